Background: an optimization exercise with open tools, aiming at small area, a short achievable clock period and few clock cycles per item. Do not read the settings as production practice. Only simulation tests tie the RTL to the original design; equivalence was not proved. Order is by start time. A run may have started before the one above it ended, and the first run may already hold edits. Some runs may be left out. An edit can pass the tests and still lose a function that they never use.

==> design.v <==
module curve_cal (
    input  wire        clk,
    input  wire        rst,
    input  wire        in_valid,
    output wire        in_ready,
    input  wire [15:0] in_raw_x,
    input  wire [15:0] in_raw_y,
    input  wire [31:0] in_hoff,
    input  wire [31:0] in_voff,
    input  wire [63:0] in_xscale,
    input  wire [63:0] in_yscale,
    output wire        out_valid,
    input  wire        out_ready,
    output wire [31:0] out_coord_x,
    output wire [31:0] out_coord_y,
    output wire [63:0] out_x,
    output wire [63:0] out_y
);
    localparam [1:0] S_IDLE = 2'd0,
                     S_MULX = 2'd1,
                     S_MULY = 2'd2,
                     S_OUT  = 2'd3;
    reg [1:0]  state;
    reg [31:0] coord_x_q;
    reg [31:0] coord_y_q;
    reg [63:0] xscale_q;
    reg [63:0] yscale_q;
    reg [63:0] x_q;
    reg [63:0] y_q;
    wire signed [33:0] diff_x = $signed({18'd0, in_raw_x}) - $signed({{2{in_hoff[31]}}, in_hoff});
    wire signed [33:0] diff_y = $signed({18'd0, in_raw_y}) - $signed({{2{in_voff[31]}}, in_voff});
    wire [31:0] clamp_x = diff_x[33] ? 32'd0 : diff_x[31:0];
    wire [31:0] clamp_y = diff_y[33] ? 32'd0 : diff_y[31:0];
    wire [31:0] mul_int   = (state == S_MULX) ? coord_x_q : coord_y_q;
    wire [63:0] mul_scale = (state == S_MULX) ? xscale_q  : yscale_q;
    wire [63:0] mul_a;
    wire [63:0] mul_p;
    cc_u32_to_f64 u_conv (
        .u (mul_int),
        .f (mul_a)
    );
    cc_fmul64 u_mul (
        .a (mul_a),
        .b (mul_scale),
        .p (mul_p)
    );
    always @(posedge clk) begin
        if (rst) begin
            state <= S_IDLE;
        end else begin
            case (state)
                S_IDLE: if (in_valid) begin
                    coord_x_q <= clamp_x;
                    coord_y_q <= clamp_y;
                    xscale_q  <= in_xscale;
                    yscale_q  <= in_yscale;
                    state     <= S_MULX;
                end
                S_MULX: begin
                    x_q   <= mul_p;
                    state <= S_MULY;
                end
                S_MULY: begin
                    y_q   <= mul_p;
                    state <= S_OUT;
                end
                S_OUT: if (out_ready) begin
                    state <= S_IDLE;
                end
                default: state <= S_IDLE;
            endcase
        end
    end
    assign in_ready    = (state == S_IDLE);
    assign out_valid   = (state == S_OUT);
    assign out_coord_x = coord_x_q;
    assign out_coord_y = coord_y_q;
    assign out_x       = x_q;
    assign out_y       = y_q;
endmodule
module cc_u32_to_f64 (
    input  wire [31:0] u,
    output reg  [63:0] f
);
    integer     i;
    reg [5:0]   lz;
    reg [31:0]  norm;
    always @(*) begin
        lz = 6'd32;
        for (i = 0; i <= 31; i = i + 1)
            if (u[i]) lz = 6'd31 - i[5:0];
        norm = u << lz;
        if (u == 32'd0)
            f = 64'd0;
        else
            f = {1'b0, 11'd1054 - {5'd0, lz}, norm[30:0], 21'd0};
    end
endmodule
module cc_fmul64 (
    input  wire [63:0] a,
    input  wire [63:0] b,
    output reg  [63:0] p
);
    wire        sa = a[63];
    wire        sb = b[63];
    wire [10:0] ea = a[62:52];
    wire [10:0] eb = b[62:52];
    wire [51:0] fa = a[51:0];
    wire [51:0] fb = b[51:0];
    wire a_zero = (ea == 11'd0)    && (fa == 52'd0);
    wire b_zero = (eb == 11'd0)    && (fb == 52'd0);
    wire a_inf  = (ea == 11'h7ff)  && (fa == 52'd0);
    wire b_inf  = (eb == 11'h7ff)  && (fb == 52'd0);
    wire a_nan  = (ea == 11'h7ff)  && (fa != 52'd0);
    wire b_nan  = (eb == 11'h7ff)  && (fb != 52'd0);
    wire        s  = sa ^ sb;
    wire [52:0] ma = {ea != 11'd0, fa};
    wire [52:0] mb = {eb != 11'd0, fb};
    wire [10:0] ea_eff = (ea == 11'd0) ? 11'd1 : ea;
    wire [10:0] eb_eff = (eb == 11'd0) ? 11'd1 : eb;
    wire [105:0] prod = ma * mb;
    integer         i;
    reg [6:0]       lz;
    reg [105:0]     pn;
    reg signed [13:0] e;
    reg [7:0]       sh;
    reg [213:0]     wide;
    reg [105:0]     ps;
    reg             sticky;
    reg             guard;
    reg             lsb;
    reg [10:0]      e_field;
    reg [62:0]      mag;
    always @(*) begin
        lz = 7'd106;
        for (i = 0; i <= 105; i = i + 1)
            if (prod[i]) lz = 7'd105 - i[6:0];
        pn = prod << lz;
        e = $signed({3'd0, ea_eff}) + $signed({3'd0, eb_eff}) - $signed({7'd0, lz}) - 14'sd1022;
        if (e >= 14'sd1) begin
            sh      = 8'd0;
            e_field = e[10:0];
        end else if (e < -14'sd106) begin
            sh      = 8'd108;
            e_field = 11'd0;
        end else begin
            sh      = 8'd1 - e[7:0];
            e_field = 11'd0;
        end
        wide   = {pn, 108'd0} >> sh;
        ps     = wide[213:108];
        sticky = (|wide[107:0]) | (|ps[51:0]);
        guard  = ps[52];
        lsb    = ps[53];
        mag    = {e_field, ps[104:53]} + {62'd0, guard & (sticky | lsb)};
        if (a_nan || b_nan || (a_inf && b_zero) || (a_zero && b_inf))
            p = 64'h7ff8_0000_0000_0000;
        else if (a_inf || b_inf)
            p = {s, 11'h7ff, 52'd0};
        else if (a_zero || b_zero)
            p = {s, 63'd0};
        else if (e >= 14'sd2047)
            p = {s, 11'h7ff, 52'd0};
        else
            p = {s, mag};
    end
endmodule
==> run.sh <==
#!/bin/bash
# synth_recipe.tcl (not shown) runs the flow's synth.tcl, then flattens the netlist and writes it again
# the make line also repeats each setting of config.mk as NAME=value (left out here)
make -C /OpenROAD-flow-scripts/flow DESIGN_CONFIG=/design/flow/config.mk WORK_HOME=/design/flow/orfs CLKGATE_MAP_FILE= SYNTH_SCRIPT=/design/flow/synth_recipe.tcl finish
==> config.mk <==
export PLATFORM = sky130hd
export DESIGN_NAME = curve_cal
export DESIGN_NICKNAME = curve_cal
export VERILOG_FILES = /design/flow/design.v
export SDC_FILE = /design/flow/constraint.sdc
export NUM_CORES = 4
export LEC_CHECK = 0
export CAP_MARGIN = 20
export CORE_MARGIN = 2
export CORE_UTILIZATION = 40
export SLEW_MARGIN = 20
==> constraint.sdc <==
create_clock -name core_clock -period 40.0 [get_ports {clk}]
set_input_delay 8.0000 -clock core_clock [delete_from_list [all_inputs] [get_ports {clk}]]
set_output_delay 8.0000 -clock core_clock [all_outputs]
set_load 0.01 [all_outputs]
==> flow_metrics.tcl, run 1 <==
set metrics [dict create \
    status "timing/DRC/antenna clean" \
    hold_viol_final 0 \
    fin_crit_ns 27.35 \
    dpl.cell_count 14700 \
    clock_sinks 322 \
    htree_num_levels 2 \
    tns_ns 0 \
    synth_comb_area_leader "adder cells" \
    overflow 0 \
    fp.dieH_um 491.1 \
    max_cap_violations 0 \
    core_area_um2 235600 \
    rsz0062_at_grt "no" \
    insertion_delay_ns 0.70 \
    max-slew-margin-rel_pct 11.20 \
    pre_cts_ws_ns 13.28 \
    synth_xor_area_share_pct 1.743 \
    worst-path-max-fanout 83 \
    cts_setup_buffers 0 \
    synthesis.instances 11530 \
    rows 178 \
    slew_violations 0 \
    synth-edff-count 320 \
    initialDrtViolationCount 11850 \
    placed_cell_area_um2 103700 \
    synthArstFlopShare_pct 0 \
    grt_use_total_pct 40.12 \
    worst_ep_arrival_time_ns 27.77 \
    finalClockSkew_ns 0.04745 \
    cts_root_buf "clkbuf_16" \
    yosys_register_bits 322 \
    drc 0 \
    grt_max_degree 95 \
    die_x_um 491.1 \
    cp_slowest_cell "o21ai_1" \
    nFillCells 23540 \
    tightest_slew_ns 1.332 \
    cts.clk_slew.worst_paths_ns 0.06 \
    vias 94620 \
    vias_per_cell 6.398 \
    min_period_over_period_pct 68.36 \
    antenna_left 0 \
    synth_area_um2 94890 \
    slowest_delay_ns 0.84 \
    ys.flop_type "edfxtp_1" \
    setup_viol 0 \
    drt_wl_total_um 492400 \
    wl_per_cell_um 33.29 \
    worst_slack_ns 12.65 \
    synth.area.mux_share_pct 2.948 \
    final_area_um2 105200 \
    cpMostUsedCell "fa_1" \
    synth_seq_area_share_pct 10.17 \
    syn-num-nets 13820 \
    place_hpwl_um 387300 \
    syn_area_per_cell_um2 8.231 \
    antenna_found_initial 36 \
    syn2layout_area_growth_pct 10.82 \
    io_pins 422 \
    start_util_pct 40.27 \
    grt_pass1_wl_um 706500 \
    synth-compound-area-share_pct 16.30 \
    synth-simple-area-share_pct 19.52 \
    mostFrequentLayoutCells "nor2_1, inv_1, fa_1" \
    io_buffer_count 421 \
    critPathRequiredTime_ns 40.43 \
    gp_congestion 1.052 \
    cts_tree "done" \
    crit_buf_inv 14 \
    layout-drive-gt1-share_pct 7.173 \
    numCtsBuffers 40 \
    dieArea_um2 241100 \
    start_kind "flip-flop" \
    nets 13890 \
    synth-adder-area-share_pct 39.37 \
    critPathTopFamily "compound AO/OA/AOI/OAI gates" \
    critPathKind "flip-flop to flip-flop" \
    endpoint_kind "flip-flop" \
    min_path_type "flip-flop to flip-flop" \
    yosysWarnings 3 \
    layout_commonest_cell "nor2_1" \
    max_freq_mhz 36.57 \
    final-instance-count-excl-fill 14790 \
    post_cts_resized 0 \
    first_pass_iters 7 \
    grt_pass1_vias 96540 \
    cts_hold_buf 0 \
    synth.distinct_cells 140 \
    clock_path_buffers 3 \
]
==> sequential cells by signal (all words and copies together) (netlist names) <==
signal and count:
y_q 64, coord_x_q 32, yscale_q 64, xscale_q 64, coord_y_q 32, x_q 64
state 2
==> metrics by stage <==
| step | utilization [%] | hold slack, ns |
|---|---|---|
| finish | 44.63 | 0.5746 |
| floorplan | - | 0.5071 |
| detailed placement | 44.00 | 0.5676 |
| global route | 44.62 | 0.6222 |
| global placement | 43.95 | 0.5485 |
| CTS | 44.58 | 0.5780 |
==> cells by family after synthesis <==
kind of cell,Yosys count
AND/OR/NAND/NOR,4097
buffers and inverters,2447
AO/OA/AOI/OAI,2157
adder cells (fa/ha/maj),2065
flip-flops,322
multiplexers,253
XOR/XNOR,188
==> routing by layer <==
layer	part of all wire [%]	global-route usage [%]	vias to the layer above	routed length [um]
met2	41	57.38	6324	200500
met5	0.040	0	-	198
li1	-	-	38760	-
met1	41	55.50	48170	204100
met4	5.0	16.65	32	24790
met3	13	12.96	1338	62770
==> Yosys cell counts (44+ instances only) <==
| library cell | n | area share, % |
|---|---|---|
| a211oi_1 | 125 | 0.99 |
| a21o_1 | 118 | 0.93 |
| a21oi_1 | 389 | 2.1 |
| a221oi_1 | 56 | 0.52 |
| a22oi_1 | 62 | 0.49 |
| a31oi_1 | 82 | 0.54 |
| a32oi_1 | 45 | 0.42 |
| and2_1 | 70 | 0.46 |
| and3_1 | 77 | 0.51 |
| buf_1 | 46 | 0.18 |
| buf_2 | 90 | 0.47 |
| clkbuf_1 | 552 | 2.2 |
| edfxtp_1 | 320 | 10 |
| fa_1 | 1535 | 32 |
| ha_1 | 530 | 7.0 |
| inv_1 | 1729 | 6.8 |
| mux2_2 | 45 | 0.53 |
| mux2i_1 | 190 | 2.0 |
| nand2_1 | 687 | 2.7 |
| nand2b_1 | 110 | 0.73 |
| nand3_1 | 193 | 1.0 |
| nand4_1 | 108 | 0.71 |
| nor2_1 | 2113 | 8.4 |
| nor3_1 | 230 | 1.2 |
| nor4_1 | 86 | 0.57 |
| o211ai_1 | 118 | 0.93 |
| o21a_1 | 56 | 0.44 |
| o21ai_0 | 299 | 1.6 |
| o221ai_1 | 44 | 0.41 |
| o22ai_1 | 93 | 0.61 |
| o31ai_1 | 65 | 0.51 |
| or2_2 | 100 | 0.66 |
| or3_1 | 99 | 0.65 |
| xnor2_1 | 119 | 1.1 |
| xor2_1 | 68 | 0.63 |
==> worst reg2reg max path, delay by kind of cell (launching register included) <==
| family | cells | cell delay [ns] |
|---|---|---|
| AOI/OAI and AO/OA | 24 | 8.12 |
| adders and majority gates | 14 | 6.51 |
| and+or+nand+nor | 21 | 6.04 |
| buffers and inverters | 14 | 4.96 |
| muxes | 3 | 0.82 |
| DFF | 1 | 0.33 |
| xor gates and xnor gates | 1 | 0.29 |
==> path summary, 6_finish.rpt <==
| kind | end | cells after the start | slack (ns) | startpoint |
|---|---|---|---|---|
| max | y_q[56] | 77 | 12.65 | state[1] |
| min | state[1] | 2 | 0.57 | state[1] |
| max reg2reg | y_q[56] | 77 | 12.65 | state[1] |
| min reg2reg | state[1] | 2 | 0.57 | state[1] |
==> final cells by class <==
cell class	instances	area, um2	area share (%)
well taps	3150	3941	3.748
clock buffers	47	1027	0.9768
flip-flops and latches	322	9649	9.176
clock inverters	26	322.8	0.3070
multi-input cells	8760	77020	73.24
repair buffers	739	6664	6.337
inverters	1733	6505	6.186
diodes	13	32.53	0.03093
Testbench counts, summed over its fixed seeds: cycles 8,192, items 2,048.
Power of run 1 is left out: the tool's default activity adds up to more than one toggle a clock period on the data nets, which glitch-free logic cannot reach.
--- run 2: outline of the changes from run 1 ---
design.v: 167 -> 1646 lines; modules unchanged: 0
  curve_cal: edited, 80 -> 93 lines
  cc_clamp: new, 10 lines
  cc_front: new, 52 lines
  cc_back: new, 31 lines
  cc_mul17: new, 1460 lines, shown in part
  removed: cc_u32_to_f64, cc_fmul64
==> module curve_cal as of run 2 <==
module curve_cal (
    input  wire        clk,
    input  wire        rst,
    input  wire        in_valid,
    output wire        in_ready,
    input  wire [15:0] in_raw_x,
    input  wire [15:0] in_raw_y,
    input  wire [31:0] in_hoff,
    input  wire [31:0] in_voff,
    input  wire [63:0] in_xscale,
    input  wire [63:0] in_yscale,
    output wire        out_valid,
    input  wire        out_ready,
    output wire [31:0] out_coord_x,
    output wire [31:0] out_coord_y,
    output wire [63:0] out_x,
    output wire [63:0] out_y
);
    localparam W2 = 140;     
    wire [31:0] cx_in, cy_in;
    wire        mbx_in, mby_in;
    cc_clamp u_cx (.raw(in_raw_x), .off(in_hoff), .coord(cx_in), .maybe_big(mbx_in));
    cc_clamp u_cy (.raw(in_raw_y), .off(in_voff), .coord(cy_in), .maybe_big(mby_in));
    reg         rdy_q;       
    reg         v1;
    reg         mb1;         
    reg  [31:0] cx1_q, cy1_q;
    reg  [63:0] xs1_q, ys1_q;
    reg         ph;          
    reg         v2;
    reg  [W2-1:0] s2x_q, s2y_q;
    reg         ov;
    reg  [191:0] o_q;        
    reg         qv;
    reg  [191:0] q_q;
    wire        bigx, bigy;
    wire        adv    = ~qv;                          
    wire        busy   = v1 & (bigx | bigy) & ~ph;     
    wire        en1    = adv & ~busy;                  
    wire        s1_free = ~v1 | en1;
    wire        take   = in_valid & rdy_q;
    wire        o_free = ~ov | out_ready;
    wire [W2-1:0] s2x_d, s2y_d;
    wire [63:0]   rx, ry;
    wire [191:0]  r = {s2x_q[139:108], s2y_q[139:108], rx, ry};
    cc_front u_fx (.clk(clk), .en(adv), .ph(ph), .coord(cx1_q), .scale(xs1_q), .big(bigx), .st(s2x_d));
    cc_front u_fy (.clk(clk), .en(adv), .ph(ph), .coord(cy1_q), .scale(ys1_q), .big(bigy), .st(s2y_d));
    cc_back  u_bx (.st(s2x_q), .res(rx));
    cc_back  u_by (.st(s2y_q), .res(ry));
    wire v1_n  = take | (v1 & ~en1);
    wire mb1_n = s1_free ? (mbx_in | mby_in) : mb1;
    wire ph_n  = adv ? busy : ph;
    wire qv_n  = ~o_free & (qv | v2);
    always @(posedge clk) begin
        if (rst) begin
            rdy_q <= 1'b1;
            v1    <= 1'b0;
            mb1   <= 1'b0;
            ph    <= 1'b0;
            v2    <= 1'b0;
            ov    <= 1'b0;
            qv    <= 1'b0;
        end else begin
            rdy_q <= ~v1_n | (~qv_n & ~(mb1_n & ~ph_n));
            v1    <= v1_n;
            mb1   <= mb1_n;
            ph    <= ph_n;
            if (adv) v2 <= v1 & ~busy;
            if (o_free) ov <= qv | (v2 & adv);
            qv    <= qv_n;
        end
    end
    always @(posedge clk) begin
        if (s1_free) begin
            cx1_q <= cx_in;
            cy1_q <= cy_in;
            xs1_q <= in_xscale;
            ys1_q <= in_yscale;
        end
        if (adv) begin
            s2x_q <= s2x_d;
            s2y_q <= s2y_d;
        end
        if (~qv) q_q <= r;
        if (o_free) o_q <= qv ? q_q : r;
    end
    assign in_ready    = rdy_q;
    assign out_valid   = ov;
    assign out_coord_x = o_q[191:160];
    assign out_coord_y = o_q[159:128];
    assign out_x       = o_q[127:64];
    assign out_y       = o_q[63:0];
endmodule
==> module cc_clamp as of run 2 <==
module cc_clamp (
    input  wire [15:0] raw,
    input  wire [31:0] off,
    output wire [31:0] coord,
    output wire        maybe_big
);
    wire signed [33:0] diff = $signed({18'd0, raw}) - $signed({{2{off[31]}}, off});
    assign coord     = diff[33] ? 32'd0 : diff[31:0];
    assign maybe_big = off[31] & ~(&off[30:16]);
endmodule
==> module cc_front as of run 2 <==
module cc_front (
    input  wire         clk,
    input  wire         en,
    input  wire         ph,
    input  wire [31:0]  coord,
    input  wire [63:0]  scale,
    output wire         big,
    output wire [139:0] st
);
    wire        sb = scale[63];
    wire [10:0] eb = scale[62:52];
    wire [51:0] fb = scale[51:0];
    wire        e_zero = (eb == 11'd0);
    wire        e_max  = (eb == 11'h7ff);
    wire        f_zero = (fb == 52'd0);
    wire [52:0] m      = {~e_zero, fb};
    wire [10:0] eb_eff = e_zero ? 11'd1 : eb;
    assign big = |coord[31:17];
    wire        hi = big & ~ph;
    reg  [67:0] acc_q;
    wire [16:0] op = hi ? {2'd0, coord[31:17]} : coord[16:0];
    wire [67:0] ad = (big & ph) ? acc_q : 68'd0;
    wire [84:0] p;
    cc_mul17 u_mul (.a(op), .m(m), .add(ad), .p(p));
    always @(posedge clk)
        if (en & hi) acc_q <= p[67:0];
    integer i;
    reg [4:0]  lc;
    reg [5:0]  lm;
    always @(*) begin
        lc = 5'd0;
        for (i = 0; i < 32; i = i + 1)
            if (coord[i]) lc = i[4:0];
        lm = 6'd0;
        for (i = 0; i < 53; i = i + 1)
            if (m[i]) lm = i[5:0];
    end
    wire [6:0]  sa   = 7'd83 - {2'd0, lc} - {1'b0, lm};
    wire [11:0] cap  = {1'b0, eb_eff} + 12'd31;
    wire        capd = (cap <= {5'd0, sa});
    wire [6:0]  s1   = capd ? cap[6:0] : sa;
    wire        more = ~capd;
    wire [11:0] ebase = capd ? 12'd0 : (cap - {5'd0, sa});
    wire c_zero = (coord == 32'd0);
    wire b_nan  = e_max & ~f_zero;
    wire b_inf  = e_max & f_zero;
    wire b_zero = e_zero & f_zero;
    wire [1:0] kind = (b_nan | (b_inf & c_zero)) ? 2'd3 :
                      b_inf                      ? 2'd2 :
                      (b_zero | c_zero)          ? 2'd1 : 2'd0;
    assign st = {coord, p, s1, more, ebase, sb, kind};
endmodule
==> module cc_back as of run 2 <==
module cc_back (
    input  wire [139:0] st,
    output wire [63:0]  res
);
    wire [84:0] p     = st[107:23];
    wire [6:0]  s1    = st[22:16];
    wire        more  = st[15];
    wire [11:0] ebase = st[14:3];
    wire        sb    = st[2];
    wire [1:0]  kind  = st[1:0];
    wire [84:0] pa = p << s1;
    wire        ex = more & ~pa[84];
    wire [84:0] pn = ex ? {pa[83:0], 1'b0} : pa;
    wire [11:0] em1 = ebase - {11'd0, ex};
    wire        ovf = (em1 >= 12'd2046);
    wire [10:0] e   = em1[10:0] + {10'd0, pn[84]};
    wire        guard  = pn[31];
    wire        sticky = |pn[30:0];
    wire        inc    = guard & (sticky | pn[32]);
    wire [62:0] mag    = {e, pn[83:32]} + {62'd0, inc};
    reg [63:0] r;
    always @(*) begin
        case (kind)
            2'd3:    r = 64'h7ff8_0000_0000_0000;
            2'd2:    r = {sb, 11'h7ff, 52'd0};
            2'd1:    r = {sb, 63'd0};
            default: r = ovf ? {sb, 11'h7ff, 52'd0} : {sb, mag};
        endcase
    end
    assign res = r;
endmodule
==> module cc_mul17 as of run 2, first 32 of 1460 lines <==
module cc_mul17 (
    input  wire [16:0] a,
    input  wire [52:0] m,
    input  wire [67:0] add,
    output wire [84:0] p
);
    wire [18:0] ax = {{1{1'b0}}, a, 1'b0};
    wire [54:0] mx = {1'b0, m, 1'b0};
    wire b0_one = ax[1] ^ ax[0];
    wire b0_two = (ax[2] & ~ax[1] & ~ax[0]) | (~ax[2] & ax[1] & ax[0]);
    wire b0_neg = ax[2];
    wire [53:0] pp0;
    assign pp0[0] = ((b0_one & mx[1]) | (b0_two & mx[0])) ^ b0_neg;
    assign pp0[1] = ((b0_one & mx[2]) | (b0_two & mx[1])) ^ b0_neg;
    assign pp0[2] = ((b0_one & mx[3]) | (b0_two & mx[2])) ^ b0_neg;
    assign pp0[3] = ((b0_one & mx[4]) | (b0_two & mx[3])) ^ b0_neg;
    assign pp0[4] = ((b0_one & mx[5]) | (b0_two & mx[4])) ^ b0_neg;
    assign pp0[5] = ((b0_one & mx[6]) | (b0_two & mx[5])) ^ b0_neg;
    assign pp0[6] = ((b0_one & mx[7]) | (b0_two & mx[6])) ^ b0_neg;
    assign pp0[7] = ((b0_one & mx[8]) | (b0_two & mx[7])) ^ b0_neg;
    assign pp0[8] = ((b0_one & mx[9]) | (b0_two & mx[8])) ^ b0_neg;
    assign pp0[9] = ((b0_one & mx[10]) | (b0_two & mx[9])) ^ b0_neg;
    assign pp0[10] = ((b0_one & mx[11]) | (b0_two & mx[10])) ^ b0_neg;
    assign pp0[11] = ((b0_one & mx[12]) | (b0_two & mx[11])) ^ b0_neg;
    assign pp0[12] = ((b0_one & mx[13]) | (b0_two & mx[12])) ^ b0_neg;
    assign pp0[13] = ((b0_one & mx[14]) | (b0_two & mx[13])) ^ b0_neg;
    assign pp0[14] = ((b0_one & mx[15]) | (b0_two & mx[14])) ^ b0_neg;
    assign pp0[15] = ((b0_one & mx[16]) | (b0_two & mx[15])) ^ b0_neg;
    assign pp0[16] = ((b0_one & mx[17]) | (b0_two & mx[16])) ^ b0_neg;
    assign pp0[17] = ((b0_one & mx[18]) | (b0_two & mx[17])) ^ b0_neg;
    assign pp0[18] = ((b0_one & mx[19]) | (b0_two & mx[18])) ^ b0_neg;
    assign pp0[19] = ((b0_one & mx[20]) | (b0_two & mx[19])) ^ b0_neg;
--- a/config.mk
+++ b/config.mk
@@ -6,4 +6,5 @@
 export NUM_CORES = 4
 export LEC_CHECK = 0
+export ABC_AREA = 1
 export CAP_MARGIN = 20
 export CORE_MARGIN = 2
==> flow_metrics.tcl, run 2 <==
set metrics [dict create \
    tns_ns 0 \
    clock_sinks 999 \
    mostFrequentLayoutCells "inv_1, nand2_1, xor2_1" \
    reg_top3 "o_q x192, q_q x192" \
    start_kind "input port" \
    yosysWarnings 3 \
    syn_area_per_cell_um2 8.141 \
    max_cap_violations 0 \
    core_area_um2 251400 \
    setup_viol 0 \
    synth.distinct_cells 76 \
    synth_top_area_share_pct 23.77 \
    cp_slowest_cell "clkdlybuf4s50_1" \
    critPathRequiredTime_ns 40.64 \
    drc 0 \
    clock_path_buffers 3 \
    cts.clk_slew.worst_paths_ns 0.06 \
    htree_num_levels 3 \
    antenna_found_initial 38 \
    first_pass_iters 8 \
    hold_viol_final 0 \
    synth_area_um2 101100 \
    endpoint_kind "flip-flop" \
    drt_wl_total_um 360600 \
    slew_violations 0 \
    final_core_util_pct 44.61 \
    fp.dieH_um 506.7 \
    crit_start "in_raw_x[0]" \
    insertion_delay_ns 0.82 \
    max_freq_mhz 76.61 \
    ys.flop_type "edfxtp_1" \
    vias_per_cell 5.499 \
    synth_area_leaders "edfxtp_1, fa_1, xor2_1" \
    synthesis.instances 12420 \
    yosysMostFrequentCell "inv_1" \
    hp-start "s2y_q[130]" \
    rr_worst_depth 40 \
    rows 184 \
    io_pins 422 \
    slowest_delay_ns 0.46 \
    regArea_um2 28010 \
    cts_hold_buf 0 \
    grt_max_degree 134 \
    yosysTopAreaCell "edfxtp_1" \
    fin_crit_ns 13.05 \
    nFillCells 25400 \
    cts_tree "done" \
    synth_seq_area_share_pct 27.71 \
    grt_use_total_pct 27.42 \
    numCtsBuffers 116 \
    start_util_pct 40.21 \
    synthArstFlopShare_pct 0 \
    post_cts_resized 0 \
    min_path_type "flip-flop to flip-flop" \
    io_buffer_count 421 \
    place_hpwl_um 270700 \
    synthTopCellsByCount "inv_1, nand2_1, xor2_1, nor2_1, o22ai_1" \
    grt_pass1_wl_um 537400 \
    holdPathEnd "q_q[150]" \
    initialDrtViolationCount 9326 \
    wl_per_cell_um 22.66 \
    critPathKind "input port to flip-flop" \
    overflow 0 \
    worst_ep_arrival_time_ns 13.70 \
    cts_root_buf "clkbuf_16" \
    rsz0062_at_grt "no" \
    yosys_register_bits 999 \
    vias 87520 \
    syn2layout_area_growth_pct 10.96 \
    worstReg2RegEnd "s2y_q[103]" \
    synth-edff-count 800 \
    antenna_left 0 \
    critPathTopFamily "simple AND/OR/NAND/NOR gates" \
    finalClockSkew_ns 0.08219 \
    hold_depth 2 \
    layout-drive-gt1-share_pct 4.899 \
    status "timing/DRC/antenna clean" \
    min_period_over_period_pct 32.63 \
    max-slew-margin-rel_pct 18.30 \
    worst-path-max-fanout 20 \
    nets 13820 \
    r2r-start "cy1_q[27]" \
    syn-num-nets 13790 \
    crit_buf_inv 7 \
    cts_setup_buffers 0 \
    grt_pass1_vias 84040 \
    tightest_slew_ns 1.217 \
    multiInputGateArea_um2 62200 \
    r2r_setup_slack_ns 28.59 \
    gp_congestion 0.9794 \
    dieArea_um2 256800 \
    layout_commonest_cell "inv_1" \
    die_x_um 506.7 \
]
-- run 2: changes by cell type after synthesis, moves of 480 or more --
cell      change
fa_1        -705
nand2_1    +1288
nor2_1     -1145
xor2_1      +947
edfxtp_1    +480
o22ai_1     +871
-- run 2: metal layers --
| layer | GRT usage, % | wire (um) | share of wire [%] |
|---|---|---|---|
| met3 | 6.735 | 37000 | 10 |
| met4 | 10.23 | 14650 | 4.1 |
| met5 | 0 | 196 | 0.054 |
| met2 | 39.54 | 149500 | 41 |
| met1 | 39.46 | 159200 | 44 |
-- run 2: tightest hold or removal path, delay by kind of cell (launching register included) --
| kind | cells | cell delay, ns |
|---|---|---|
| flip-flops | 1 | 0.32 |
| AND/OR/NAND/NOR | 2 | 0.12 |
-- run 2: final cells by class --
cell class | instances | area share [%]
inverters | 2186 | 7.342
well taps | 3348 | 3.735
repair buffers | 580 | 4.850
clock buffers | 142 | 2.783
multi-input cells | 8571 | 55.45
clock inverters | 75 | 0.8277
flip-flops and latches | 999 | 24.97
diodes | 15 | 0.03347
-- run 2: cells by family (layout without fill, tap and decap cells) --
kind of cell / after synthesis / count (layout) / synth area share (%)
AO/OA/AOI/OAI: 2662 / 2662 / 15.53
XOR/XNOR: 1110 / 1110 / 9.617
adder cells (fa/ha/maj): 1140 / 1140 / 20.27
buffers and inverters: 2847 / 2983 / 10.96
flip-flops: 999 / 999 / 27.71
multiplexers: 194 / 194 / 1.921
other: 0 / 15 / 0
AND/OR/NAND/NOR: 3465 / 3465 / 13.99
-- run 2: per-stage QoR --
step | hold slack, ns | setup WS (ns) | cells | cell area, um2
floorplan | 0.4003 | 27.72 | 12420 | 101100
global placement | 0.4060 | 26.16 | 15680 | 108000
detailed placement | 0.4079 | 26.16 | 15680 | 108000
CTS | 0.3970 | 26.97 | 15900 | 112100
global route | 0.4316 | 26.42 | 15910 | 112100
finish | 0.4104 | 26.95 | 15920 | 112200
-- run 2: worst max path at each step --
stage	cells after the start	to	slack, ns
2_1_floorplan	2	o_q[0]	27.72
3_3_place_gp	30	cx1_q[25]	26.16
3_5_place_dp	30	cx1_q[29]	26.16
4_1_cts	30	cx1_q[19]	26.97
5_1_grt	30	cx1_q[27]	26.42
6_report	30	cx1_q[19]	26.95
Testbench counts for the RTL of run 2, summed over its fixed seeds: cycles 2,072, items 2,048.
Power of run 2 is left out for the same reason.
==> inputs of run 3 (changes only) <==
--- a/design.v
+++ b/design.v
@@ -19,11 +19,12 @@
     localparam W2 = 140;     
     wire [31:0] cx_in, cy_in;
-    wire        mbx_in, mby_in;
-    cc_clamp u_cx (.raw(in_raw_x), .off(in_hoff), .coord(cx_in), .maybe_big(mbx_in));
-    cc_clamp u_cy (.raw(in_raw_y), .off(in_voff), .coord(cy_in), .maybe_big(mby_in));
+    wire        bx_in, by_in, mbx_in, mby_in;
+    cc_clamp u_cx (.raw(in_raw_x), .off(in_hoff), .coord(cx_in), .big(bx_in), .maybe_big(mbx_in));
+    cc_clamp u_cy (.raw(in_raw_y), .off(in_voff), .coord(cy_in), .big(by_in), .maybe_big(mby_in));
     reg         rdy_q;       
     reg         v1;
     reg         mb1;         
     reg  [31:0] cx1_q, cy1_q;
+    reg         bx1_q, by1_q;    
     reg  [63:0] xs1_q, ys1_q;
     reg         ph;          
@@ -34,7 +35,6 @@
     reg         qv;
     reg  [191:0] q_q;
-    wire        bigx, bigy;
     wire        adv    = ~qv;                          
-    wire        busy   = v1 & (bigx | bigy) & ~ph;     
+    wire        busy   = v1 & (bx1_q | by1_q) & ~ph;   
     wire        en1    = adv & ~busy;                  
     wire        s1_free = ~v1 | en1;
@@ -44,6 +44,6 @@
     wire [63:0]   rx, ry;
     wire [191:0]  r = {s2x_q[139:108], s2y_q[139:108], rx, ry};
-    cc_front u_fx (.clk(clk), .en(adv), .ph(ph), .coord(cx1_q), .scale(xs1_q), .big(bigx), .st(s2x_d));
-    cc_front u_fy (.clk(clk), .en(adv), .ph(ph), .coord(cy1_q), .scale(ys1_q), .big(bigy), .st(s2y_d));
+    cc_front u_fx (.ph(ph), .coord(cx1_q), .big(bx1_q), .scale(xs1_q), .acc(s2x_q[90:23]), .st(s2x_d));
+    cc_front u_fy (.ph(ph), .coord(cy1_q), .big(by1_q), .scale(ys1_q), .acc(s2y_q[90:23]), .st(s2y_d));
     cc_back  u_bx (.st(s2x_q), .res(rx));
     cc_back  u_by (.st(s2y_q), .res(ry));
@@ -75,4 +75,6 @@
             cx1_q <= cx_in;
             cy1_q <= cy_in;
+            bx1_q <= bx_in;
+            by1_q <= by_in;
             xs1_q <= in_xscale;
             ys1_q <= in_yscale;
@@ -96,17 +98,24 @@
     input  wire [31:0] off,
     output wire [31:0] coord,
+    output wire        big,
     output wire        maybe_big
 );
-    wire signed [33:0] diff = $signed({18'd0, raw}) - $signed({{2{off[31]}}, off});
-    assign coord     = diff[33] ? 32'd0 : diff[31:0];
+    wire [16:0] lo  = {1'b0, raw} + {1'b0, ~off[15:0]} + 17'd1;
+    wire        c16 = lo[16];                  
+    wire [15:0] h0  = ~off[31:16];
+    wire [15:0] h1  = ~off[31:16] + 16'd1;
+    wire        neg = ~off[31] & ((|off[30:16]) | ~c16);
+    wire [15:0] h   = c16 ? h1 : h0;
+    wire        hb  = c16 ? (|h1[15:1]) : (|h0[15:1]);
+    assign coord     = neg ? 32'd0 : {h, lo[15:0]};
+    assign big       = ~neg & hb;
     assign maybe_big = off[31] & ~(&off[30:16]);
 endmodule
 module cc_front (
-    input  wire         clk,
-    input  wire         en,
     input  wire         ph,
     input  wire [31:0]  coord,
+    input  wire         big,
     input  wire [63:0]  scale,
-    output wire         big,
+    input  wire [67:0]  acc,
     output wire [139:0] st
 );
@@ -119,13 +128,9 @@
     wire [52:0] m      = {~e_zero, fb};
     wire [10:0] eb_eff = e_zero ? 11'd1 : eb;
-    assign big = |coord[31:17];
     wire        hi = big & ~ph;
-    reg  [67:0] acc_q;
     wire [16:0] op = hi ? {2'd0, coord[31:17]} : coord[16:0];
-    wire [67:0] ad = (big & ph) ? acc_q : 68'd0;
+    wire [67:0] ad = (big & ph) ? acc : 68'd0;
     wire [84:0] p;
     cc_mul17 u_mul (.a(op), .m(m), .add(ad), .p(p));
-    always @(posedge clk)
-        if (en & hi) acc_q <= p[67:0];
     integer i;
     reg [4:0]  lc;
==> flow_metrics.tcl, run 3 <==
set metrics [dict create \
    hold_viol_final 0 \
    critPathRequiredTime_ns 40.51 \
    overflow 0 \
    first_pass_iters 7 \
    drt_wl_total_um 365000 \
    slowest_delay_ns 0.66 \
    min_period_over_period_pct 29.53 \
    syn-num-nets 13570 \
    initialDrtViolationCount 9369 \
    max-slew-margin-rel_pct 18.99 \
    synth_xor_area_share_pct 10.18 \
    max_cap_violations 0 \
    hold_depth 0 \
    yosysMostFrequentCell "inv_1" \
    io_pins 422 \
    cts_tree "done" \
    reg_top3 "o_q x192, q_q x192" \
    r2r_setup_slack_ns 29.64 \
    insertion_delay_ns 0.79 \
    vias 87730 \
    start_util_pct 40.27 \
    place_hpwl_um 274100 \
    nets 13560 \
    antenna_left 0 \
    fin_crit_ns 11.81 \
    crit_buf_inv 7 \
    hp-start "ys1_q[63]" \
    dpl.cell_count 15270 \
    antenna_found_initial 16 \
    cpMostUsedCell "nand2_1" \
    vias_per_cell 5.673 \
    status "timing/DRC/antenna clean" \
    grt_pass1_wl_um 548300 \
    grt_pass1_vias 87980 \
    numCtsBuffers 100 \
    drc 0 \
    cts.clk_slew.worst_paths_ns 0.06 \
    rsz0062_at_grt "no" \
    cts_setup_buffers 0 \
    synth-edff-count 666 \
    critPathKind "input port to flip-flop" \
    io_buffer_count 421 \
    finalClockSkew_ns 0.03697 \
    slew_violations 0 \
    mostFrequentLayoutCells "inv_1, nand2_1, xor2_1" \
    synthArstFlopShare_pct 0 \
    start_kind "input port" \
    synth-simple-area-share_pct 14.32 \
    worst-path-max-fanout 27 \
    final-instance-count-excl-fill 15470 \
    layout_commonest_cell "inv_1" \
    htree_num_levels 3 \
    clock_path_buffers 3 \
    yosys_register_bits 865 \
    cts_root_buf "clkbuf_16" \
    worst_ep_arrival_time_ns 12.32 \
    synth.area.mux_share_pct 2.519 \
    synth_top_area_share_pct 20.63 \
    grt_max_degree 130 \
    min_path_type "flip-flop to flip-flop" \
    syn_area_per_cell_um2 7.950 \
    synth-compound-area-share_pct 15.83 \
    synthTopCellsByCount "inv_1, nand2_1, xor2_1, o22ai_1, nor2_1" \
    cp_slowest_cell "clkinv_1" \
    clock_sinks 865 \
    cts_hold_buf 0 \
    critPathTopFamily "buffers and inverters" \
    worstReg2RegEnd "s2x_q[103]" \
    synth_area_leaders "edfxtp_1, fa_1, xor2_1" \
    yosysTopAreaCell "edfxtp_1" \
    r2r-start "bx1_q" \
    wl_per_cell_um 23.60 \
    fp.dieH_um 496.3 \
    layout-drive-gt1-share_pct 4.302 \
    tns_ns 0 \
    grt_use_total_pct 29.07 \
    core_area_um2 240800 \
    endpoint_kind "flip-flop" \
    setup_viol 0 \
    synth_area_um2 96960 \
    synth_comb_area_leader "adder cells" \
    gp_congestion 0.9779 \
    synth-adder-area-share_pct 21.16 \
    rr_worst_depth 34 \
    yosysWarnings 3 \
    synthesis.instances 12200 \
    crit_start "in_voff[2]" \
    max_freq_mhz 84.66 \
    synth_seq_area_share_pct 24.73 \
    synth.distinct_cells 76 \
    tightest_slew_ns 1.215 \
    dieArea_um2 246400 \
    syn2layout_area_growth_pct 10.41 \
    ys.flop_type "edfxtp_1" \
    holdPathEnd "s2y_q[2]" \
    die_x_um 496.3 \
    post_cts_resized 0 \
    rows 180 \
]
## run 3: cell families after synthesis
group                      after synthesis
DFF                                    865
AOI/OAI and AO/OA                     2598
muxes                                  244
adders and majority gates             1142
and+or+nand+nor                       3391
xor gates and xnor gates              1127
buffers and inverters                 2829
## run 3: final cells by class
cell class / instances / area, um2
Antenna cell: 8 / 20.02
Clock buffer: 135 / 2785
Clock inverter: 55 / 739.5
Fill cell: 24050 / 133700
Inverter: 2155 / 8115
Multi-Input combinational cell: 8502 / 62160
Sequential cell: 865 / 23990
Tap cell: 3185 / 3985
Timing Repair Buffer: 561 / 5265
## run 3: routing by layer
layer  vias to the layer above  track usage [%]  part of all wire [%]
li1                      39840                -                     -
met1                     42530            39.41                    42
met2                      4522            44.72                    43
met3                       826            7.005                    10
met4                        14            11.18                   4.3
met5                         -          0.05792                 0.026
## run 3: how the worst max path moves through the flow
stage / endpoint / slack, ns / depth (start not counted)
after global routing: cy1_q[14] / 27.56 / 29
after floorplan: o_q[0] / 27.72 / 2
final: cy1_q[14] / 28.19 / 29
after global placement: cy1_q[14] / 27.30 / 29
after CTS: cy1_q[14] / 28.24 / 29
after detailed placement: cy1_q[14] / 27.41 / 29
## run 3: worst reg2reg max path: cells and delay by family (launching register included)
family	cells	cell delay, ns
adder cells (fa/ha/maj)	6	2.94
flip-flops	1	0.47
XOR/XNOR	2	0.34
buffers and inverters	5	0.50
AND/OR/NAND/NOR	7	1.85
AO/OA/AOI/OAI	14	4.04
## run 3: through the flow
stage | area, um2 | utilization, % | hold WS (ns) | setup slack [ns]
3_3_place_gp | 103500 | 43.00 | 0.4272 | 27.30
5_1_grt | 107000 | 44.46 | 0.4473 | 27.56
2_1_floorplan | 96960 | - | 0.4003 | 27.72
6_report | 107100 | 44.47 | 0.4348 | 28.19
4_1_cts | 107000 | 44.46 | 0.4458 | 28.24
3_5_place_dp | 103500 | 43.00 | 0.4319 | 27.41
Testbench counts for the RTL of run 3, summed over its fixed seeds: cycles 2,072, items 2,048.
Power of run 3 is left out for the same reason.
==> inputs of run 4 (changes only) <==
--- a/design.v
+++ b/design.v
@@ -17,71 +17,71 @@
     output wire [63:0] out_y
 );
-    localparam W2 = 140;     
-    wire [31:0] cx_in, cy_in;
-    wire        bx_in, by_in, mbx_in, mby_in;
-    cc_clamp u_cx (.raw(in_raw_x), .off(in_hoff), .coord(cx_in), .big(bx_in), .maybe_big(mbx_in));
-    cc_clamp u_cy (.raw(in_raw_y), .off(in_voff), .coord(cy_in), .big(by_in), .maybe_big(mby_in));
-    reg         rdy_q;       
-    reg         v1;
-    reg         mb1;         
-    reg  [31:0] cx1_q, cy1_q;
-    reg         bx1_q, by1_q;    
-    reg  [63:0] xs1_q, ys1_q;
-    reg         ph;          
-    reg         v2;
+    localparam W2 = 106;     
+    localparam W3 = 140;     
+    reg          rdy_q;      
+    reg          v1;
+    reg  [223:0] s1_q;       
+    reg          v2;
+    reg          ph;         
     reg  [W2-1:0] s2x_q, s2y_q;
-    reg         ov;
+    reg          v3;
+    reg  [W3-1:0] s3x_q, s3y_q;
+    reg          ov;
     reg  [191:0] o_q;        
-    reg         qv;
+    reg          qv;
     reg  [191:0] q_q;
-    wire        adv    = ~qv;                          
-    wire        busy   = v1 & (bx1_q | by1_q) & ~ph;   
-    wire        en1    = adv & ~busy;                  
-    wire        s1_free = ~v1 | en1;
-    wire        take   = in_valid & rdy_q;
-    wire        o_free = ~ov | out_ready;
     wire [W2-1:0] s2x_d, s2y_d;
+    wire [W3-1:0] s3x_d, s3y_d;
     wire [63:0]   rx, ry;
-    wire [191:0]  r = {s2x_q[139:108], s2y_q[139:108], rx, ry};
-    cc_front u_fx (.ph(ph), .coord(cx1_q), .big(bx1_q), .scale(xs1_q), .acc(s2x_q[90:23]), .st(s2x_d));
-    cc_front u_fy (.ph(ph), .coord(cy1_q), .big(by1_q), .scale(ys1_q), .acc(s2y_q[90:23]), .st(s2y_d));
-    cc_back  u_bx (.st(s2x_q), .res(rx));
-    cc_back  u_by (.st(s2y_q), .res(ry));
-    wire v1_n  = take | (v1 & ~en1);
-    wire mb1_n = s1_free ? (mbx_in | mby_in) : mb1;
-    wire ph_n  = adv ? busy : ph;
-    wire qv_n  = ~o_free & (qv | v2);
+    wire [191:0]  r = {s3x_q[139:108], s3y_q[139:108], rx, ry};
+    wire bigx = s2x_q[105 - 32];             
+    wire bigy = s2y_q[105 - 32];
+    wire adv    = ~qv;                       
+    wire busy   = v2 & (bigx | bigy) & ~ph;  
+    wire en2    = adv & ~busy;               
+    wire s1_free = ~v1 | en2;
+    wire take   = in_valid & rdy_q;
+    wire o_free = ~ov | out_ready;
+    cc_prep  u_px (.raw(s1_q[223:208]), .off(s1_q[191:160]), .scale(s1_q[127:64]), .st(s2x_d));
+    cc_prep  u_py (.raw(s1_q[207:192]), .off(s1_q[159:128]), .scale(s1_q[63:0]),   .st(s2y_d));
+    cc_mulst u_mx (.ph(ph), .s2(s2x_q), .acc(s3x_q[90:23]), .st(s3x_d));
+    cc_mulst u_my (.ph(ph), .s2(s2y_q), .acc(s3y_q[90:23]), .st(s3y_d));
+    cc_back  u_bx (.st(s3x_q), .res(rx));
+    cc_back  u_by (.st(s3y_q), .res(ry));
+    wire v1_n   = take | (v1 & ~en2);
+    wire v2_n   = en2 ? v1 : v2;
+    wire ph_n   = adv ? busy : ph;
+    wire big2_n = en2 ? (s2x_d[105 - 32] | s2y_d[105 - 32]) : (bigx | bigy);
+    wire qv_n   = ~o_free & (qv | v3);
+    wire busy_n = v2_n & big2_n & ~ph_n;
     always @(posedge clk) begin
         if (rst) begin
             rdy_q <= 1'b1;
             v1    <= 1'b0;
-            mb1   <= 1'b0;
-            ph    <= 1'b0;
             v2    <= 1'b0;
+            ph    <= 1'b0;
+            v3    <= 1'b0;
             ov    <= 1'b0;
             qv    <= 1'b0;
         end else begin
-            rdy_q <= ~v1_n | (~qv_n & ~(mb1_n & ~ph_n));
+            rdy_q <= ~v1_n | (~qv_n & ~busy_n);
             v1    <= v1_n;
-            mb1   <= mb1_n;
+            v2    <= v2_n;
             ph    <= ph_n;
-            if (adv) v2 <= v1 & ~busy;
-            if (o_free) ov <= qv | (v2 & adv);
+            if (adv) v3 <= v2 & ~busy;
+            if (o_free) ov <= qv | (v3 & adv);
             qv    <= qv_n;
         end
     end
     always @(posedge clk) begin
-        if (s1_free) begin
-            cx1_q <= cx_in;
-            cy1_q <= cy_in;
-            bx1_q <= bx_in;
-            by1_q <= by_in;
-            xs1_q <= in_xscale;
-            ys1_q <= in_yscale;
-        end
-        if (adv) begin
+        if (s1_free) s1_q <= {in_raw_x, in_raw_y, in_hoff, in_voff, in_xscale, in_yscale};
+        if (en2) begin
             s2x_q <= s2x_d;
             s2y_q <= s2y_d;
         end
+        if (adv) begin
+            s3x_q <= s3x_d;
+            s3y_q <= s3y_d;
+        end
         if (~qv) q_q <= r;
         if (o_free) o_q <= qv ? q_q : r;
@@ -94,30 +94,13 @@
     assign out_y       = o_q[63:0];
 endmodule
-module cc_clamp (
-    input  wire [15:0] raw,
-    input  wire [31:0] off,
-    output wire [31:0] coord,
-    output wire        big,
-    output wire        maybe_big
-);
-    wire [16:0] lo  = {1'b0, raw} + {1'b0, ~off[15:0]} + 17'd1;
-    wire        c16 = lo[16];                  
-    wire [15:0] h0  = ~off[31:16];
-    wire [15:0] h1  = ~off[31:16] + 16'd1;
-    wire        neg = ~off[31] & ((|off[30:16]) | ~c16);
-    wire [15:0] h   = c16 ? h1 : h0;
-    wire        hb  = c16 ? (|h1[15:1]) : (|h0[15:1]);
-    assign coord     = neg ? 32'd0 : {h, lo[15:0]};
-    assign big       = ~neg & hb;
-    assign maybe_big = off[31] & ~(&off[30:16]);
-endmodule
-module cc_front (
-    input  wire         ph,
-    input  wire [31:0]  coord,
-    input  wire         big,
+module cc_prep (
+    input  wire [15:0]  raw,
+    input  wire [31:0]  off,
     input  wire [63:0]  scale,
-    input  wire [67:0]  acc,
-    output wire [139:0] st
+    output wire [105:0] st
 );
+    wire signed [33:0] diff = $signed({18'd0, raw}) - $signed({{2{off[31]}}, off});
+    wire [31:0] coord = diff[33] ? 32'd0 : diff[31:0];
+    wire        big   = |coord[31:17];
     wire        sb = scale[63];
     wire [10:0] eb = scale[62:52];
@@ -128,4 +111,33 @@
     wire [52:0] m      = {~e_zero, fb};
     wire [10:0] eb_eff = e_zero ? 11'd1 : eb;
+    integer i;
+    reg [5:0] lm;
+    always @(*) begin
+        lm = 6'd0;
+        for (i = 0; i < 53; i = i + 1)
+            if (m[i]) lm = i[5:0];
+    end
+    wire c_zero = (coord == 32'd0);
+    wire b_nan  = e_max & ~f_zero;
+    wire b_inf  = e_max & f_zero;
+    wire b_zero = e_zero & f_zero;
+    wire [1:0] kind = (b_nan | (b_inf & c_zero)) ? 2'd3 :
+                      b_inf                      ? 2'd2 :
+                      (b_zero | c_zero)          ? 2'd1 : 2'd0;
+    assign st = {coord, big, m, lm, eb_eff, sb, kind};
+endmodule
+module cc_mulst (
+    input  wire         ph,
+    input  wire [105:0] s2,
+    input  wire [67:0]  acc,
+    output wire [139:0] st
+);
+    wire [31:0] coord  = s2[105:74];
+    wire        big    = s2[73];
+    wire [52:0] m      = s2[72:20];
+    wire [5:0]  lm     = s2[19:14];
+    wire [10:0] eb_eff = s2[13:3];
+    wire        sb     = s2[2];
+    wire [1:0]  kind   = s2[1:0];
     wire        hi = big & ~ph;
     wire [16:0] op = hi ? {2'd0, coord[31:17]} : coord[16:0];
@@ -134,13 +146,9 @@
     cc_mul17 u_mul (.a(op), .m(m), .add(ad), .p(p));
     integer i;
-    reg [4:0]  lc;
-    reg [5:0]  lm;
+    reg [4:0] lc;
     always @(*) begin
         lc = 5'd0;
         for (i = 0; i < 32; i = i + 1)
             if (coord[i]) lc = i[4:0];
-        lm = 6'd0;
-        for (i = 0; i < 53; i = i + 1)
-            if (m[i]) lm = i[5:0];
     end
     wire [6:0]  sa   = 7'd83 - {2'd0, lc} - {1'b0, lm};
@@ -150,11 +158,4 @@
     wire        more = ~capd;
     wire [11:0] ebase = capd ? 12'd0 : (cap - {5'd0, sa});
-    wire c_zero = (coord == 32'd0);
-    wire b_nan  = e_max & ~f_zero;
-    wire b_inf  = e_max & f_zero;
-    wire b_zero = e_zero & f_zero;
-    wire [1:0] kind = (b_nan | (b_inf & c_zero)) ? 2'd3 :
-                      b_inf                      ? 2'd2 :
-                      (b_zero | c_zero)          ? 2'd1 : 2'd0;
     assign st = {coord, p, s1, more, ebase, sb, kind};
 endmodule
--- a/config.mk
+++ b/config.mk
@@ -9,4 +9,5 @@
 export CAP_MARGIN = 20
 export CORE_MARGIN = 2
-export CORE_UTILIZATION = 40
+export CORE_UTILIZATION = 55
+export PLACE_DENSITY = 0.7
 export SLEW_MARGIN = 20
==> flow_metrics.tcl, run 4 <==
set metrics [dict create \
    rows 160 \
    cts_setup_buffers 0 \
    synth.distinct_cells 83 \
    cts_root_buf "clkbuf_16" \
    hold_viol_final 0 \
    overflow 0 \
    endpoint_kind "flip-flop" \
    dpl.cell_count 15000 \
    synth_area_leaders "edfxtp_1, fa_1, xor2_1" \
    synth_seq_area_share_pct 29.83 \
    nets 13980 \
    cp_slowest_cell "buf_4" \
    min_path_type "flip-flop to flip-flop" \
    vias_per_cell 5.925 \
    gp_congestion 1.008 \
    cts_tree "done" \
    syn2layout_area_growth_pct 9.167 \
    clock_path_buffers 3 \
    layout-drive-gt1-share_pct 4.224 \
    layout_commonest_cell "inv_1" \
    htree_num_levels 3 \
    setup_viol 0 \
    start_kind "flip-flop" \
    synthTopCellsByCount "inv_1, nand2_1, xor2_1, o22ai_1, nor2_1" \
    pre_cts_ws_ns 29.06 \
    numCtsBuffers 115 \
    synth_area_um2 104800 \
    place_hpwl_um 265800 \
    critPathRequiredTime_ns 40.59 \
    max_cap_violations 0 \
    fp.dieH_um 440.5 \
    slowest_delay_ns 0.83 \
    syn-num-nets 13970 \
    min_period_over_period_pct 27.40 \
    fin_crit_ns 10.96 \
    critPathKind "flip-flop to flip-flop" \
    max_freq_mhz 91.23 \
    yosysWarnings 4 \
    fin_hold_ws_ns 0.4217 \
    synthesis.instances 12610 \
    slew_violations 0 \
    reg_top3 "s1_q x224, o_q x192, q_q x192" \
    start_util_pct 55.21 \
    yosysTopAreaCell "edfxtp_1" \
    io_pins 422 \
    synth-edff-count 908 \
    top_register "s1_q" \
    syn_area_per_cell_um2 8.312 \
    vias 90230 \
    cts.clk_slew.worst_paths_ns 0.07 \
    rsz0062_at_grt "no" \
    clock_sinks 1107 \
    synthArstFlopShare_pct 0 \
    synth_top_area_share_pct 26.02 \
    tightest_slew_ns 1.224 \
    antenna_found_initial 8 \
    core_area_um2 189800 \
    final-instance-count-excl-fill 15230 \
    drc 0 \
    worst_ep_arrival_time_ns 11.56 \
    largest_reg_flops 224 \
    antenna_left 0 \
    insertion_delay_ns 0.85 \
    drt_wl_total_um 354900 \
    finalClockSkew_ns 0.1019 \
    yosys_register_bits 1107 \
    worst-path-max-fanout 56 \
    post_cts_resized 0 \
    initialDrtViolationCount 9996 \
    wl_per_cell_um 23.30 \
    dieArea_um2 194000 \
    mostFrequentLayoutCells "inv_1, nand2_1, xor2_1" \
    cts_hold_buf 0 \
    die_x_um 440.5 \
    ys.flop_type "edfxtp_1" \
    grt_max_degree 144 \
    io_buffer_count 421 \
    grt_pass1_wl_um 536200 \
    tns_ns 0 \
    status "timing/DRC/antenna clean" \
    grt_pass1_vias 89100 \
    grt_use_total_pct 36.15 \
    first_pass_iters 7 \
    max-slew-margin-rel_pct 18.37 \
    worst_slack_ns 29.04 \
    yosysMostFrequentCell "inv_1" \
]
## run 4: cells by family after synthesis
family	count (synthesis)	synth area share, %
AOI/OAI and AO/OA	2589	14.50
adders and majority gates	1140	19.56
muxes	238	2.274
and+or+nand+nor	3417	13.35
buffers and inverters	2995	11.14
xor gates and xnor gates	1119	9.354
DFF	1107	29.83
## run 4: critical path, delay by kind of cell, from the launching register on
family	cells	cell delay (ns)
XOR/XNOR	2	0.33
buffers and inverters	7	1.81
adder cells (fa/ha/maj)	6	2.95
AO/OA/AOI/OAI	13	3.07
flip-flops	1	0.41
AND/OR/NAND/NOR	9	2.14
## run 4: layer usage
metal  GRT usage [%]  part of all wire, %
met2           55.32                   44
met4           16.11                  5.1
met5               0                0.020
met1           48.30                   40
met3           9.464                   11
## run 4: per-stage QoR
step,cell area [um2],util (%)
4_1_cts,114300,60.25
5_1_grt,114400,60.26
3_3_place_gp,110300,58.14
3_5_place_dp,110300,58.14
6_report,114400,60.27
2_1_floorplan,104800,-
## run 4: path summary, 6_finish.rpt
check,from,end,slack (ns),cells after the start
max,ph,s3y_q[101],29.04,37
max reg2reg,ph,s3y_q[101],29.04,37
min,s2x_q[0],s3x_q[0],0.42,0
min reg2reg,s2x_q[0],s3x_q[0],0.42,0
## run 4: area by class of cell
class                   instances  area, um2
fillers                     16820      75410
multi-input cells            8503      61970
flip-flops and latches       1107      31250
inverters                    2334       8790
repair buffers                549       5210
clock buffers                 147       3181
well taps                    2511       3142
clock inverters                73      819.5
diodes                          4      10.01
Testbench counts for the RTL of run 4, summed over its fixed seeds: cycles 2,080, items 2,048.
Power of run 4 is left out for the same reason.
--- run 5: outline of the changes from run 4 ---
design.v: 1652 -> 1689 lines; modules unchanged: 1
  curve_cal: edited, 95 -> 90 lines
  cc_in: new, 11 lines
  cc_front: new, 53 lines
  cc_mul17: edited, 1460 -> 1504 lines, shown in part
  removed: cc_prep, cc_mulst
==> module curve_cal as of run 5 <==
module curve_cal (
    input  wire        clk,
    input  wire        rst,
    input  wire        in_valid,
    output wire        in_ready,
    input  wire [15:0] in_raw_x,
    input  wire [15:0] in_raw_y,
    input  wire [31:0] in_hoff,
    input  wire [31:0] in_voff,
    input  wire [63:0] in_xscale,
    input  wire [63:0] in_yscale,
    output wire        out_valid,
    input  wire        out_ready,
    output wire [31:0] out_coord_x,
    output wire [31:0] out_coord_y,
    output wire [63:0] out_x,
    output wire [63:0] out_y
);
    localparam W1 = 97;      
    localparam W2 = 140;     
    wire [W1-1:0] s1x_d, s1y_d;
    wire          mbx_in, mby_in;
    cc_in u_ix (.raw(in_raw_x), .off(in_hoff), .scale(in_xscale), .st(s1x_d), .two(mbx_in));
    cc_in u_iy (.raw(in_raw_y), .off(in_voff), .scale(in_yscale), .st(s1y_d), .two(mby_in));
    reg          rdy_q;      
    reg          v1;
    reg          two1;       
    reg  [W1-1:0] s1x_q, s1y_q;
    reg          ph;         
    reg          v2;
    reg  [W2-1:0] s2x_q, s2y_q;
    reg          ov;
    reg  [191:0] o_q;        
    reg          qv;
    reg  [191:0] q_q;
    wire        adv    = ~qv;                      
    wire        busy   = v1 & two1 & ~ph;          
    wire        en1    = adv & ~busy;              
    wire        s1_free = ~v1 | en1;
    wire        take   = in_valid & rdy_q;
    wire        o_free = ~ov | out_ready;
    wire [W2-1:0] s2x_d, s2y_d;
    wire [63:0]   rx, ry;
    wire [191:0]  r = {s2x_q[139:108], s2y_q[139:108], rx, ry};
    cc_front u_fx (.ph(ph), .s1(s1x_q), .s2(s2x_q), .st(s2x_d));
    cc_front u_fy (.ph(ph), .s1(s1y_q), .s2(s2y_q), .st(s2y_d));
    cc_back  u_bx (.st(s2x_q), .res(rx));
    cc_back  u_by (.st(s2y_q), .res(ry));
    wire v1_n   = take | (v1 & ~en1);
    wire two1_n = s1_free ? (mbx_in | mby_in) : two1;
    wire ph_n   = adv ? busy : ph;
    wire qv_n   = ~o_free & (qv | v2);
    always @(posedge clk) begin
        if (rst) begin
            rdy_q <= 1'b1;
            v1    <= 1'b0;
            two1  <= 1'b0;
            ph    <= 1'b0;
            v2    <= 1'b0;
            ov    <= 1'b0;
            qv    <= 1'b0;
        end else begin
            rdy_q <= ~v1_n | (~qv_n & ~(two1_n & ~ph_n));
            v1    <= v1_n;
            two1  <= two1_n;
            ph    <= ph_n;
            if (adv) v2 <= v1 & ~busy;
            if (o_free) ov <= qv | (v2 & adv);
            qv    <= qv_n;
        end
    end
    always @(posedge clk) begin
        if (s1_free) begin
            s1x_q <= s1x_d;
            s1y_q <= s1y_d;
        end
        if (adv) begin
            s2x_q <= s2x_d;
            s2y_q <= s2y_d;
        end
        if (~qv) q_q <= r;
        if (o_free) o_q <= qv ? q_q : r;
    end
    assign in_ready    = rdy_q;
    assign out_valid   = ov;
    assign out_coord_x = o_q[191:160];
    assign out_coord_y = o_q[159:128];
    assign out_x       = o_q[127:64];
    assign out_y       = o_q[63:0];
endmodule
==> module cc_in as of run 5 <==
module cc_in (
    input  wire [15:0] raw,
    input  wire [31:0] off,
    input  wire [63:0] scale,
    output wire [96:0] st,
    output wire        two
);
    wire [16:0] lo = {1'b0, raw} + {1'b0, ~off[15:0]} + 17'd1;
    assign st  = {lo, off[31:16], scale};
    assign two = off[31] & ~(&off[30:16]);
endmodule
==> module cc_front as of run 5 <==
module cc_front (
    input  wire         ph,
    input  wire [96:0]  s1,
    input  wire [139:0] s2,
    output wire [139:0] st
);
    wire        c16   = s1[96];             
    wire [15:0] lo    = s1[95:80];
    wire [15:0] offhi = s1[79:64];
    wire [63:0] scale = s1[63:0];
    wire [15:0] h     = ~offhi + {15'd0, c16};
    wire        neg   = ~offhi[15] & ((|offhi[14:0]) | ~c16);
    wire [31:0] coord = neg ? 32'd0 : {h, lo};
    wire        sb = scale[63];
    wire [10:0] eb = scale[62:52];
    wire [51:0] fb = scale[51:0];
    wire        e_zero = (eb == 11'd0);
    wire        e_max  = (eb == 11'h7ff);
    wire        f_zero = (fb == 52'd0);
    wire [52:0] m      = {~e_zero, fb};
    wire [10:0] eb_eff = e_zero ? 11'd1 : eb;
    wire [84:0] pq = s2[107:23];
    wire [16:0] op = ph ? {2'd0, s2[139:125]} : {~offhi[0] ^ c16, lo};
    wire [52:0] ad = ph ? pq[69:17] : 53'd0;
    wire [84:0] pm;
    cc_mul17 u_mul (.a(op), .m(m), .add(ad), .p(pm));
    wire [84:0] p  = ph ? {pm[67:0], pq[16:0]} : pm;
    integer i;
    reg [4:0]  lc;
    reg [5:0]  lm;
    always @(*) begin
        lc = 5'd0;
        for (i = 0; i < 32; i = i + 1)
            if (coord[i]) lc = i[4:0];
        lm = 6'd0;
        for (i = 0; i < 53; i = i + 1)
            if (m[i]) lm = i[5:0];
    end
    wire [6:0]  sa   = 7'd83 - {2'd0, lc} - {1'b0, lm};
    wire [11:0] cap  = {1'b0, eb_eff} + 12'd31;
    wire        capd = (cap <= {5'd0, sa});
    wire [6:0]  s1v  = capd ? cap[6:0] : sa;
    wire        more = ~capd;
    wire [11:0] ebase = capd ? 12'd0 : (cap - {5'd0, sa});
    wire c_zero = (coord == 32'd0);
    wire b_nan  = e_max & ~f_zero;
    wire b_inf  = e_max & f_zero;
    wire b_zero = e_zero & f_zero;
    wire [1:0] kind = (b_nan | (b_inf & c_zero)) ? 2'd3 :
                      b_inf                      ? 2'd2 :
                      (b_zero | c_zero)          ? 2'd1 : 2'd0;
    assign st = {coord, p, s1v, more, ebase, sb, kind};
endmodule
==> module cc_mul17 as of run 5, first 32 of 1504 lines <==
module cc_mul17 (
    input  wire [16:0] a,
    input  wire [52:0] m,
    input  wire [52:0] add,
    output wire [84:0] p
);
    wire [18:0] ax = {{1{1'b0}}, a, 1'b0};
    wire [54:0] mx = {1'b0, m, 1'b0};
    wire b0_one = ax[1] ^ ax[0];
    wire b0_two = (ax[2] & ~ax[1] & ~ax[0]) | (~ax[2] & ax[1] & ax[0]);
    wire b0_neg = ax[2];
    wire [53:0] pp0;
    assign pp0[0] = ((b0_one & mx[1]) | (b0_two & mx[0])) ^ b0_neg;
    assign pp0[1] = ((b0_one & mx[2]) | (b0_two & mx[1])) ^ b0_neg;
    assign pp0[2] = ((b0_one & mx[3]) | (b0_two & mx[2])) ^ b0_neg;
    assign pp0[3] = ((b0_one & mx[4]) | (b0_two & mx[3])) ^ b0_neg;
    assign pp0[4] = ((b0_one & mx[5]) | (b0_two & mx[4])) ^ b0_neg;
    assign pp0[5] = ((b0_one & mx[6]) | (b0_two & mx[5])) ^ b0_neg;
    assign pp0[6] = ((b0_one & mx[7]) | (b0_two & mx[6])) ^ b0_neg;
    assign pp0[7] = ((b0_one & mx[8]) | (b0_two & mx[7])) ^ b0_neg;
    assign pp0[8] = ((b0_one & mx[9]) | (b0_two & mx[8])) ^ b0_neg;
    assign pp0[9] = ((b0_one & mx[10]) | (b0_two & mx[9])) ^ b0_neg;
    assign pp0[10] = ((b0_one & mx[11]) | (b0_two & mx[10])) ^ b0_neg;
    assign pp0[11] = ((b0_one & mx[12]) | (b0_two & mx[11])) ^ b0_neg;
    assign pp0[12] = ((b0_one & mx[13]) | (b0_two & mx[12])) ^ b0_neg;
    assign pp0[13] = ((b0_one & mx[14]) | (b0_two & mx[13])) ^ b0_neg;
    assign pp0[14] = ((b0_one & mx[15]) | (b0_two & mx[14])) ^ b0_neg;
    assign pp0[15] = ((b0_one & mx[16]) | (b0_two & mx[15])) ^ b0_neg;
    assign pp0[16] = ((b0_one & mx[17]) | (b0_two & mx[16])) ^ b0_neg;
    assign pp0[17] = ((b0_one & mx[18]) | (b0_two & mx[17])) ^ b0_neg;
    assign pp0[18] = ((b0_one & mx[19]) | (b0_two & mx[18])) ^ b0_neg;
    assign pp0[19] = ((b0_one & mx[20]) | (b0_two & mx[19])) ^ b0_neg;
--- a/config.mk
+++ b/config.mk
@@ -9,5 +9,4 @@
 export CAP_MARGIN = 20
 export CORE_MARGIN = 2
-export CORE_UTILIZATION = 55
-export PLACE_DENSITY = 0.7
+export CORE_UTILIZATION = 40
 export SLEW_MARGIN = 20
==> flow_metrics.tcl, run 5 <==
set metrics [dict create \
    layout-drive-gt1-share_pct 4.653 \
    synth-adder-area-share_pct 22.06 \
    grt_pass1_vias 86370 \
    cp_slowest_cell "dfxtp_4" \
    synth_area_um2 95950 \
    min_period_over_period_pct 26.73 \
    layout_commonest_cell "nand2_1" \
    ys.flop_type "edfxtp_1" \
    worst-path-max-fanout 53 \
    synth_area_leaders "edfxtp_1, fa_1, xor2_1" \
    clock_path_buffers 3 \
    cts_tree "done" \
    mostFrequentLayoutCells "nand2_1, inv_1, xor2_1" \
    synth-edff-count 666 \
    hold_viol_final 0 \
    yosysTopAreaCell "edfxtp_1" \
    setup_viol 0 \
    finalClockSkew_ns 0.07078 \
    synth.area.mux_share_pct 2.629 \
    vias 85910 \
    post_cts_resized 0 \
    nets 13300 \
    fp.dieH_um 493.8 \
    max_freq_mhz 93.54 \
    final_core_util_pct 44.66 \
    io_pins 422 \
    first_pass_iters 8 \
    slew_violations 0 \
    grt_use_total_pct 29.52 \
    syn_area_per_cell_um2 8.081 \
    synth.distinct_cells 75 \
    synth-simple-area-share_pct 13.69 \
    slowest_delay_ns 0.64 \
    start_util_pct 40.27 \
    dieArea_um2 243800 \
    start_kind "flip-flop" \
    worstReg2RegEnd "s2y_q[87]" \
    fin_crit_ns 10.69 \
    worst_slack_ns 29.31 \
    endpoint_kind "flip-flop" \
    io_buffer_count 421 \
    initialDrtViolationCount 8202 \
    dpl.cell_count 14940 \
    numCtsBuffers 103 \
    htree_num_levels 3 \
    insertion_delay_ns 0.79 \
    cts_hold_buf 0 \
    yosysMostFrequentCell "nand2_1" \
    antenna_found_initial 17 \
    hp-start "s1x_q[63]" \
    synth_top_area_share_pct 20.84 \
    grt_pass1_wl_um 547300 \
    synth_xor_area_share_pct 9.958 \
    syn-num-nets 13290 \
    hold_depth 0 \
    synth_comb_area_leader "adder cells" \
    grt_max_degree 107 \
    drt_wl_total_um 367200 \
    pre_cts_ws_ns 28.65 \
    yosys_register_bits 865 \
    yosysWarnings 3 \
    synthesis.instances 11870 \
    reg_top3 "o_q x192, q_q x192" \
    max-slew-margin-rel_pct 20.39 \
    cpMostUsedCell "a21oi_1" \
    synth_seq_area_share_pct 24.99 \
    clock_sinks 865 \
    die_x_um 493.8 \
    max_cap_violations 0 \
    cts.clk_slew.worst_paths_ns 0.06 \
    core_area_um2 238300 \
    rsz0062_at_grt "no" \
    cts_root_buf "clkbuf_16" \
    r2r_setup_slack_ns 29.31 \
    min_path_type "flip-flop to flip-flop" \
    final-instance-count-excl-fill 15140 \
    critPathKind "flip-flop to flip-flop" \
    r2r-start "ph" \
    tightest_slew_ns 1.182 \
    vias_per_cell 5.674 \
    tns_ns 0 \
    antenna_left 0 \
    wl_per_cell_um 24.25 \
    rows 179 \
    drc 0 \
    gp_congestion 0.9679 \
    syn2layout_area_growth_pct 10.92 \
    holdPathEnd "s2x_q[2]" \
    place_hpwl_um 279300 \
    status "timing/DRC/antenna clean" \
    overflow 0 \
    synthArstFlopShare_pct 0 \
    cts_setup_buffers 0 \
    critPathRequiredTime_ns 40.51 \
    synth-compound-area-share_pct 16.14 \
    worst_ep_arrival_time_ns 11.20 \
    rr_worst_depth 37 \
    synthTopCellsByCount "nand2_1, inv_1, xor2_1, o22ai_1, fa_1" \
]
## run 5: changes by cell type after synthesis, moves of 44 or more
cell,before,now
inv_1,2180,1764
edfxtp_1,908,666
nor2_1,943,804
o21ai_0,690,787
a21oi_1,436,381
ha_1,310,354
xor2_1,1029,985
## run 5: stage by stage
step	hold slack [ns]	cell area, um2
final	0.4166	106400
after CTS	0.4164	106400
after global routing	0.4219	106400
after floorplan	0.4003	95950
after global placement	0.4023	102800
after detailed placement	0.4045	102800
## run 5: layer usage
metal	track usage, %	up-vias	share of wire, %
met5	0.07828	-	0.0046
met4	16.48	2	6.6
met2	49.16	4100	47
met1	36.79	41680	40
li1	-	39140	-
met3	4.122	1001	6.8
## run 5: logic make-up after synthesis
| kind of cell | Yosys count |
|---|---|
| compound gates | 2655 |
| xor+xnor | 1091 |
| fa+ha+maj | 1190 |
| buf+inv | 2598 |
| flops | 865 |
| mux | 252 |
| simple gates | 3223 |
## run 5: worst max path at each step
stage	slack (ns)	to	startpoint	cells after the start
4_1_cts	29.49	s1y_q[95]	in_voff[2]	22
6_report	29.31	s2y_q[87]	ph	37
3_3_place_gp	28.49	s1y_q[95]	in_voff[2]	22
5_1_grt	28.81	s2y_q[102]	ph	37
2_1_floorplan	27.72	o_q[0]	out_ready	2
3_5_place_dp	28.65	s1y_q[95]	in_voff[2]	22
## run 5: critical path, delay by kind of cell, from the launching register on
kind | cells | cell delay, ns
compound gates | 19 | 3.96
xor+xnor | 1 | 0.21
fa+ha+maj | 5 | 2.37
buf+inv | 7 | 2.54
flops | 1 | 0.64
simple gates | 5 | 0.60
## run 5: final cells by class
cell class	count	area [um2]
diodes	5	12.51
clock buffers	129	2872
clock inverters	65	699.4
fillers	23900	131900
inverters	1906	7189
multi-input cells	8411	62160
flip-flops and latches	865	23990
well taps	3167	3963
repair buffers	595	5545
Testbench counts for the RTL of run 5, summed over its fixed seeds: cycles 2,072, items 2,048.
Power of run 5 is left out for the same reason.
==> inputs of run 6 (changes only) <==
==> flow/run.sh (new file) <==
#!/bin/bash
set -euo pipefail
export SETUP_SLACK_MARGIN=30
bash standard.sh finish > standard_flow.log 2>&1
==> standard.sh (new file) <==
#!/bin/bash
# synth_recipe.tcl (not shown) runs the flow's synth.tcl, then flattens the netlist and writes it again
# the make line also repeats each setting of config.mk as NAME=value (left out here)
make -C /OpenROAD-flow-scripts/flow DESIGN_CONFIG=/design/flow/config.mk WORK_HOME=/design/flow/orfs CLKGATE_MAP_FILE= SYNTH_SCRIPT=/design/flow/synth_recipe.tcl "${@:-finish}"
removed: run.sh
==> flow_metrics.tcl, run 6 <==
set metrics [dict create \
    setup_viol 0 \
    hold_viol_final 0 \
    antenna_left 0 \
    io_buffer_count 421 \
    ys.flop_type "edfxtp_1" \
    max_cap_violations 0 \
    synth-edff-count 666 \
    yosysMostFrequentCell "nand2_1" \
    antenna_found_initial 11 \
    fp.dieH_um 493.8 \
    min_period_over_period_pct 24.87 \
    vias 86160 \
    cts.clk_slew.worst_paths_ns 0.06 \
    reg_top3 "o_q x192, q_q x192" \
    gp_congestion 0.9968 \
    nets 13340 \
    nFillCells 23690 \
    place_hpwl_um 274200 \
    grt_pass1_wl_um 544700 \
    yosysTopAreaCell "edfxtp_1" \
    status "timing/DRC/antenna clean" \
    tns_ns 0 \
    worst-path-max-fanout 2 \
    syn_area_per_cell_um2 8.081 \
    die_x_um 493.8 \
    insertion_delay_ns 0.80 \
    yosys_register_bits 865 \
    clock_sinks 865 \
    regArea_um2 23990 \
    synth_top_area_share_pct 20.84 \
    max_freq_mhz 100.5 \
    dieArea_um2 243800 \
    multiInputGateArea_um2 62380 \
    cts_hold_buf 0 \
    synthArstFlopShare_pct 0 \
    fin_crit_ns 9.948 \
    rows 179 \
    worst_ep_arrival_time_ns 10.49 \
    synth_seq_area_share_pct 24.99 \
    core_area_um2 238300 \
    grt_use_total_pct 29.27 \
    max-slew-margin-rel_pct 27.04 \
    htree_num_levels 3 \
    cts_tree "done" \
    critPathRequiredTime_ns 40.55 \
    synth_area_um2 95950 \
    grt_max_degree 129 \
    synthTopCellsByCount "nand2_1, inv_1, xor2_1, o22ai_1, fa_1" \
    io_pins 422 \
    syn2layout_area_growth_pct 11.69 \
    clock_path_buffers 3 \
    grt_pass1_vias 86820 \
    numCtsBuffers 102 \
    drc 0 \
    yosysWarnings 3 \
    synth.distinct_cells 75 \
    vias_per_cell 5.674 \
    cts_root_buf "clkbuf_16" \
    tightest_slew_ns 1.094 \
    rsz0062_at_grt "yes" \
    layout-drive-gt1-share_pct 5.346 \
    synth_area_leaders "edfxtp_1, fa_1, xor2_1" \
    wl_per_cell_um 24.03 \
    layout_commonest_cell "nand2_1" \
    slew_violations 0 \
    overflow 0 \
    min_path_type "flip-flop to flip-flop" \
    syn-num-nets 13290 \
    mostFrequentLayoutCells "nand2_1, inv_1, xor2_1" \
    finalClockSkew_ns 0.08495 \
    start_kind "input port" \
    critPathKind "input port to flip-flop" \
    initialDrtViolationCount 9222 \
    start_util_pct 40.27 \
    first_pass_iters 8 \
    endpoint_kind "flip-flop" \
    drt_wl_total_um 364900 \
    synthesis.instances 11870 \
]
==> run 6: repair_timing <==
item                                    4_1_cts  5_1_grt
pin swaps                                    13       25
cloned                                        0        1
endpoints found under the setup margin      150       89
setup buffers                                24       16
resized for setup                            18       70
==> run 6: path summary, 6_finish.rpt <==
path               startpoint         end  slack [ns]  cells after the start
setup / recovery  in_raw_y[1]   s1y_q[87]       30.05                     19
hold reg to reg     s1x_q[63]    s2x_q[2]        0.42                      0
hold / removal      s1x_q[63]    s2x_q[2]        0.42                      0
setup reg to reg    s1y_q[89]  s2y_q[107]       30.44                     35
==> run 6: final cells by class <==
class	count	area share [%]
multi-input combinational	8412	58.21
sequential	865	22.38
inverter	1906	6.725
timing repair buffer	634	5.592
tap	3167	3.697
clock buffer	118	2.484
clock inverter	75	0.8919
antenna	8	0.01868
==> run 6: through the flow <==
stage               worst slack (ns)  area [um2]  cells  utilization, %  hold slack, ns
floorplan                      28.65       96070  11870               -          0.4003
global placement               28.73      102900  14940           43.19          0.4109
detailed placement             28.92      102900  14940           43.19          0.4045
CTS                            29.95      106800  15160           44.80          0.4194
global route                   29.87      107200  15180           44.97          0.4287
finish                         30.05      107200  15190           44.97          0.4198
==> run 6: metal layers <==
layer / vias up / GRT usage, % / share of wire (%)
li1: 39220 / - / -
met1: 41780 / 36.71 / 40
met2: 4110 / 47.52 / 46
met3: 1040 / 4.731 / 7.6
met4: 4 / 17.38 / 6.9
met5: - / 0 / 0.0085
==> run 6: cells by family after synthesis <==
| group | after synthesis | synth area share, % |
|---|---|---|
| muxes | 252 | 2.629 |
| xor gates and xnor gates | 1091 | 9.958 |
| buffers and inverters | 2598 | 10.53 |
| AOI/OAI and AO/OA | 2655 | 16.14 |
| adders and majority gates | 1190 | 22.06 |
| and+or+nand+nor | 3223 | 13.69 |
| DFF | 865 | 24.99 |
==> run 6: worst max-delay path, stage by stage <==
cell and delay (ns):
dlygate4sd2_1 0.29, ha_4 0.28, a31oi_2 0.10, nor2_1 0.12, o21ai_1 0.07, nand2_1 0.10
a21o_1 0.14, a21oi_2 0.07, buf_4 0.14, buf_4 0.12, buf_4 0.12, buf_4 0.12
buf_4 0.12, buf_4 0.12, buf_4 0.12, buf_4 0.12, buf_4 0.12, buf_4 0.12
xnor2_1 0.11
Power of run 6 is left out for the same reason.
==> inputs of run 7 (changes only) <==
==> flow/run.sh (replaced) <==
#!/bin/bash
set -euo pipefail
export SETUP_SLACK_MARGIN=30.5
bash standard.sh finish > standard_flow.log 2>&1
--- a/config.mk
+++ b/config.mk
@@ -7,6 +7,6 @@
 export LEC_CHECK = 0
 export ABC_AREA = 1
-export CAP_MARGIN = 20
+export CAP_MARGIN = 10
 export CORE_MARGIN = 2
 export CORE_UTILIZATION = 40
-export SLEW_MARGIN = 20
+export SLEW_MARGIN = 10
==> flow_metrics.tcl, run 7 <==
set metrics [dict create \
    yosys_register_bits 865 \
    rr_worst_depth 39 \
    globalRouteMet3Util_pct 4.908 \
    insertion_delay_ns 0.81 \
    gp_congestion 0.9761 \
    wl_per_cell_um 24.07 \
    dpl.cell_count 14940 \
    overflow 0 \
    io_buffer_count 421 \
    antenna_found_initial 18 \
    syn2layout_area_growth_pct 11.86 \
    synthTopCellsByCount "nand2_1, inv_1, xor2_1, o22ai_1, fa_1" \
    tns_ns 0 \
    start_util_pct 40.27 \
    synth_top_area_share_pct 20.84 \
    grtUsageMet1_pct 36.31 \
    slowest_delay_ns 0.24 \
    cts.clk_slew.worst_paths_ns 0.06 \
    status "timing/DRC/antenna clean" \
    endpoint_kind "flip-flop" \
    max-slew-margin-rel_pct 3.390 \
    rows 179 \
    slew_violations 0 \
    hold_viol_final 0 \
    synth.distinct_cells 75 \
    max_cap_violations 0 \
    synthesis.instances 11870 \
    critPathRequiredTime_ns 40.53 \
    worst_ep_arrival_time_ns 10.30 \
    dieArea_um2 243800 \
    layout-drive-gt1-share_pct 6.489 \
    clock_path_buffers 3 \
    cp_slowest_cell "ha_4" \
    clock_sinks 865 \
    min_period_over_period_pct 24.42 \
    final_core_util_pct 45.04 \
    reg_top3 "o_q x192, q_q x192" \
    grt_max_degree 149 \
    mostFrequentLayoutCells "nand2_1, inv_1, xor2_1" \
    min_path_type "flip-flop to flip-flop" \
    fin_crit_ns 9.768 \
    antenna_left 0 \
    htree_num_levels 3 \
    io_pins 422 \
    cpMostUsedCell "buf_6" \
    yosysTopAreaCell "edfxtp_1" \
    syn-num-nets 13290 \
    place_hpwl_um 274300 \
    first_pass_iters 7 \
    vias_per_cell 5.683 \
    worstReg2RegEnd "s2y_q[87]" \
    start_kind "input port" \
    syn_area_per_cell_um2 8.081 \
    synth_area_um2 95950 \
    met2_usage_pct 48.05 \
    synthArstFlopShare_pct 0 \
    cp_cell_sequence "buf_6 > ha_4 > a21oi_2 > inv_2 > a31oi_4 > nor2_1 > o21ai_1 > nand2_1 > buf_4 > buf_6 > buf_6 > buf_4 > buf_4 > buf_4 > buf_6 > buf_6 > buf_6 > buf_6 > buf_6 > xor2_2" \
    drt_wl_total_um 366100 \
    setup_viol 0 \
    die_x_um 493.8 \
    crit_start "in_raw_y[2]" \
    r2r-start "ph" \
    grt_pass1_wl_um 545800 \
    tightest_slew_ns 1.437 \
    synth-edff-count 666 \
    numCtsBuffers 105 \
    rsz0062_at_grt "yes" \
    finalClockSkew_ns 0.06362 \
    r2r_setup_slack_ns 30.88 \
    core_area_um2 238300 \
    cts_tree "done" \
    nets 13360 \
    yosysWarnings 3 \
    cts_root_buf "clkbuf_16" \
    max_freq_mhz 102.4 \
    initialDrtViolationCount 8627 \
    grt-busiest-layer "met2" \
    critPathKind "input port to flip-flop" \
    grt_pass1_vias 87150 \
    vias 86450 \
    final-instance-count-excl-fill 15210 \
    worst-path-max-fanout 2 \
    fp.dieH_um 493.8 \
    layout_commonest_cell "nand2_1" \
    cp-endpoint "s1y_q[85]" \
    synth_seq_area_share_pct 24.99 \
    drc 0 \
    nFillCells 23810 \
    grt_use_total_pct 29.32 \
    synth_area_leaders "edfxtp_1, fa_1, xor2_1" \
    yosysMostFrequentCell "nand2_1" \
    ys.flop_type "edfxtp_1" \
]
==> run 7: cell counts after synthesis <==
Identical to the previous run, type by type.
==> run 7: repair_timing <==
item	4_1_cts	5_1_grt
hold buffers	0	0
resized for setup	529	140
setup buffers	37	26
gates cloned	2	1
pin swaps	35	59
endpoints found under the setup margin	426	168
==> run 7: cell type report <==
| type | instances | area, um2 | area share (%) |
|---|---|---|---|
| well taps | 3167 | 3963 | 3.692 |
| inverters | 1906 | 7234 | 6.740 |
| multi-input cells | 8413 | 62540 | 58.27 |
| repair buffers | 653 | 6020 | 5.608 |
| flip-flops and latches | 865 | 23990 | 22.35 |
| clock inverters | 62 | 676.9 | 0.6306 |
| clock buffers | 137 | 2893 | 2.695 |
| diodes | 8 | 20.02 | 0.01865 |
==> run 7: per-layer routing <==
metal | wire (um) | up-vias
met3 | 28800 | 1062
li1 | - | 39290
met4 | 24780 | 6
met5 | 38 | -
met2 | 169700 | 4261
met1 | 142800 | 41830
==> run 7: how the worst min path moves through the flow <==
stage,cells after the start,endpoint,slack (ns),start
floorplan,0,s2x_q[2],0.40,s1x_q[63]
global placement,0,s2y_q[2],0.41,s1y_q[63]
detailed placement,0,s2y_q[2],0.41,s1y_q[63]
CTS,0,s2y_q[2],0.43,s1y_q[63]
global route,0,s2x_q[2],0.43,s1x_q[63]
finish,0,s2y_q[2],0.42,s1y_q[63]
==> run 7: through the flow <==
stage,hold slack [ns],setup slack (ns),area [um2]
after global routing,0.4338,30.18,107300
after floorplan,0.4003,28.65,96130
after CTS,0.4288,30.28,106800
after detailed placement,0.4146,28.57,103000
after global placement,0.4082,28.66,103000
final,0.4249,30.23,107300
==> run 7: worst max-delay path: cells and delay by family <==
| kind | cells | cell delay (ns) |
|---|---|---|
| AOI/OAI and AO/OA | 3 | 0.38 |
| xor gates and xnor gates | 1 | 0.15 |
| adders and majority gates | 1 | 0.24 |
| buffers and inverters | 13 | 1.38 |
| and+or+nand+nor | 2 | 0.15 |
==> run 7: cells by family after synthesis <==
logic type      synth area share (%)
buf+inv                        10.53
simple gates                   13.69
mux                            2.629
fa+ha+maj                      22.06
flops                          24.99
compound gates                 16.14
xor+xnor                       9.958
Power of run 7 is left out for the same reason.
==> inputs of run 8 (changes only) <==
==> flow/run.sh (replaced) <==
#!/bin/bash
set -euo pipefail
export SETUP_SLACK_MARGIN=30
bash standard.sh finish > standard_flow.log 2>&1
--- a/config.mk
+++ b/config.mk
@@ -9,4 +9,5 @@
 export CAP_MARGIN = 10
 export CORE_MARGIN = 2
-export CORE_UTILIZATION = 40
+export CORE_UTILIZATION = 50
+export PLACE_DENSITY = 0.75
 export SLEW_MARGIN = 10
==> flow_metrics.tcl, run 8 <==
set metrics [dict create \
    status "timing/DRC/antenna clean" \
    critPathRequiredTime_ns 40.50 \
    yosysWarnings 3 \
    vias 86540 \
    drc 0 \
    vias_per_cell 5.973 \
    fin_crit_ns 9.925 \
    grt-busiest-layer "met2" \
    synth_area_leaders "edfxtp_1, fa_1, xor2_1" \
    cts.clk_slew.worst_paths_ns 0.06 \
    overflow 0 \
    synth.distinct_cells 75 \
    worst-path-max-fanout 2 \
    clock_sinks 865 \
    synth.area.mux_share_pct 2.629 \
    synth-edff-count 666 \
    synth_xor_area_share_pct 9.958 \
    yosys_register_bits 865 \
    tns_ns 0 \
    first_pass_iters 8 \
    io_buffer_count 421 \
    synth-simple-area-share_pct 13.69 \
    endpoint_kind "flip-flop" \
    max-slew-margin-rel_pct 11.08 \
    cts_root_buf "clkbuf_16" \
    antenna_found_initial 13 \
    slew_violations 0 \
    io_pins 422 \
    synthArstFlopShare_pct 0 \
    layout-drive-gt1-share_pct 5.054 \
    rows 160 \
    tightest_slew_ns 1.320 \
    wl_per_cell_um 23.47 \
    grt_pass1_vias 87520 \
    max_freq_mhz 100.8 \
    worst_slack_ns 30.07 \
    start_kind "input port" \
    worst_ep_arrival_time_ns 10.43 \
    min_period_over_period_pct 24.81 \
    nets 13310 \
    grtUsageMet1_pct 39.70 \
    rsz0062_at_grt "no" \
    syn2layout_area_growth_pct 10.21 \
    min_path_type "flip-flop to flip-flop" \
    max_cap_violations 0 \
    met2_usage_pct 56.91 \
    htree_num_levels 3 \
    die_x_um 442.1 \
    grt_pass1_wl_um 517900 \
    yosysMostFrequentCell "nand2_1" \
    syn_area_per_cell_um2 8.081 \
    cts_tree "done" \
    globalRouteMet3Util_pct 5.824 \
    cts_hold_buf 0 \
    fp.dieH_um 442.1 \
    mostFrequentLayoutCells "nand2_1, inv_1, xor2_1" \
    synth_top_area_share_pct 20.84 \
    synth-adder-area-share_pct 22.06 \
    ys.flop_type "edfxtp_1" \
    fin_hold_ws_ns 0.4281 \
    synth_comb_area_leader "adder cells" \
    core_area_um2 190400 \
    yosysTopAreaCell "edfxtp_1" \
    insertion_delay_ns 0.79 \
    gp_congestion 0.9972 \
    hold_viol_final 0 \
    dieArea_um2 195400 \
    clock_path_buffers 3 \
    drt_wl_total_um 340100 \
    grt_use_total_pct 34.09 \
    synth_area_um2 95950 \
    synth_seq_area_share_pct 24.99 \
    antenna_left 0 \
    synthesis.instances 11870 \
    initialDrtViolationCount 8828 \
    hold_depth 0 \
    start_util_pct 50.40 \
    place_hpwl_um 257300 \
    layout_commonest_cell "nand2_1" \
    numCtsBuffers 95 \
    grt_max_degree 98 \
    synthTopCellsByCount "nand2_1, inv_1, xor2_1, o22ai_1, fa_1" \
    synth-compound-area-share_pct 16.14 \
    syn-num-nets 13290 \
    pre_cts_ws_ns 28.87 \
    reg_top3 "o_q x192, q_q x192" \
    setup_viol 0 \
    critPathKind "input port to flip-flop" \
    rr_worst_depth 36 \
    finalClockSkew_ns 0.05825 \
]
[run 8: cell types whose count changed in the layout (fill, tap and decap cells not counted), moves of 8 or more]
cell             before  now
a21oi_1             365  373
a21oi_2              17    9
buf_12               13    3
buf_2                43    0
buf_4               193  171
buf_6                22   12
bufinv_16             4   12
clkbuf_1             22   10
clkbuf_16           110   95
clkdlybuf4s15_1      93    0
clkdlybuf4s15_2      19    0
clkdlybuf4s50_1     205  406
clkinv_1             96  108
dlygate4sd2_1        37    6
[run 8: final timing paths]
| kind | start | to | slack [ns] |
|---|---|---|---|
| max reg2reg | ph | s2y_q[87] | 30.52 |
| max | in_hoff[0] | s1x_q[96] | 30.07 |
| min | s1y_q[63] | s2y_q[2] | 0.43 |
| min reg2reg | s1y_q[63] | s2y_q[2] | 0.43 |
[run 8: layout make-up]
class	count	area, um2
antenna	9	22.52
multi-input combinational	8411	62370
fill	17210	84630
timing repair buffer	610	5722
clock inverter	70	854.6
inverter	1906	7202
clock buffer	108	2456
sequential	865	23990
tap	2511	3142
[run 8: per-layer routing]
metal  wire [um]  vias to the layer above  share of wire [%]
li1            -                    39140                  -
met4       29030                        2                8.5
met3       28320                     1333                8.3
met1      123400                    41200                 36
met5          16                        -             0.0047
met2      159300                     4871                 47
[run 8: repair_timing]
action	CTS	global route
gates resized for setup	29	65
pin swaps	18	25
endpoints found under the setup margin	60	70
setup buffers	16	13
cloned	0	0
[run 8: per-stage QoR]
step | instance area [um2] | utilization (%) | std cells
floorplan | 96070 | - | 11870
global placement | 102000 | 53.57 | 14270
detailed placement | 102000 | 53.57 | 14270
CTS | 105500 | 55.40 | 14470
global route | 105800 | 55.55 | 14490
finish | 105800 | 55.55 | 14490
[run 8: kinds of logic after synthesis]
| group | after synthesis |
|---|---|
| buf+inv | 2598 |
| xor+xnor | 1091 |
| compound gates | 2655 |
| mux | 252 |
| fa+ha+maj | 1190 |
| simple gates | 3223 |
| flops | 865 |
[run 8: critical path, stage by stage]
cell,delay [ns]
clkdlybuf4s50_1,0.51
ha_4,0.17
fa_2,0.22
nor2_2,0.04
a211oi_2,0.22
o21ai_2,0.10
a21oi_1,0.16
o21bai_1,0.12
a21o_1,0.20
a21oi_2,0.17
o21ai_2,0.10
nand3_1,0.12
nand2_2,0.09
a21oi_2,0.13
o21bai_1,0.07
Power of run 8 is left out for the same reason.
==> inputs of run 9 (changes only) <==
==> flow/run.sh (replaced) <==
#!/bin/bash
set -euo pipefail
export SETUP_SLACK_MARGIN=31
bash standard.sh finish > standard_flow.log 2>&1
--- a/config.mk
+++ b/config.mk
@@ -9,5 +9,4 @@
 export CAP_MARGIN = 10
 export CORE_MARGIN = 2
-export CORE_UTILIZATION = 50
-export PLACE_DENSITY = 0.75
+export CORE_UTILIZATION = 40
 export SLEW_MARGIN = 10
==> flow_metrics.tcl, run 9 <==
set metrics [dict create \
    status "timing/DRC/antenna clean" \
    regArea_um2 24000 \
    wl_per_cell_um 24.42 \
    antenna_left 0 \
    min_period_over_period_pct 24.26 \
    yosysMostFrequentCell "nand2_1" \
    tightest_slew_ns 1.379 \
    r2r_setup_slack_ns 31.34 \
    initialDrtViolationCount 8504 \
    drc 0 \
    clock_sinks 865 \
    reg_top3 "o_q x192, q_q x192" \
    place_hpwl_um 278600 \
    synth_area_leaders "edfxtp_1, fa_1, xor2_1" \
    synthArstFlopShare_pct 0 \
    die_x_um 493.8 \
    worst_ep_arrival_time_ns 10.26 \
    syn-num-nets 13290 \
    dieArea_um2 243800 \
    endpoint_kind "flip-flop" \
    vias_per_cell 5.681 \
    yosysWarnings 3 \
    mostFrequentLayoutCells "nand2_1, inv_1, xor2_1" \
    nFillCells 23630 \
    drt_wl_total_um 373200 \
    critPathKind "input port to flip-flop" \
    slew_violations 0 \
    start_util_pct 40.27 \
    grt_max_degree 98 \
    hold_depth 0 \
    worst-path-max-fanout 2 \
    critPathRequiredTime_ns 40.55 \
    yosysTopAreaCell "edfxtp_1" \
    grt_use_total_pct 29.71 \
    layout_commonest_cell "nand2_1" \
    start_kind "input port" \
    grt_pass1_vias 87600 \
    gp_congestion 0.9789 \
    first_pass_iters 7 \
    synthTopCellsByCount "nand2_1, inv_1, xor2_1, o22ai_1, fa_1" \
    io_buffer_count 421 \
    max_cap_violations 0 \
    vias 86810 \
    htree_num_levels 3 \
    antenna_found_initial 17 \
    setup_viol 0 \
    synth_top_area_share_pct 20.84 \
    cts_root_buf "clkbuf_16" \
    hp-start "s1x_q[63]" \
    fp.dieH_um 493.8 \
    grt_pass1_wl_um 552400 \
    numCtsBuffers 101 \
    core_area_um2 238300 \
    tns_ns 0 \
    worstReg2RegEnd "s2x_q[107]" \
    synth_area_um2 95950 \
    r2r-start "ph" \
    finalClockSkew_ns 0.08105 \
    clock_path_buffers 3 \
    synth-edff-count 666 \
    nets 13440 \
    synth.distinct_cells 75 \
    max_freq_mhz 103.1 \
    ys.flop_type "edfxtp_1" \
    overflow 0 \
    layout-drive-gt1-share_pct 8.666 \
    synthesis.instances 11870 \
    multiInputGateArea_um2 62920 \
    cts.clk_slew.worst_paths_ns 0.07 \
    max-slew-margin-rel_pct 7.307 \
    syn_area_per_cell_um2 8.081 \
    rows 179 \
    cts_tree "done" \
    fin_crit_ns 9.703 \
    rsz0062_at_grt "yes" \
    synth_seq_area_share_pct 24.99 \
    rr_worst_depth 40 \
    yosys_register_bits 865 \
    cts_hold_buf 0 \
    io_pins 422 \
    syn2layout_area_growth_pct 12.81 \
    insertion_delay_ns 0.80 \
    holdPathEnd "s2x_q[2]" \
    min_path_type "flip-flop to flip-flop" \
    hold_viol_final 0 \
]
-- run 9: cell counts after synthesis --
Identical to the previous run, type by type.
-- run 9: worst max path at each step --
stage,from,end,slack [ns],cells after the start
6_report,in_raw_y[2],s1y_q[95],30.30,21
3_3_place_gp,ph,s2y_q[96],28.45,41
2_1_floorplan,out_ready,o_q[0],28.65,2
3_5_place_dp,ph,s2y_q[100],28.29,41
5_1_grt,in_raw_y[2],s1y_q[95],30.17,21
4_1_cts,in_voff[2],s1y_q[95],30.29,22
-- run 9: cells by family (layout without fill, tap and decap cells) --
| family | after synthesis | after routing | synth area share, % |
|---|---|---|---|
| AOI/OAI and AO/OA | 2655 | 2655 | 16.14 |
| xor gates and xnor gates | 1091 | 1091 | 9.958 |
| adders and majority gates | 1190 | 1190 | 22.06 |
| buffers and inverters | 2598 | 2825 | 10.53 |
| DFF | 865 | 865 | 24.99 |
| muxes | 252 | 252 | 2.629 |
| other | 0 | 8 | 0 |
| and+or+nand+nor | 3223 | 3227 | 13.69 |
-- run 9: what timing repair did --
| item | 4_1_cts | 5_1_grt |
|---|---|---|
| pin swaps | 74 | 71 |
| resized for setup | 1098 | 174 |
| setup buffers | 90 | 31 |
| endpoints found under the setup margin | 479 | 333 |
| gates cloned | 12 | 12 |
-- run 9: critical path: stages --
cell and delay (ns):
buf_6 0.10, ha_4 0.24, a21oi_2 0.13, inv_2 0.07
a31oi_4 0.17, nor2_2 0.05, o21ai_1 0.11, nand2_1 0.10
a21o_1 0.18, a21oi_2 0.18, o21ai_2 0.09, a21oi_2 0.12
o21bai_1 0.08, nand2_1 0.08, inv_2 0.04, nand2_2 0.06
nand2_4 0.07, a21oi_2 0.13, nor2_1 0.05, nor2_1 0.13
xor2_1 0.08
-- run 9: per-layer routing --
metal  track usage, %  wire length [um]  vias up
met3            4.333             28010      959
li1                 -                 -    39420
met1            37.76            148800    42300
met4            16.83             24520        8
met5                0                61        -
met2            48.37            171800     4124
-- run 9: final cells by class --
class / count / area share, %
antenna: 8 / 0.01849
clock buffer: 125 / 2.484
clock inverter: 66 / 0.6277
inverter: 1906 / 6.717
multi-input combinational: 8415 / 58.13
sequential: 865 / 22.17
tap: 3167 / 3.661
timing repair buffer: 728 / 6.195
-- run 9: per-stage QoR --
stage	area [um2]	utilization, %	worst slack (ns)	cells	hold slack, ns
after floorplan	96130	-	28.65	11870	0.4003
final	108200	45.42	30.30	15280	0.4253
after global placement	102900	43.19	28.45	14940	0.4096
after detailed placement	102900	43.19	28.29	14940	0.4074
after CTS	107200	45.00	30.29	15230	0.4222
after global routing	108200	45.42	30.17	15280	0.4221
Power of run 9 is left out for the same reason.

[re-timing with driven ports]
The results above use ideal ports. As a check the final layouts listed here were re-extracted and re-timed, cells and wires unchanged. Step 1 sets driving cells, clkbuf_16 on the clock port and buf_2 on the other inputs (assumed; they add their load-dependent delay and slew). Step 2 times the ports against the registers' clock, not the clock port: input delays grow and output delays shrink by t, the midpoint of the rising clock arrivals with the driver on. Slacks: ideal / step 1 / step 2; pairs: ideal / step 1.
run | t (ns) | setup slack, ns | worst data-port slew with drivers (ns)
run 1 | 0.739 | 12.654 / 12.654 / 12.654 | 0.12
run 2 | 0.867 | 26.948 / 27.007 / 26.139 | 0.27
run 3 | 0.867 | 28.188 / 28.263 / 27.396 | 0.14
run 4 | 0.889 | 29.039 / 29.039 / 28.998 | 0.08
run 5 | 0.853 | 29.310 / 29.310 / 28.606 | 0.21
run 6 | 0.862 | 30.053 / 29.960 / 29.266 | 0.21
run 7 | 0.887 | 30.232 / 30.304 / 29.418 | 0.33
run 8 | 0.853 | 30.075 / 30.012 / 29.285 | 0.20
run 9 | 0.857 | 30.297 / 30.321 / 29.490 | 0.23
After both steps setup and hold are still met in every run listed. The setup slack of run 7, which loses most, moves by +0.072 ns with the drivers and by -0.814 ns with both steps.
